What follows belongs to an exercise in optimizing a design on an open flow for small area; a production flow would make more cautious choices.
RTL that was checked went through simulation tests only; none was proved equivalent to the original.
Order is by start time. A run may have started before the one above it ended, and the first run may already hold edits.
The series may have gaps, and a smaller design here may also do less where the tests do not look.
The RTL of runs 2 and 3 was laid out without a check of its function.
Power and IR drop assume default switching activity.

==> design/flow/design.v <==
module tcrb (
    input  wire         clk,
    input  wire         rst,
    input  wire [1:0]   h_op,
    input  wire [7:0]   h_addr,
    input  wire [31:0]  h_wdata,
    output reg          h_rvalid,
    output reg  [31:0]  h_rdata,
    input  wire [1:0]   f_valid,
    input  wire [127:0] f_data0,
    input  wire [127:0] f_data1,
    output wire         clk_en,
    output wire [23:0]  clk_rate
);
    localparam NBUS   = 2;
    localparam NSLOTS = 4;
    localparam H      = 4;
    localparam C      = 8;
    localparam NCONS  = 4;
    localparam CW     = 12;
    localparam MAXCH  = NBUS * NSLOTS;
    localparam NCELLS = C * MAXCH;
    localparam [1:0] S_IDLE = 2'd0, S_CONF = 2'd1, S_RUN = 2'd2, S_STOP = 2'd3;
    localparam [3:0] OK = 4'd0, BADOP = 4'd1, BADSEL = 4'd2, BADARG = 4'd3,
                     BADSTATE = 4'd4, BADCFG = 4'd5, NODATA = 4'd6;
    localparam [1:0] OP_RREAD = 2'd1, OP_RWRITE = 2'd2, OP_BREAD = 2'd3;
    reg [1:0]  state;
    reg        stopreq;
    reg        clken;
    reg [5:0]  res;
    reg [4:0]  nch    [0:NBUS-1];
    reg [4:0]  maplen [0:NBUS-1];
    reg [3:0]  chmap    [0:NBUS-1][0:NSLOTS-1];
    reg [23:0] ds;
    reg        swaplr;
    reg [23:0] rate;
    reg [NBUS-1:0] armed;
    reg [NBUS-1:0] pend;
    reg [NBUS-1:0] pendhalf;
    reg [NBUS-1:0] fillhalf;
    reg [1:0]  fillframe [0:NBUS-1];    
    reg [23:0] dsphase [0:NBUS-1];
    reg [31:0] counter [0:NBUS-1];
    reg [31:0] ovrcount;
    reg [CW-1:0] wpos;
    reg [CW-1:0] head [0:NBUS-1];
    reg [CW-1:0] rpos [0:NCONS-1];
    reg [NCONS-1:0] active;
    reg [NCONS-1:0] ovr;
    reg [31:0] cmdstat;
    reg [NSLOTS*32-1:0] xfer [0:NBUS-1][0:1][0:H-1];
    reg [31:0] ring [0:NCELLS-1];
    wire       used0 = (nch[0] != 5'd0);
    wire       used1 = (nch[1] != 5'd0);
    wire [4:0] ncht  = nch[0] + nch[1];
    wire [3:0] qfr   = (ds == 24'd0) ? 4'd4 : (ds <= 24'd2) ? 4'd2 : 4'd1;
    wire [31:0] check_val;
    assign check_val[1]    = (ncht == 5'd0);
    assign check_val[2]    = (res == 6'd0);
    assign check_val[3]    = (maplen[0] != nch[0]);
    assign check_val[4]    = (maplen[1] != nch[1]);
    assign check_val[5]    = (C < qfr);
    assign check_val[0]    = ~|check_val[5:1];
    assign check_val[31:6] = 26'd0;
    wire [CW-1:0] lead0 = head[0] - wpos;
    wire [CW-1:0] lead1 = head[1] - wpos;
    wire [CW-1:0] lead  = (used0 && used1) ? ((lead0 > lead1) ? lead0 : lead1) :
                          used0 ? lead0 : used1 ? lead1 : {CW{1'b0}};
    assign clk_en   = clken;
    assign clk_rate = rate;
    localparam [1:0] V_IDLE = 2'd0, V_WALK = 2'd1, V_COMMIT = 2'd2;
    reg [1:0] svc;
    reg       svc_bus;
    reg       svc_half;
    reg [1:0] svc_f;                 
    reg [1:0] svc_q;                 
    reg [2:0] svc_nw;                
    wire cmd_wr = (h_op == OP_RWRITE) && (h_addr == 8'h00);
    wire [127:0] svc_frame = xfer[svc_bus][svc_half][svc_f];
    wire [31:0]  slot_w [0:NSLOTS-1];
    assign slot_w[0] = swaplr ? svc_frame[63:32] : svc_frame[31:0];
    assign slot_w[1] = swaplr ? svc_frame[31:0]  : svc_frame[63:32];
    assign slot_w[2] = svc_frame[95:64];
    assign slot_w[3] = svc_frame[127:96];
    wire [3:0]  svc_slot = chmap[svc_bus][svc_q];
    wire [31:0] svc_raw  = slot_w[svc_slot[1:0]];
    wire [5:0]  svc_shift = 6'd32 - res;
    wire [31:0] svc_cell  = $signed(svc_raw) >>> svc_shift;
    wire [CW-1:0] svc_pos   = head[svc_bus] + svc_nw;
    wire [CW-1:0] svc_idx   = svc_pos % C;
    wire [4:0]    svc_choff = svc_bus ? nch[0] : 5'd0;
    wire [CW-1:0] svc_addr  = svc_idx * ncht + svc_choff + svc_q;
    wire [4:0]  svc_nch   = nch[svc_bus];
    wire [23:0] svc_ph    = dsphase[svc_bus];
    wire [23:0] svc_ph_nx = (svc_ph == ds) ? 24'd0 : svc_ph + 24'd1;
    wire [CW-1:0] head_c0 = svc_bus ? head[0] : head[0] + svc_nw;
    wire [CW-1:0] head_c1 = svc_bus ? head[1] + svc_nw : head[1];
    wire [CW-1:0] gain0   = head_c0 - wpos;
    wire [CW-1:0] gain1   = head_c1 - wpos;
    wire [CW-1:0] gain    = (used0 && used1) ? ((gain0 < gain1) ? gain0 : gain1) :
                            used0 ? gain0 : used1 ? gain1 : {CW{1'b0}};
    wire [CW-1:0] wpos_c  = wpos + gain;
    wire [NBUS-1:0] pend_c = pend & ~(2'b01 << svc_bus);
    reg [NCONS-1:0] ovr_hit;
    reg [CW-1:0]    dist_c;
    integer k;
    always @(*) begin
        for (k = 0; k < NCONS; k = k + 1) begin
            dist_c     = wpos_c - rpos[k];
            ovr_hit[k] = active[k] && (dist_c >= C);
        end
    end
    wire [3:0]  c_op  = h_wdata[31:28];
    wire [3:0]  c_sel = h_wdata[27:24];
    wire [23:0] c_imm = h_wdata[23:0];
    reg [3:0]  c_code;
    reg [23:0] c_val;
    reg        c_bus_sel, c_cons_sel;
    reg        c_argbad, c_statebad;
    reg        c_is_cfg;
    wire [CW-1:0] att_room = ((C - qfr) >= lead) ? (C - qfr - lead) : {CW{1'b0}};
    wire [23:0]   att_d1   = (c_imm < wpos) ? c_imm : wpos;
    wire [23:0]   att_d    = (att_d1 < att_room) ? att_d1 : att_room;
    wire [CW-1:0] adv_avail = wpos - rpos[c_sel[1:0]];
    wire [23:0]   adv_n     = (c_imm < adv_avail) ? c_imm : adv_avail;
    always @(*) begin
        c_bus_sel  = (c_op == 4'h2) || (c_op == 4'h3) || (c_op == 4'h4);
        c_cons_sel = (c_op == 4'hB) || (c_op == 4'hC) || (c_op == 4'hD);
        c_is_cfg   = (c_op >= 4'h1) && (c_op <= 4'h7);
        c_argbad   = 1'b0;
        c_statebad = 1'b0;
        c_val      = 24'd0;
        case (c_op)
            4'h1: c_argbad = (c_sel != 4'd0) || (c_imm[23:6] != 18'd0) ||
                             (c_imm[5:0] == 6'd0) || (c_imm[5:0] > 6'd32);
            4'h2, 4'h3: c_argbad = (c_imm[23:8] != 16'd0) || (c_imm[7:0] > NSLOTS);
            4'h4: c_argbad = (c_imm[23:16] != 8'd0) || (c_imm[15:8] >= NSLOTS) ||
                             (c_imm[7:0] >= NSLOTS);
            4'h5, 4'h7: c_argbad = (c_sel != 4'd0);
            4'h6: c_argbad = (c_sel != 4'd0) || (c_imm[23:1] != 23'd0);
            4'h8, 4'h9, 4'hA: c_argbad = (c_sel != 4'd0) || (c_imm != 24'd0);
            4'hD: c_argbad = (c_imm != 24'd0);
            default: c_argbad = 1'b0;
        endcase
        case (c_op)
            4'h1, 4'h2, 4'h3, 4'h4, 4'h5, 4'h6, 4'h7, 4'h8:
                c_statebad = (state == S_RUN);
            4'h9: c_statebad = (state != S_CONF) && (state != S_STOP);
            4'hA: c_statebad = (state == S_IDLE) || (state == S_CONF);
            4'hB: c_statebad = (state == S_IDLE);
            4'hC: c_statebad = !active[c_sel[1:0]];
            default: c_statebad = 1'b0;
        endcase
        if (c_op == 4'h0 || c_op == 4'hE || c_op == 4'hF)
            c_code = BADOP;
        else if ((c_bus_sel && c_sel >= NBUS) || (c_cons_sel && c_sel >= NCONS))
            c_code = BADSEL;
        else if (c_argbad)
            c_code = BADARG;
        else if (c_statebad)
            c_code = BADSTATE;
        else if (c_op == 4'h8 && !check_val[0])
            c_code = BADCFG;
        else if (c_op == 4'hC && adv_avail == {CW{1'b0}})
            c_code = NODATA;
        else
            c_code = OK;
        if (c_code == OK) begin
            if (c_op == 4'hB) c_val = att_d[23:0];
            if (c_op == 4'hC) c_val = adv_n[23:0];
        end
    end
    wire c_accept = cmd_wr && (c_code == OK);
    reg [31:0] rd_val;
    reg [CW-1:0] rd_diff;
    always @(*) begin
        rd_val  = 32'd0;
        rd_diff = {CW{1'b0}};
        casez (h_addr)
            8'h01: rd_val = cmdstat;
            8'h02: rd_val = {24'd0, pend[1], pend[0], armed[1], armed[0], clken, stopreq, state};
            8'h03: rd_val = check_val;
            8'h04: rd_val = {26'd0, res};
            8'h05: rd_val = {8'd0, ds};
            8'h06: rd_val = {31'd0, swaplr};
            8'h07: rd_val = {8'd0, rate};
            8'b0000100?: rd_val = {27'd0, nch[h_addr[0]]};
            8'b0000101?: rd_val = {27'd0, maplen[h_addr[0]]};
            8'h0C: rd_val = C;
            8'h0D: rd_val = H;
            8'h0E: rd_val = {8'd0, 8'd2, 8'd4, 8'd4};
            8'h0F: rd_val = {27'd0, ncht};
            8'b0001000?: rd_val = counter[h_addr[0]];
            8'h12: rd_val = ovrcount;
            8'h13: rd_val = {12'd0, active, 12'd0, ovr};
            8'h14: rd_val = wpos % C;
            8'h15: rd_val = wpos / C;
            8'b0001011?: rd_val = head[h_addr[0]] % C;
            8'h2?: if (h_addr[3:0] < NCONS) rd_val = rpos[h_addr[1:0]] % C;
            8'h3?: if (h_addr[3:0] < NCONS) rd_val = rpos[h_addr[1:0]] / C;
            8'h4?: if (h_addr[3:0] < NCONS && active[h_addr[1:0]]) begin
                       rd_diff = wpos - rpos[h_addr[1:0]];
                       rd_val  = rd_diff;
                   end
            8'b100?????: if (h_addr[3:0] < NSLOTS) rd_val = {28'd0, chmap[h_addr[4]][h_addr[1:0]]};
            default: rd_val = 32'd0;
        endcase
    end
    always @(posedge clk) begin
        if (rst) begin
            h_rvalid <= 1'b0;
            h_rdata  <= 32'd0;
        end else begin
            h_rvalid <= (h_op == OP_RREAD) || (h_op == OP_BREAD);
            if (h_op == OP_RREAD)
                h_rdata <= rd_val;
            else if (h_op == OP_BREAD)
                h_rdata <= (h_addr < NCELLS) ? ring[h_addr[5:0]] : 32'd0;
            else
                h_rdata <= 32'd0;
        end
    end
    always @(posedge clk) begin
        if (svc == V_WALK && svc_ph == 24'd0)
            ring[svc_addr[5:0]] <= svc_cell;
        if (f_valid[0] && armed[0])
            xfer[0][fillhalf[0]][fillframe[0]] <= f_data0;
        if (f_valid[1] && armed[1])
            xfer[1][fillhalf[1]][fillframe[1]] <= f_data1;
    end
    integer b, p;
    always @(posedge clk) begin
        if (rst) begin
            state    <= S_IDLE;
            stopreq  <= 1'b0;
            clken    <= 1'b0;
            res      <= 6'd0;
            ds       <= 24'd0;
            swaplr   <= 1'b0;
            rate     <= 24'd0;
            armed    <= 0;
            pend     <= 0;
            pendhalf <= 0;
            fillhalf <= 0;
            fillframe[0] <= 2'd0;
            fillframe[1] <= 2'd0;
            ovrcount <= 32'd0;
            wpos     <= {CW{1'b0}};
            active   <= 0;
            ovr      <= 0;
            cmdstat  <= 32'd0;
            svc      <= V_IDLE;
            svc_bus  <= 1'b0;
            svc_half <= 1'b0;
            svc_f    <= 2'd0;
            svc_q    <= 2'd0;
            svc_nw   <= 3'd0;
            for (b = 0; b < NBUS; b = b + 1) begin
                nch[b]     <= 5'd0;
                maplen[b]  <= 5'd0;
                dsphase[b] <= 24'd0;
                counter[b] <= 32'd0;
                head[b]    <= {CW{1'b0}};
                for (p = 0; p < NSLOTS; p = p + 1)
                    chmap[b][p] <= 4'd0;
            end
            for (k = 0; k < NCONS; k = k + 1)
                rpos[k] <= {CW{1'b0}};
        end else begin
            case (svc)
                V_IDLE: begin
                    if (pend[0] || pend[1]) begin
                        svc      <= V_WALK;
                        svc_bus  <= pend[0] ? 1'b0 : 1'b1;
                        svc_half <= pend[0] ? pendhalf[0] : pendhalf[1];
                        svc_f    <= 2'd0;
                        svc_q    <= 2'd0;
                        svc_nw   <= 3'd0;
                    end
                end
                V_WALK: begin
                    if (svc_ph == 24'd0 && {3'd0, svc_q} != svc_nch - 5'd1) begin
                        svc_q <= svc_q + 2'd1;
                    end else begin
                        svc_q <= 2'd0;
                        if (svc_ph == 24'd0)
                            svc_nw <= svc_nw + 3'd1;
                        dsphase[svc_bus] <= svc_ph_nx;
                        if (svc_f == H - 1)
                            svc <= V_COMMIT;
                        else
                            svc_f <= svc_f + 2'd1;
                    end
                end
                V_COMMIT: begin
                    if (!cmd_wr) begin
                        svc <= V_IDLE;
                        head[0] <= head_c0;
                        head[1] <= head_c1;
                        counter[svc_bus] <= counter[svc_bus] + 32'd1;
                        wpos <= wpos_c;
                        pend[svc_bus] <= 1'b0;
                        if (wpos_c != wpos) begin
                            ovr <= ovr | ovr_hit;
                            if (|ovr_hit && ovrcount != 32'hFFFFFFFF)
                                ovrcount <= ovrcount + 32'd1;
                        end
                        if (stopreq && armed == 0 && pend_c == 0) begin
                            state   <= S_STOP;
                            stopreq <= 1'b0;
                        end
                    end
                end
                default: svc <= V_IDLE;
            endcase
            for (b = 0; b < NBUS; b = b + 1) begin
                if (f_valid[b] && armed[b]) begin
                    if (fillframe[b] != H - 1) begin
                        fillframe[b] <= fillframe[b] + 2'd1;
                    end else begin
                        pend[b]      <= 1'b1;
                        pendhalf[b]  <= fillhalf[b];
                        fillframe[b] <= 2'd0;
                        fillhalf[b]  <= ~fillhalf[b];
                        if (stopreq)
                            armed[b] <= 1'b0;
                    end
                end
            end
            if (cmd_wr) begin
                cmdstat <= {(c_code >= BADOP && c_code <= BADCFG), 3'b000, c_code, c_val};
                if (c_accept) begin
                    if (c_is_cfg && (state == S_CONF || state == S_STOP)) begin
                        state  <= S_IDLE;
                        clken  <= 1'b0;
                        active <= 0;
                    end
                    case (c_op)
                        4'h1: res <= c_imm[5:0];
                        4'h2: nch[c_sel[0]] <= c_imm[4:0];
                        4'h3: maplen[c_sel[0]] <= c_imm[4:0];
                        4'h4: chmap[c_sel[0]][c_imm[9:8]] <= c_imm[3:0];
                        4'h5: ds <= c_imm;
                        4'h6: swaplr <= c_imm[0];
                        4'h7: rate <= c_imm;
                        4'h8: begin
                            wpos     <= {CW{1'b0}};
                            ovrcount <= 32'd0;
                            for (b = 0; b < NBUS; b = b + 1) begin
                                head[b]    <= {CW{1'b0}};
                                counter[b] <= 32'd0;
                                dsphase[b] <= 24'd0;
                            end
                            for (k = 0; k < NCONS; k = k + 1)
                                rpos[k] <= {CW{1'b0}};
                            active  <= 0;
                            ovr     <= 0;
                            stopreq <= 1'b0;
                            clken   <= 1'b1;
                            state   <= S_CONF;
                        end
                        4'h9: begin
                            if (used0) begin
                                armed[0] <= 1'b1; fillhalf[0] <= 1'b0; fillframe[0] <= 2'd0;
                                pend[0] <= 1'b0; dsphase[0] <= 24'd0;
                            end
                            if (used1) begin
                                armed[1] <= 1'b1; fillhalf[1] <= 1'b0; fillframe[1] <= 2'd0;
                                pend[1] <= 1'b0; dsphase[1] <= 24'd0;
                            end
                            stopreq <= 1'b0;
                            state   <= S_RUN;
                        end
                        4'hA: if (state == S_RUN) stopreq <= 1'b1;
                        4'hB: begin
                            rpos[c_sel[1:0]]   <= wpos - att_d[CW-1:0];
                            active[c_sel[1:0]] <= 1'b1;
                            ovr[c_sel[1:0]]    <= 1'b0;
                        end
                        4'hC: rpos[c_sel[1:0]] <= rpos[c_sel[1:0]] + adv_n[CW-1:0];
                        4'hD: begin
                            active[c_sel[1:0]] <= 1'b0;
                            ovr[c_sel[1:0]]    <= 1'b0;
                        end
                        default: ;
                    endcase
                end
            end
        end
    end
endmodule
==> design/flow/run.sh <==
#!/bin/bash
# synth_recipe.tcl (not shown) runs the flow's synth.tcl, then flattens the netlist and writes it again
# the make line also repeats each setting of config.mk as NAME=value (left out here)
make -C /OpenROAD-flow-scripts/flow DESIGN_CONFIG=/design/flow/config.mk WORK_HOME=/design/flow/orfs CLKGATE_MAP_FILE= SYNTH_SCRIPT=/design/flow/synth_recipe.tcl finish
==> design/flow/config.mk <==
export PLATFORM = sky130hd
export DESIGN_NAME = tcrb
export DESIGN_NICKNAME = tcrb
export VERILOG_FILES = /design/flow/design.v
export SDC_FILE = /design/flow/constraint.sdc
export NUM_CORES = 4
export LEC_CHECK = 0
export CAP_MARGIN = 20
export CORE_MARGIN = 2
export CORE_UTILIZATION = 40
export PLACE_DENSITY = 0.6
export SLEW_MARGIN = 20
==> design/flow/constraint.sdc <==
create_clock -name core_clock -period 14.0 [get_ports {clk}]
set_input_delay 2.8000 -clock core_clock [delete_from_list [all_inputs] [get_ports {clk}]]
set_output_delay 2.8000 -clock core_clock [all_outputs]
set_load 0.01 [all_outputs]
==> results of run 1 <==
state kept, by name, indices dropped and copies added (netlist names), 3 cells and up, named ones only:
| name | count |
|---|---|
| maplen | 10 |
| chmap | 32 |
| res | 6 |
| svc_nw | 3 |
| nch | 10 |
| ovrcount | 32 |
| active | 4 |
| counter | 64 |
| wpos | 12 |
| rpos | 48 |
| xfer | 2048 |
| fillframe | 4 |
| ring | 2048 |
| ds | 24 |
| dsphase | 48 |
| head | 24 |
| rate | 24 |
| cmdstat | 28 |
| ovr | 4 |
| h_rdata | 32 |
worst min-delay path by stage:
stage                           start          end  slack, ps  cells after the start
after floorplan           cmdstat[12]  cmdstat[12]        430                      1
after global placement    cmdstat[19]  cmdstat[19]        440                      1
after detailed placement  cmdstat[12]  cmdstat[12]        440                      1
after CTS                 cmdstat[18]  cmdstat[18]        460                      1
after global routing      cmdstat[13]  cmdstat[13]        480                      1
final                     pendhalf[1]  pendhalf[1]        460                      2
worst max-delay path, delay by kind of cell (launching register included):
kind,cells,cell delay (ps)
compound gates,28,6630
xor+xnor,1,140
fa+ha+maj,7,2130
buf+inv,4,410
flops,1,660
simple gates,11,2330
layout by cell type, fill, tap and decap left out, types with 198 or more instances in the layout:
cell,instances
edfxtp_1,4308
inv_1,198
mux2i_1,206
a21oi_1,349
o21ai_0,206
buf_4,249
mux4_2,1312
nand2_1,457
ha_1,239
nor2_1,510
clkbuf_16,461
clkdlybuf4s50_1,351
dfxtp_1,214
cell usage after synthesis, types with 42 or more instances:
master | instances | share of area, %
nand2_1 | 461 | 0.91
o21ai_0 | 214 | 0.56
xor2_1 | 95 | 0.44
or3_1 | 44 | 0.14
buf_1 | 76 | 0.15
dfxtp_1 | 220 | 2.3
clkbuf_1 | 321 | 0.63
nor2_1 | 578 | 1.1
ha_1 | 239 | 1.6
a21o_1 | 62 | 0.24
edfxtp_1 | 4308 | 68
nand2b_1 | 64 | 0.21
a21oi_1 | 354 | 0.93
mux4_2 | 1312 | 16
nand3_1 | 96 | 0.25
a22oi_1 | 51 | 0.20
mux2i_1 | 208 | 1.1
nor2b_1 | 86 | 0.28
xnor2_1 | 168 | 0.77
a211oi_1 | 83 | 0.33
mux2_2 | 42 | 0.25
and2_1 | 58 | 0.19
nor3_1 | 96 | 0.25
inv_1 | 200 | 0.39
and3_1 | 55 | 0.18
buf_2 | 81 | 0.21
layout make-up:
class	count	area [um2]	area share, %
Clock buffer	562	12000	5.51
Inverter	202	766	0.352
Tap cell	6247	7820	3.59
Antenna cell	31	77.6	0.0357
Sequential cell	4528	134000	61.5
Clock inverter	279	2700	1.24
Timing Repair Buffer	630	5910	2.72
Multi-Input combinational cell	4932	54400	25.0
power groups by stage:
stage                     combinational (uW)  sequential [uW]  clock, uW
after floorplan                          632            15200          0
after global placement                  1160            15200          0
after detailed placement                1190            15200          0
after CTS                               1190            14900      12200
after global routing                    1280            14900      12800
final                                   1200            14900      12000
logic make-up after synthesis:
family / share of synthesized area, %
DFF: 70.4
buffers and inverters: 1.59
xor gates and xnor gates: 1.24
AOI/OAI and AO/OA: 3.77
and+or+nand+nor: 4.15
other: 0.00197
muxes: 17.0
adders and majority gates: 1.86
stage by stage:
stage	utilization, %	instance area [um2]
floorplan	-	190000
global placement	42.7	203000
detailed placement	42.7	203000
CTS	45.8	217000
global route	45.9	217000
finish	45.9	217000
per-layer routing:
| metal | vias up | GRT usage, % | share of wire (%) |
|---|---|---|---|
| met4 | 80 | 6.96 | 3.4 |
| met3 | 919 | 4.47 | 8.1 |
| met1 | 54283 | 30.2 | 40 |
| li1 | 42629 | - | - |
| met5 | - | 0 | 0.097 |
| met2 | 4246 | 35.9 | 48 |
==> results.py, run 1 <==
metrics = {
    "detailed_routing": {
        "vias_per_cell": 5.87,
        "vias": 102157,
        "dr.pass1.iters": 7,
        "wl_per_cell_um": 31.1,
        "drt-total-wl_um": 542000,
        "drt-initial-drc-count": 11610,
        "route.detailed.drc": 0,
        "ant_nets": 0,
    },
    "synthesis": {
        "synth_area_mm2": 0.190,
        "syn_inst": 10160,
        "synthArstFlopShare_pct": 0,
        "synth_edf_count": 4308,
        "synth_cell_types": 105,
        "yosysSeqAreaShare_pct": 70.4,
        "yosys_warnings": 3,
        "avgSynthCellArea_um2": 18.7,
        "ys.flop_type": "edfxtp_1",
        "ys_seq_elements": 4528,
    },
    "clocking": {
        "clk_path_buf_depth": 4,
        "post-cts-setup-buffers": 0,
        "cts_hold_buffers": 0,
        "path_clk_slew_ps": 60,
        "post_cts_resized": 0,
        "cts-root-buf": "clkbuf_16",
        "numCtsBuffers": 455,
        "cts_tree": "done",
        "clock-sinks": 4528,
        "htree_num_levels": 5,
        "clock_latency_ps": 1050,
    },
    "global_routing": {
        "grt_max_degree": 130,
        "grt_antenna_before_repair": 142,
        "grt_pass1_wl_um": 767000,
        "grt.total_usage_pct": 22.1,
        "grt_overflow": 0,
        "grt_pass1_vias": 102505,
    },
    "worst_setup_path": {
        "cp.arrival_ps": 13290,
        "critPathKind": "reg -> reg",
        "critPathCaptureType": "flop",
        "timing.rr.start": "wpos[0]",
        "reg2regPathDepth": 51,
        "crit_path_top_delay_cell": "dfxtp_1",
        "worstSetupStartpointType": "flop",
        "required_ps": 14770,
        "worst-path-max-fanout": 10,
        "crit_start": "wpos[0]",
        "crit_end": "rpos[3][11]",
        "critPathMaxStageDelay_ps": 660,
        "r2r-end": "rpos[3][11]",
        "regToRegSetupSlack_ps": 1480,
        "cp_common_cell": "a21oi_1",
    },
    "power": {
        "power.share.clock_pct": 42.8,
        "total_power_uw": 28100,
        "p_int_uw": 22100,
        "power_density_mw_per_mm2": 129,
        "leakage_uw": 0.0680,
        "pwr-share-comb_pct": 4.3,
        "switching_share_pct": 21.3,
        "p_sw_uw": 6000,
        "power_frac_seq_pct": 53.0,
        "vdd_drop_max_v": 0.000119,
    },
    "floorplan": {
        "core-area_mm2": 0.474,
        "io_pins": 360,
        "row_count": 253,
        "die_w_um": 693,
        "initial_core_util_pct": 40.1,
        "dieArea_mm2": 0.481,
        "die_h_um": 693,
    },
    "place": {
        "io_buffers": 359,
        "gp_congestion": 0.975,
        "place_hpwl_um": 335000,
        "dpl.cell_count": 16538,
        "pre_cts_ws_ps": 1600,
    },
    "sta": {
        "hold_violations": 0,
        "setup_viol": 0,
        "hold-worst-slack_ps": 463,
        "tightest_slew_ps": 1210,
        "setup_slack_ps": 1480,
        "maxSlewViolCount": 0,
        "max_freq_ghz": 0.0799,
        "fin_crit_ps": 12520,
        "skew_ps": 119,
        "finalCritPeriodShare_pct": 89.4,
        "final.setup.tns_ps": 0,
        "relSlewSlack_pct": 19.2,
        "rsz0062_at_grt": "no",
    },
    "final_layout": {
        "finalNonFillerCells": 17411,
        "drive_above_1_share_pct": 22.2,
        "layout.nets": 11317,
        "fillers": 39746,
        "area_delta_synth_final_pct": 14.4,
    },
    "outcome": {
        "outcome": "complete, no violations",
    },
    "job": {
        "cap_viol_max_count": 0,
    },
    "hold_path": {
        "worstHoldPathType": "reg -> reg",
    },
}
==> inputs of run 2 (changes only) <==
==> design/flow/design.v (replaced) <==
module tcrb (
    input  wire         clk,
    input  wire         rst,
    input  wire [1:0]   h_op,
    input  wire [7:0]   h_addr,
    input  wire [31:0]  h_wdata,
    output reg          h_rvalid,
    output reg  [31:0]  h_rdata,
    input  wire [1:0]   f_valid,
    input  wire [127:0] f_data0,
    input  wire [127:0] f_data1,
    output wire         clk_en,
    output wire [23:0]  clk_rate
);
    localparam NFB = 5;
    localparam [1:0] S_IDLE = 2'd0, S_CONF = 2'd1, S_RUN = 2'd2, S_STOP = 2'd3;
    localparam [2:0] OK = 3'd0, BADOP = 3'd1, BADSEL = 3'd2, BADARG = 3'd3,
                     BADSTATE = 3'd4, BADCFG = 3'd5, NODATA = 3'd6;
    reg [1:0]  state;
    reg        stopreq;
    reg        clken;
    reg [5:0]  res;
    reg [2:0]  nch0, nch1;
    reg [2:0]  maplen0, maplen1;
    reg [1:0]  chmap [0:7];           
    reg [23:0] ds;
    reg        swaplr;
    reg [23:0] rate;
    reg [1:0]  armed;
    reg [1:0]  pend;
    reg [1:0]  fillframe0, fillframe1;
    reg [2:0]  hbase0, hbase1;        
    reg [23:0] dsdown0, dsdown1;      
    reg [31:0] counter0, counter1;
    reg [31:0] ovrcount;
    reg [11:0] wpos;
    reg [11:0] head0, head1;
    reg [11:0] rpos [0:3];
    reg [3:0]  active;
    reg [3:0]  ovr;
    reg [2:0]  cs_code;
    reg [11:0] cs_val;
    reg [127:0] xfer0 [0:NFB-1];
    reg [127:0] xfer1 [0:NFB-1];
    reg [31:0]  ring [0:63];
    wire       used0 = (nch0 != 3'd0);
    wire       used1 = (nch1 != 3'd0);
    wire [3:0] ncht  = nch0 + nch1;
    wire       ds0   = (ds == 24'd0);
    wire       ds12  = (ds[23:2] == 22'd0) && (ds[1:0] != 2'd3);
    wire [2:0] cmq   = ds0 ? 3'd4 : ds12 ? 3'd6 : 3'd7;
    wire [4:1] chk;
    assign chk[1] = (ncht == 4'd0);
    assign chk[2] = (res == 6'd0);
    assign chk[3] = (maplen0 != nch0);
    assign chk[4] = (maplen1 != nch1);
    wire   chk_ok = ~|chk;
    assign clk_en   = clken;
    assign clk_rate = rate;
    wire cmd_wr = (h_op == 2'd2) && (h_addr == 8'h00);
    localparam [1:0] V_IDLE = 2'd0, V_WALK = 2'd1, V_COMMIT = 2'd2;
    reg [1:0] svc;
    reg       svc_bus;
    reg [2:0] svc_slot;
    reg [1:0] svc_f;
    reg [1:0] svc_q;
    reg [2:0] svc_nw;
    function [2:0] inc5;
        input [2:0] x;
        inc5 = (x == 3'd4) ? 3'd0 : x + 3'd1;
    endfunction
    wire [23:0] svc_dsd  = svc_bus ? dsdown1 : dsdown0;
    wire        svc_keep = (svc_dsd == 24'd0);
    wire [23:0] svc_dsd_nx = svc_keep ? ds : svc_dsd - 24'd1;
    wire [2:0]  svc_nch  = svc_bus ? nch1 : nch0;
    wire        svc_last = ({1'b0, svc_q} == svc_nch - 3'd1);
    wire [1:0]  svc_map  = chmap[{svc_bus, svc_q}];
    wire [1:0]  svc_word = {svc_map[1], svc_map[0] ^ (swaplr & ~svc_map[1])};
    wire [127:0] svc_frame = svc_bus ? xfer1[svc_slot] : xfer0[svc_slot];
    reg  [31:0] svc_raw;
    always @(*) begin
        case (svc_word)
            2'd0: svc_raw = svc_frame[31:0];
            2'd1: svc_raw = svc_frame[63:32];
            2'd2: svc_raw = svc_frame[95:64];
            default: svc_raw = svc_frame[127:96];
        endcase
    end
    wire [4:0]  svc_shift = 5'd0 - res[4:0];
    wire [31:0] svc_cell  = $signed(svc_raw) >>> svc_shift;
    wire [11:0] svc_head = svc_bus ? head1 : head0;
    wire [2:0]  svc_idx  = svc_head[2:0] + svc_nw;
    wire [5:0]  svc_addr = svc_idx * ncht + (svc_bus ? {3'd0, nch0} : 6'd0) + {4'd0, svc_q};
    wire [11:0] head_c0 = svc_bus ? head0 : head0 + {9'd0, svc_nw};
    wire [11:0] head_c1 = svc_bus ? head1 + {9'd0, svc_nw} : head1;
    wire [11:0] gain0   = head_c0 - wpos;
    wire [11:0] gain1   = head_c1 - wpos;
    wire [11:0] gain    = (used0 && used1) ? ((gain0 < gain1) ? gain0 : gain1) :
                          used0 ? gain0 : used1 ? gain1 : 12'd0;
    wire [11:0] wpos_c  = wpos + gain;
    wire [1:0]  pend_c  = pend & ~(2'b01 << svc_bus);
    reg [3:0]  ovr_hit;
    reg [11:0] dist_c;
    integer k;
    always @(*) begin
        for (k = 0; k < 4; k = k + 1) begin
            dist_c     = wpos_c - rpos[k];
            ovr_hit[k] = active[k] && (dist_c[11:3] != 9'd0);
        end
    end
    wire [3:0]  c_op  = h_wdata[31:28];
    wire [3:0]  c_sel = h_wdata[27:24];
    wire [23:0] c_imm = h_wdata[23:0];
    wire [1:0]  av_k     = h_op[1] ? c_sel[1:0] : h_addr[1:0];
    wire [11:0] av_diff  = wpos - rpos[av_k];
    wire [11:0] lead0 = head0 - wpos;
    wire [11:0] lead1 = head1 - wpos;
    wire [11:0] lead  = (used0 && used1) ? ((lead0 > lead1) ? lead0 : lead1) :
                        used0 ? lead0 : used1 ? lead1 : 12'd0;
    wire        room_pos = (lead[11:3] == 9'd0) && (lead[2:0] <= cmq);
    wire [2:0]  att_room = room_pos ? cmq - lead[2:0] : 3'd0;
    wire [2:0]  att_imm  = (c_imm[23:3] != 21'd0) ? 3'd7 : c_imm[2:0];
    wire [2:0]  att_wp   = (wpos[11:3] != 9'd0) ? 3'd7 : wpos[2:0];
    wire [2:0]  att_d1   = (att_imm < att_wp) ? att_imm : att_wp;
    wire [2:0]  att_d    = (att_d1 < att_room) ? att_d1 : att_room;
    wire [11:0] adv_n = ((c_imm[23:12] == 12'd0) && (c_imm[11:0] < av_diff)) ? c_imm[11:0] : av_diff;
    reg [2:0] c_code;
    reg       c_argbad, c_statebad, c_bus_sel, c_cons_sel;
    wire      c_is_cfg = (c_op >= 4'h1) && (c_op <= 4'h7);
    always @(*) begin
        c_bus_sel  = (c_op == 4'h2) || (c_op == 4'h3) || (c_op == 4'h4);
        c_cons_sel = (c_op == 4'hB) || (c_op == 4'hC) || (c_op == 4'hD);
        case (c_op)
            4'h1: c_argbad = (c_sel != 4'd0) || (c_imm[23:6] != 18'd0) ||
                             (c_imm[5:0] == 6'd0) || (c_imm[5:0] > 6'd32);
            4'h2, 4'h3: c_argbad = (c_imm[23:8] != 16'd0) || (c_imm[7:0] > 8'd4);
            4'h4: c_argbad = (c_imm[23:16] != 8'd0) || (c_imm[15:8] >= 8'd4) ||
                             (c_imm[7:0] >= 8'd4);
            4'h5, 4'h7: c_argbad = (c_sel != 4'd0);
            4'h6: c_argbad = (c_sel != 4'd0) || (c_imm[23:1] != 23'd0);
            4'h8, 4'h9, 4'hA: c_argbad = (c_sel != 4'd0) || (c_imm != 24'd0);
            4'hD: c_argbad = (c_imm != 24'd0);
            default: c_argbad = 1'b0;
        endcase
        case (c_op)
            4'h1, 4'h2, 4'h3, 4'h4, 4'h5, 4'h6, 4'h7, 4'h8:
                c_statebad = (state == S_RUN);
            4'h9: c_statebad = (state != S_CONF) && (state != S_STOP);
            4'hA: c_statebad = (state == S_IDLE) || (state == S_CONF);
            4'hB: c_statebad = (state == S_IDLE);
            4'hC: c_statebad = !active[c_sel[1:0]];
            default: c_statebad = 1'b0;
        endcase
        if (c_op == 4'h0 || c_op == 4'hE || c_op == 4'hF)
            c_code = BADOP;
        else if ((c_bus_sel && c_sel >= 4'd2) || (c_cons_sel && c_sel >= 4'd4))
            c_code = BADSEL;
        else if (c_argbad)
            c_code = BADARG;
        else if (c_statebad)
            c_code = BADSTATE;
        else if (c_op == 4'h8 && !chk_ok)
            c_code = BADCFG;
        else if (c_op == 4'hC && av_diff == 12'd0)
            c_code = NODATA;
        else
            c_code = OK;
    end
    wire        c_ok  = (c_code == OK);
    wire [11:0] c_val = !c_ok ? 12'd0 :
                        (c_op == 4'hB) ? {9'd0, att_d} :
                        (c_op == 4'hC) ? adv_n : 12'd0;
    wire c_accept = cmd_wr && c_ok;
    reg [31:0] rd_val;
    always @(*) begin
        rd_val = 32'd0;
        casez (h_addr)
            8'h01: rd_val = {(cs_code != 3'd0 && cs_code != 3'd6), 4'b0000, cs_code, 12'd0, cs_val};
            8'h02: rd_val = {24'd0, pend[1], pend[0], armed[1], armed[0], clken, stopreq, state};
            8'h03: rd_val = {27'd0, chk, chk_ok};
            8'h04: rd_val = {26'd0, res};
            8'h05: rd_val = {8'd0, ds};
            8'h06: rd_val = {31'd0, swaplr};
            8'h07: rd_val = {8'd0, rate};
            8'h08: rd_val = {29'd0, nch0};
            8'h09: rd_val = {29'd0, nch1};
            8'h0A: rd_val = {29'd0, maplen0};
            8'h0B: rd_val = {29'd0, maplen1};
            8'h0C: rd_val = 32'd8;
            8'h0D: rd_val = 32'd4;
            8'h0E: rd_val = 32'h00020404;
            8'h0F: rd_val = {28'd0, ncht};
            8'h10: rd_val = counter0;
            8'h11: rd_val = counter1;
            8'h12: rd_val = ovrcount;
            8'h13: rd_val = {12'd0, active, 12'd0, ovr};
            8'h14: rd_val = {29'd0, wpos[2:0]};
            8'h15: rd_val = {23'd0, wpos[11:3]};
            8'h16: rd_val = {29'd0, head0[2:0]};
            8'h17: rd_val = {29'd0, head1[2:0]};
            8'b001000??: rd_val = {29'd0, rpos[h_addr[1:0]][2:0]};
            8'b001100??: rd_val = {23'd0, rpos[h_addr[1:0]][11:3]};
            8'b010000??: if (active[h_addr[1:0]]) rd_val = {20'd0, av_diff};
            8'b100?00??: rd_val = {30'd0, chmap[{h_addr[4], h_addr[1:0]}]};
            default: rd_val = 32'd0;
        endcase
    end
    always @(posedge clk) begin
        h_rvalid <= !rst && h_op[0];
        if (h_op[1])
            h_rdata <= h_addr[7:6] == 2'b00 ? ring[h_addr[5:0]] : 32'd0;
        else
            h_rdata <= rd_val;
    end
    wire [2:0] wslot0 = (hbase0 + {1'b0, fillframe0} >= 3'd5) ? hbase0 + {1'b0, fillframe0} - 3'd5
                                                              : hbase0 + {1'b0, fillframe0};
    wire [2:0] wslot1 = (hbase1 + {1'b0, fillframe1} >= 3'd5) ? hbase1 + {1'b0, fillframe1} - 3'd5
                                                              : hbase1 + {1'b0, fillframe1};
    always @(posedge clk) begin
        if (svc == V_WALK && svc_keep)
            ring[svc_addr] <= svc_cell;
        if (f_valid[0] && armed[0])
            xfer0[wslot0] <= f_data0;
        if (f_valid[1] && armed[1])
            xfer1[wslot1] <= f_data1;
    end
    always @(posedge clk) begin
        if (rst) begin
            state    <= S_IDLE;
            stopreq  <= 1'b0;
            clken    <= 1'b0;
            res      <= 6'd0;
            ds       <= 24'd0;
            swaplr   <= 1'b0;
            rate     <= 24'd0;
            armed    <= 2'b00;
            pend     <= 2'b00;
            fillframe0 <= 2'd0;
            fillframe1 <= 2'd0;
            hbase0   <= 3'd0;
            hbase1   <= 3'd0;
            ovrcount <= 32'd0;
            wpos     <= 12'd0;
            active   <= 4'd0;
            ovr      <= 4'd0;
            cs_code  <= 3'd0;
            cs_val   <= 12'd0;
            svc      <= V_IDLE;
            svc_bus  <= 1'b0;
            svc_slot <= 3'd0;
            svc_f    <= 2'd0;
            svc_q    <= 2'd0;
            svc_nw   <= 3'd0;
            nch0     <= 3'd0;
            nch1     <= 3'd0;
            maplen0  <= 3'd0;
            maplen1  <= 3'd0;
            dsdown0  <= 24'd0;
            dsdown1  <= 24'd0;
            counter0 <= 32'd0;
            counter1 <= 32'd0;
            head0    <= 12'd0;
            head1    <= 12'd0;
            for (k = 0; k < 8; k = k + 1)
                chmap[k] <= 2'd0;
            for (k = 0; k < 4; k = k + 1)
                rpos[k] <= 12'd0;
        end else begin
            case (svc)
                V_IDLE: begin
                    if (pend[0] || pend[1]) begin
                        svc      <= V_WALK;
                        svc_bus  <= !pend[0];
                        svc_slot <= pend[0] ? inc5(hbase0) : inc5(hbase1);
                        svc_f    <= 2'd0;
                        svc_q    <= 2'd0;
                        svc_nw   <= 3'd0;
                    end
                end
                V_WALK: begin
                    if (svc_keep && !svc_last) begin
                        svc_q <= svc_q + 2'd1;
                    end else begin
                        svc_q <= 2'd0;
                        if (svc_keep)
                            svc_nw <= svc_nw + 3'd1;
                        if (svc_bus) dsdown1 <= svc_dsd_nx;
                        else         dsdown0 <= svc_dsd_nx;
                        svc_slot <= inc5(svc_slot);
                        if (svc_f == 2'd3)
                            svc <= V_COMMIT;
                        else
                            svc_f <= svc_f + 2'd1;
                    end
                end
                V_COMMIT: begin
                    if (!cmd_wr) begin
                        svc   <= V_IDLE;
                        head0 <= head_c0;
                        head1 <= head_c1;
                        if (svc_bus) counter1 <= counter1 + 32'd1;
                        else         counter0 <= counter0 + 32'd1;
                        wpos <= wpos_c;
                        pend[svc_bus] <= 1'b0;
                        if (wpos_c != wpos) begin
                            ovr <= ovr | ovr_hit;
                            if (|ovr_hit && ovrcount != 32'hFFFFFFFF)
                                ovrcount <= ovrcount + 32'd1;
                        end
                        if (stopreq && armed == 2'b00 && pend_c == 2'b00) begin
                            state   <= S_STOP;
                            stopreq <= 1'b0;
                        end
                    end
                end
                default: svc <= V_IDLE;
            endcase
            if (f_valid[0] && armed[0]) begin
                fillframe0 <= fillframe0 + 2'd1;
                if (fillframe0 == 2'd3) begin
                    pend[0] <= 1'b1;
                    hbase0  <= (hbase0 == 3'd0) ? 3'd4 : hbase0 - 3'd1;
                    if (stopreq) armed[0] <= 1'b0;
                end
            end
            if (f_valid[1] && armed[1]) begin
                fillframe1 <= fillframe1 + 2'd1;
                if (fillframe1 == 2'd3) begin
                    pend[1] <= 1'b1;
                    hbase1  <= (hbase1 == 3'd0) ? 3'd4 : hbase1 - 3'd1;
                    if (stopreq) armed[1] <= 1'b0;
                end
            end
            if (cmd_wr) begin
                cs_code <= c_code;
                cs_val  <= c_val;
                if (c_accept) begin
                    if (c_is_cfg && (state == S_CONF || state == S_STOP)) begin
                        state  <= S_IDLE;
                        clken  <= 1'b0;
                        active <= 4'd0;
                    end
                    case (c_op)
                        4'h1: res <= c_imm[5:0];
                        4'h2: if (c_sel[0]) nch1 <= c_imm[2:0]; else nch0 <= c_imm[2:0];
                        4'h3: if (c_sel[0]) maplen1 <= c_imm[2:0]; else maplen0 <= c_imm[2:0];
                        4'h4: chmap[{c_sel[0], c_imm[9:8]}] <= c_imm[1:0];
                        4'h5: ds <= c_imm;
                        4'h6: swaplr <= c_imm[0];
                        4'h7: rate <= c_imm;
                        4'h8: begin
                            wpos     <= 12'd0;
                            ovrcount <= 32'd0;
                            head0    <= 12'd0;
                            head1    <= 12'd0;
                            counter0 <= 32'd0;
                            counter1 <= 32'd0;
                            dsdown0  <= 24'd0;
                            dsdown1  <= 24'd0;
                            for (k = 0; k < 4; k = k + 1)
                                rpos[k] <= 12'd0;
                            active  <= 4'd0;
                            ovr     <= 4'd0;
                            stopreq <= 1'b0;
                            clken   <= 1'b1;
                            state   <= S_CONF;
                        end
                        4'h9: begin
                            if (used0) begin
                                armed[0] <= 1'b1; fillframe0 <= 2'd0;
                                pend[0] <= 1'b0; dsdown0 <= 24'd0;
                            end
                            if (used1) begin
                                armed[1] <= 1'b1; fillframe1 <= 2'd0;
                                pend[1] <= 1'b0; dsdown1 <= 24'd0;
                            end
                            stopreq <= 1'b0;
                            state   <= S_RUN;
                        end
                        4'hA: if (state == S_RUN) stopreq <= 1'b1;
                        4'hB: begin
                            rpos[c_sel[1:0]]   <= wpos - {9'd0, att_d};
                            active[c_sel[1:0]] <= 1'b1;
                            ovr[c_sel[1:0]]    <= 1'b0;
                        end
                        4'hC: rpos[c_sel[1:0]] <= rpos[c_sel[1:0]] + adv_n;
                        4'hD: begin
                            active[c_sel[1:0]] <= 1'b0;
                            ovr[c_sel[1:0]]    <= 1'b0;
                        end
                        default: ;
                    endcase
                end
            end
        end
    end
endmodule
--- a/design/flow/config.mk
+++ b/design/flow/config.mk
@@ -9,4 +9,6 @@
 export CORE_MARGIN = 2
-export CORE_UTILIZATION = 40
-export PLACE_DENSITY = 0.6
+export CORE_UTILIZATION = 60
+export CTS_BUF_LIST = sky130_fd_sc_hd__clkbuf_4 sky130_fd_sc_hd__clkbuf_8
+export CTS_CLUSTER_SIZE = 40
+export PLACE_DENSITY = 0.7
 export SLEW_MARGIN = 20
==> results.py, run 2 <==
metrics = {
    "outcome": {
        "outcome": "complete, no violations",
    },
    "synthesis": {
        "avgSynthCellArea_um2": 18.1,
        "synth_area_mm2": 0.157,
        "synth_top_cell_by_area": "edfxtp_1",
        "synth_cell_types": 89,
        "syn_inst": 8677,
        "ys_seq_elements": 3729,
        "synth.most_common_cell": "edfxtp_1",
        "yosys_warnings": 1,
        "ys.flop_type": "edfxtp_1",
        "synth_common_cells": "3392 x edfxtp_1, 1105 x mux4_2, 559 x nor2_1",
        "synthArstFlopShare_pct": 0,
        "synthTopCellsByArea": "edfxtp_1 65%, mux4_2 16%, dfxtp_1 4.3%",
        "synth_edf_count": 3392,
        "synth_top_area_share_pct": 65.0,
        "yosysSeqAreaShare_pct": 69.3,
    },
    "sta": {
        "setup_viol": 0,
        "hold_violations": 0,
        "max_freq_ghz": 0.0963,
        "setup_slack_ps": 3620,
        "rsz0062_at_grt": "no",
        "fin_crit_ps": 10380,
        "maxSlewViolCount": 0,
        "hold-worst-slack_ps": 461,
        "relSlewSlack_pct": 23.2,
        "skew_ps": 73.1,
        "final.setup.tns_ps": 0,
        "finalCritPeriodShare_pct": 74.2,
        "tightest_slew_ps": 1150,
    },
    "final_layout": {
        "largest_reg_flops": 2048,
        "fillers": 16884,
        "largest-register": "ring",
        "layout.nets": 9945,
        "drive_above_1_share_pct": 25.2,
        "most-common-layout-cells": "3392 x edfxtp_1, 1105 x mux4_2, 607 x clkbuf_8",
        "layout.cells.most_common": "edfxtp_1",
        "utilization_pct": 68.2,
        "area_delta_synth_final_pct": 13.0,
    },
    "clocking": {
        "post-cts-setup-buffers": 0,
        "clock-sinks": 3729,
        "numCtsBuffers": 590,
        "cts_hold_buffers": 0,
        "post_cts_resized": 0,
        "clk_path_buf_depth": 4,
        "cts-root-buf": "clkbuf_8",
        "path_clk_slew_ps": 60,
        "htree_num_levels": 6,
        "cts_tree": "done",
        "clock_latency_ps": 1170,
    },
    "worst_setup_path": {
        "worst-path-max-fanout": 50,
        "worstSetupStartpointType": "flop",
        "timing.rr.start": "head0[0]",
        "critPathKind": "reg -> reg",
        "cp.arrival_ps": 11410,
        "crit_family": "compound AO/OA/AOI/OAI gates",
        "regToRegSetupSlack_ps": 3620,
        "critPathCaptureType": "flop",
        "reg2regPathDepth": 44,
        "cp_common_cell": "a21oi_1",
        "required_ps": 15030,
        "r2r-end": "ovrcount[21]",
        "crit_path_top_delay_cell": "or4_1",
        "crit_end": "ovrcount[21]",
        "crit_cells": 44,
        "cp_num_buf_inv": 3,
        "critPathMaxStageDelay_ps": 470,
        "crit_start": "head0[0]",
    },
    "power": {
        "leakage_uw": 0.0569,
        "power_density_mw_per_mm2": 126,
        "vdd_drop_max_v": 0.000122,
    },
    "hold_path": {
        "worstHoldPathType": "reg -> reg",
        "hold_start": "cs_val[0]",
    },
    "global_routing": {
        "grt_overflow": 0,
        "grt_pass1_wl_um": 616000,
        "use_met3_pct": 8.11,
        "grt_max_degree": 129,
        "grt_pass1_vias": 87906,
        "grt_antenna_before_repair": 100,
        "grt_use_met2_pct": 50.2,
        "grt_most_used_layer": "met2",
        "grt_use_met1_pct": 45.9,
        "grt.total_usage_pct": 32.4,
    },
    "detailed_routing": {
        "vias": 88559,
        "vias_per_cell": 6.67,
        "ant_nets": 0,
        "dr.pass1.iters": 7,
        "route.detailed.drc": 0,
        "drt-initial-drc-count": 11432,
        "drt-total-wl_um": 430000,
        "wl_per_cell_um": 32.4,
    },
    "floorplan": {
        "io_pins": 360,
        "die_h_um": 515,
        "row_count": 187,
        "initial_core_util_pct": 60.4,
        "die_w_um": 515,
        "core-area_mm2": 0.260,
        "dieArea_mm2": 0.265,
    },
    "place": {
        "pre_cts_ws_ps": 3310,
        "place_hpwl_um": 259000,
        "io_buffers": 359,
        "gp_congestion": 0.944,
    },
    "job": {
        "cap_viol_max_count": 0,
    },
}
## run 2: kinds of logic (layout without fill, tap and decap cells)
| kind of cell | count (synthesis) | after routing | synth area share [%] |
|---|---|---|---|
| muxes | 1311 | 1311 | 17.2 |
| other | 0 | 33 | 0 |
| buffers and inverters | 627 | 1789 | 1.70 |
| and+or+nand+nor | 1637 | 1637 | 4.74 |
| DFF | 3729 | 3729 | 69.3 |
| AOI/OAI and AO/OA | 883 | 883 | 3.65 |
| xor gates and xnor gates | 262 | 262 | 1.49 |
| adders and majority gates | 228 | 228 | 1.92 |
## run 2: how the worst min path moves through the flow
stage	cells past startpoint	end
after floorplan	2	cs_val[0]
after global placement	2	cs_val[0]
after detailed placement	2	cs_val[0]
after CTS	2	cs_val[0]
after global routing	2	cs_val[0]
final	2	cs_val[0]
## run 2: stage by stage
step | cells | total power, uW | area [um2]
after global placement | 12220 | 13400 | 165000
after global routing | 13254 | 22900 | 177000
after floorplan | 8677 | 12900 | 157000
after CTS | 13238 | 22400 | 177000
final | 13274 | 22300 | 177000
after detailed placement | 12222 | 13400 | 166000
## run 2: area by class of cell
class / count / area [um2] / share of cell area, %
flip-flops and latches: 3729 / 109000 / 61.3
inverters: 173 / 649 / 0.367
multi-input cells: 4321 / 46500 / 26.3
well taps: 3402 / 4260 / 2.40
diodes: 33 / 82.6 / 0.0466
clock inverters: 211 / 1600 / 0.903
repair buffers: 600 / 5540 / 3.13
clock buffers: 805 / 9830 / 5.55
## run 2: report_power, final
part / switching [uW] / internal, uW / leakage (uW) / total, uW
Sequential: 10.7 / 12100 / 0.0332 / 12200
Combinational: 605 / 399 / 0.0176 / 1000
Clock: 4330 / 4760 / 0.00605 / 9090
Total: 4950 / 17300 / 0.0569 / 22300
## run 2: worst min-delay path: stages, from the launching register on
cell     delay, ps
dfxtp_1        330
nand2_1         50
o31ai_1         50
## run 2: layer usage
layer	share of wire, %	vias up
li1	-	36638
met1	39	46068
met2	47	4892
met3	11	849
met4	3.1	112
met5	0.17	-
==> inputs of run 3 (changes only) <==
--- a/design/flow/design.v
+++ b/design/flow/design.v
@@ -207,2 +207,9 @@
     end
+    reg [31:0] ring_rd;
+    integer ri;
+    always @(*) begin
+        ring_rd = 32'd0;
+        for (ri = 0; ri < 64; ri = ri + 1)
+            ring_rd = ring_rd | (ring[ri] & {32{h_addr == ri}});
+    end
     always @(posedge clk) begin
@@ -210,3 +217,3 @@
         if (h_op[1])
-            h_rdata <= h_addr[7:6] == 2'b00 ? ring[h_addr[5:0]] : 32'd0;
+            h_rdata <= ring_rd;
         else
==> design/flow/config.mk (replaced) <==
export PLATFORM = sky130hd
export DESIGN_NAME = tcrb
export DESIGN_NICKNAME = tcrb
export VERILOG_FILES = /design/flow/design.v
export SDC_FILE = /design/flow/constraint.sdc
export NUM_CORES = 4
export LEC_CHECK = 0
export CAP_MARGIN = 20
export CORE_MARGIN = 2
export CORE_UTILIZATION = 40
export CTS_BUF_LIST = sky130_fd_sc_hd__clkbuf_8
export CTS_CLUSTER_DIAMETER = 40
export CTS_CLUSTER_SIZE = 16
export PLACE_DENSITY = 0.6
export SLEW_MARGIN = 20
==> results.py, run 3 <==
metrics = {
    "synthesis": {
        "ys_seq_elements": 3729,
        "synth.most_common_cell": "edfxtp_1",
        "yosys_warnings": 1,
        "synth_area_mm2": 0.151,
        "synth_top_cell_by_area": "edfxtp_1",
        "synth_common_cells": "3392 x edfxtp_1, 635 x nor2_1, 572 x a22oi_1",
        "synthTopCellsByArea": "edfxtp_1 67%, mux4_2 6.4%, dfxtp_1 4.5%",
        "avgSynthCellArea_um2": 16.4,
        "synth_edf_count": 3392,
        "synthArstFlopShare_pct": 0,
        "ys.flop_type": "edfxtp_1",
        "synth_cell_types": 96,
        "synth_top_area_share_pct": 67.3,
        "syn_inst": 9224,
        "yosysSeqAreaShare_pct": 71.8,
    },
    "clocking": {
        "numCtsBuffers": 458,
        "cts-root-buf": "clkbuf_8",
        "htree_num_levels": 5,
        "cts_tree": "done",
        "cts_hold_buffers": 0,
        "post-cts-setup-buffers": 0,
        "post_cts_resized": 0,
        "path_clk_slew_ps": 80,
        "clock_latency_ps": 1230,
        "clock-sinks": 3729,
        "clk_path_buf_depth": 4,
    },
    "detailed_routing": {
        "wirelength_met1_um": 202000,
        "dr.pass1.iters": 10,
        "wl_per_cell_um": 36.1,
        "drt-total-wl_um": 554000,
        "vias": 97278,
        "route.detailed.drc": 0,
        "highest_layer": "met5",
        "ant_nets": 0,
        "met2_length_um": 247000,
        "wl_met3_um": 72200,
        "drt-initial-drc-count": 16248,
        "vias_per_cell": 6.35,
    },
    "final_layout": {
        "drive_above_1_share_pct": 17.7,
        "fillers": 32376,
        "layout.cells.most_common": "edfxtp_1",
        "most-common-layout-cells": "3392 x edfxtp_1, 572 x a22oi_1, 498 x nor2_1",
        "layout.nets": 10425,
        "area_delta_synth_final_pct": 15.2,
        "largest_reg_flops": 2048,
        "largest-register": "ring",
        "finalNonFillerCells": 15326,
    },
    "sta": {
        "max_freq_ghz": 0.0926,
        "setup_slack_ps": 3200,
        "tightest_slew_ps": 1310,
        "hold-worst-slack_ps": 464,
        "fin_crit_ps": 10800,
        "hold_violations": 0,
        "rsz0062_at_grt": "no",
        "skew_ps": 141,
        "setup_viol": 0,
        "finalCritPeriodShare_pct": 77.1,
        "maxSlewViolCount": 0,
        "final.setup.tns_ps": 0,
        "relSlewSlack_pct": 11.7,
    },
    "global_routing": {
        "grt_max_degree": 104,
        "grt_antenna_before_repair": 123,
        "grt.total_usage_pct": 28.2,
        "grt_overflow": 0,
        "grt_pass1_wl_um": 754000,
        "grt_pass1_vias": 93876,
    },
    "power": {
        "total_power_uw": 21800,
        "vdd_drop_max_v": 0.0000889,
        "leakage_uw": 0.0551,
        "power_density_mw_per_mm2": 125,
    },
    "worst_setup_path": {
        "cp.arrival_ps": 11850,
        "worstSetupStartpointType": "flop",
        "critPathMaxStageDelay_ps": 740,
        "critPathKind": "reg -> reg",
        "crit_start": "svc_nw[0]",
        "crit_path_top_delay_cell": "xnor2_1",
        "worst-path-max-fanout": 59,
        "reg2regPathDepth": 40,
        "critPathCaptureType": "flop",
        "regToRegSetupSlack_ps": 3200,
        "timing.rr.start": "svc_nw[0]",
        "r2r-end": "ovrcount[11]",
        "crit_end": "ovrcount[11]",
        "required_ps": 15060,
    },
    "hold_path": {
        "worstHoldPathType": "reg -> reg",
    },
    "place": {
        "gp_congestion": 0.932,
        "pre_cts_ws_ps": 2510,
        "dpl.cell_count": 14426,
        "place_hpwl_um": 331000,
        "io_buffers": 359,
    },
    "floorplan": {
        "io_pins": 360,
        "initial_core_util_pct": 40.2,
        "row_count": 225,
        "die_h_um": 619,
        "core-area_mm2": 0.376,
        "dieArea_mm2": 0.383,
        "die_w_um": 619,
    },
    "outcome": {
        "outcome": "complete, no violations",
    },
    "job": {
        "cap_viol_max_count": 0,
    },
}
==> run 3: cell types whose count changed after synthesis, moves of 58 or more <==
cell	change
mux4_2	-675
a22oi_1	+519
a221oi_1	+185
nand4_1	+171
a22o_1	+168
nand2_1	-120
a222oi_1	+103
clkbuf_1	+85
mux2i_1	+76
nor2_1	+76
a21oi_1	-58
==> run 3: through the flow <==
stage                     instance area, um2  util (%)
after floorplan                       151000         -
after global placement                163000      43.4
after detailed placement              163000      43.5
after CTS                             174000      46.3
after global routing                  174000      46.3
final                                 174000      46.3
==> run 3: layout make-up <==
| cell class | instances | area (um2) | area share, % |
|---|---|---|---|
| Sequential cell | 3729 | 109000 | 62.3 |
| Multi-Input combinational cell | 4830 | 41600 | 23.9 |
| Clock buffer | 472 | 6500 | 3.73 |
| Timing Repair Buffer | 689 | 6270 | 3.60 |
| Tap cell | 4994 | 6250 | 3.59 |
| Clock inverter | 394 | 4210 | 2.42 |
| Inverter | 186 | 698 | 0.401 |
| Antenna cell | 32 | 80.1 | 0.0459 |
==> run 3: power breakdown <==
group | leakage [uW] | switching (uW) | total (uW) | internal [uW]
Clock | 0.00535 | 4630 | 8950 | 4320
Sequential | 0.0332 | 12.4 | 12200 | 12200
Combinational | 0.0165 | 498 | 712 | 214
Total | 0.0551 | 5150 | 21800 | 16700
==> run 3: per-layer routing <==
metal	vias to the layer above	global-route usage, %
met3	1679	8.48
met2	6917	43.3
met4	142	13.7
met5	-	0.126
met1	49619	36.5
li1	38921	-
==> run 3: critical path, delay by kind of cell (launching register included) <==
| family | cells | cell delay [ps] |
|---|---|---|
| AOI/OAI and AO/OA | 17 | 4070 |
| and+or+nand+nor | 10 | 2080 |
| muxes | 1 | 290 |
| adders and majority gates | 7 | 2180 |
| DFF | 1 | 450 |
| buffers and inverters | 2 | 520 |
| xor gates and xnor gates | 3 | 1080 |
==> run 3: logic make-up (layout without fill, tap and decap cells) <==
logic type      after synthesis  in the layout  synth area share (%)
compound gates             1841           1841                  9.04
simple gates               1810           1810                  5.78
fa+ha+maj                   229            229                  2.00
other cells                   0             32                     0
buf+inv                     665           1741                  1.73
flops                      3729           3729                  71.8
xor+xnor                    258            258                  1.53
mux                         692            692                  8.15
==> run 3: worst min-delay path by stage <==
| stage | to | slack (ps) | depth (start not counted) | from |
|---|---|---|---|---|
| after floorplan | cs_val[11] | 430 | 2 | cs_val[11] |
| after global placement | svc_f[1] | 440 | 2 | svc_f[1] |
| after detailed placement | svc_f[1] | 450 | 2 | svc_f[1] |
| after CTS | svc_f[1] | 470 | 2 | svc_f[1] |
| after global routing | cs_val[5] | 500 | 1 | cs_val[5] |
| final | svc_f[1] | 460 | 2 | svc_f[1] |
==> inputs of run 4 (changes only) <==
--- a/design/flow/design.v
+++ b/design/flow/design.v
@@ -78,12 +78,7 @@
     wire [1:0]  svc_word = {svc_map[1], svc_map[0] ^ (swaplr & ~svc_map[1])};
-    wire [127:0] svc_frame = svc_bus ? xfer1[svc_slot] : xfer0[svc_slot];
-    reg  [31:0] svc_raw;
-    always @(*) begin
-        case (svc_word)
-            2'd0: svc_raw = svc_frame[31:0];
-            2'd1: svc_raw = svc_frame[63:32];
-            2'd2: svc_raw = svc_frame[95:64];
-            default: svc_raw = svc_frame[127:96];
-        endcase
-    end
+    wire [1279:0] xf_all = {xfer1[4], xfer1[3], xfer1[2], xfer1[1], xfer1[0],
+                            xfer0[4], xfer0[3], xfer0[2], xfer0[1], xfer0[0]};
+    wire [31:0]   svc_raw;
+    tcrb_xsel u_xsel (.fr(xf_all), .fsel({{5{svc_bus}} & (5'b00001 << svc_slot), {5{!svc_bus}} & (5'b00001 << svc_slot)}),
+                      .w(svc_word), .o(svc_raw));
     wire [4:0]  svc_shift = 5'd0 - res[4:0];
@@ -173,36 +168,13 @@
     wire c_accept = cmd_wr && c_ok;
-    reg [31:0] rd_val;
-    always @(*) begin
-        rd_val = 32'd0;
-        casez (h_addr)
-            8'h01: rd_val = {(cs_code != 3'd0 && cs_code != 3'd6), 4'b0000, cs_code, 12'd0, cs_val};
-            8'h02: rd_val = {24'd0, pend[1], pend[0], armed[1], armed[0], clken, stopreq, state};
-            8'h03: rd_val = {27'd0, chk, chk_ok};
-            8'h04: rd_val = {26'd0, res};
-            8'h05: rd_val = {8'd0, ds};
-            8'h06: rd_val = {31'd0, swaplr};
-            8'h07: rd_val = {8'd0, rate};
-            8'h08: rd_val = {29'd0, nch0};
-            8'h09: rd_val = {29'd0, nch1};
-            8'h0A: rd_val = {29'd0, maplen0};
-            8'h0B: rd_val = {29'd0, maplen1};
-            8'h0C: rd_val = 32'd8;
-            8'h0D: rd_val = 32'd4;
-            8'h0E: rd_val = 32'h00020404;
-            8'h0F: rd_val = {28'd0, ncht};
-            8'h10: rd_val = counter0;
-            8'h11: rd_val = counter1;
-            8'h12: rd_val = ovrcount;
-            8'h13: rd_val = {12'd0, active, 12'd0, ovr};
-            8'h14: rd_val = {29'd0, wpos[2:0]};
-            8'h15: rd_val = {23'd0, wpos[11:3]};
-            8'h16: rd_val = {29'd0, head0[2:0]};
-            8'h17: rd_val = {29'd0, head1[2:0]};
-            8'b001000??: rd_val = {29'd0, rpos[h_addr[1:0]][2:0]};
-            8'b001100??: rd_val = {23'd0, rpos[h_addr[1:0]][11:3]};
-            8'b010000??: if (active[h_addr[1:0]]) rd_val = {20'd0, av_diff};
-            8'b100?00??: rd_val = {30'd0, chmap[{h_addr[4], h_addr[1:0]}]};
-            default: rd_val = 32'd0;
-        endcase
-    end
+    wire [31:0] rd_val;
+    tcrb_rdmux u_rdmux (
+        .a(h_addr), .cs({(cs_code != 3'd0 && cs_code != 3'd6), cs_code, cs_val}),
+        .st({pend[1], pend[0], armed[1], armed[0], clken, stopreq, state}),
+        .chk({chk, chk_ok}), .res(res), .ds(ds), .swaplr(swaplr), .rate(rate),
+        .nch0(nch0), .nch1(nch1), .maplen0(maplen0), .maplen1(maplen1), .ncht(ncht),
+        .counter0(counter0), .counter1(counter1), .ovrcount(ovrcount),
+        .active(active), .ovr(ovr), .wpos(wpos), .head0(head0[2:0]), .head1(head1[2:0]),
+        .rpos({rpos[3], rpos[2], rpos[1], rpos[0]}), .av_diff(av_diff),
+        .chmap({chmap[7], chmap[6], chmap[5], chmap[4], chmap[3], chmap[2], chmap[1], chmap[0]}),
+        .o(rd_val));
     reg [31:0] ring_rd;
@@ -403,2 +375,77 @@
     end
+endmodule
+module tcrb_xsel (
+    input  wire [1279:0] fr,
+    input  wire [9:0]    fsel,
+    input  wire [1:0]    w,
+    output reg  [31:0]   o
+);
+    reg [127:0] f;
+    integer i;
+    always @(*) begin
+        f = 128'd0;
+        for (i = 0; i < 10; i = i + 1)
+            f = f | (fr[128*i +: 128] & {128{fsel[i]}});
+        case (w)
+            2'd0: o = f[31:0];
+            2'd1: o = f[63:32];
+            2'd2: o = f[95:64];
+            default: o = f[127:96];
+        endcase
+    end
+endmodule
+module tcrb_rdmux (
+    input  wire [7:0]  a,
+    input  wire [15:0] cs,
+    input  wire [7:0]  st,
+    input  wire [4:0]  chk,
+    input  wire [5:0]  res,
+    input  wire [23:0] ds,
+    input  wire        swaplr,
+    input  wire [23:0] rate,
+    input  wire [2:0]  nch0, nch1, maplen0, maplen1,
+    input  wire [3:0]  ncht,
+    input  wire [31:0] counter0, counter1, ovrcount,
+    input  wire [3:0]  active, ovr,
+    input  wire [11:0] wpos,
+    input  wire [2:0]  head0, head1,
+    input  wire [47:0] rpos,
+    input  wire [11:0] av_diff,
+    input  wire [15:0] chmap,
+    output reg  [31:0] o
+);
+    wire [11:0] rp = rpos[12*a[1:0] +: 12];
+    always @(*) begin
+        o = 32'd0;
+        casez (a)
+            8'h01: o = {cs[15], 4'b0000, cs[14:12], 12'd0, cs[11:0]};
+            8'h02: o = {24'd0, st};
+            8'h03: o = {27'd0, chk};
+            8'h04: o = {26'd0, res};
+            8'h05: o = {8'd0, ds};
+            8'h06: o = {31'd0, swaplr};
+            8'h07: o = {8'd0, rate};
+            8'h08: o = {29'd0, nch0};
+            8'h09: o = {29'd0, nch1};
+            8'h0A: o = {29'd0, maplen0};
+            8'h0B: o = {29'd0, maplen1};
+            8'h0C: o = 32'd8;
+            8'h0D: o = 32'd4;
+            8'h0E: o = 32'h00020404;
+            8'h0F: o = {28'd0, ncht};
+            8'h10: o = counter0;
+            8'h11: o = counter1;
+            8'h12: o = ovrcount;
+            8'h13: o = {12'd0, active, 12'd0, ovr};
+            8'h14: o = {29'd0, wpos[2:0]};
+            8'h15: o = {23'd0, wpos[11:3]};
+            8'h16: o = {29'd0, head0};
+            8'h17: o = {29'd0, head1};
+            8'b001000??: o = {29'd0, rp[2:0]};
+            8'b001100??: o = {23'd0, rp[11:3]};
+            8'b010000??: if (active[a[1:0]]) o = {20'd0, av_diff};
+            8'b100?00??: o = {30'd0, chmap[2*{a[4], a[1:0]} +: 2]};
+            default: o = 32'd0;
+        endcase
+    end
 endmodule
==> design/flow/flow/run.sh (new file) <==
#!/bin/bash
set -euo pipefail
export CTS_ARGS="-sink_clustering_enable -repair_clock_nets -dont_use_dummy_load -buf_list sky130_fd_sc_hd__clkbuf_16 -sink_clustering_size 24 -sink_clustering_max_diameter 60"
export BUFFER_PORTS_ARGS="-buffer_cell sky130_fd_sc_hd__buf_1"
bash standard.sh > standard_make.log 2>&1
==> design/flow/standard.sh (new file) <==
#!/bin/bash
# synth_recipe.tcl (not shown) runs the flow's synth.tcl, then flattens the netlist and writes it again
# the make line also repeats each setting of config.mk as NAME=value (left out here)
make -C /OpenROAD-flow-scripts/flow DESIGN_CONFIG=/design/flow/config.mk WORK_HOME=/design/flow/orfs CLKGATE_MAP_FILE= SYNTH_SCRIPT=/design/flow/synth_recipe.tcl "${@:-finish}"
--- a/design/flow/config.mk
+++ b/design/flow/config.mk
@@ -10,6 +10,4 @@
 export CORE_UTILIZATION = 40
-export CTS_BUF_LIST = sky130_fd_sc_hd__clkbuf_8
-export CTS_CLUSTER_DIAMETER = 40
-export CTS_CLUSTER_SIZE = 16
 export PLACE_DENSITY = 0.6
 export SLEW_MARGIN = 20
+export SYNTH_HIERARCHICAL = 1
removed: design/flow/run.sh
==> results.py, run 4 <==
metrics = {
    "outcome": {
        "outcome": "complete, no violations",
    },
    "detailed_routing": {
        "ant_nets": 0,
        "drt-total-wl_um": 588000,
        "vias_per_cell": 6.71,
        "dr.pass1.iters": 8,
        "drt-initial-drc-count": 20082,
        "vias": 102021,
        "route.detailed.drc": 0,
        "wl_per_cell_um": 38.7,
    },
    "synthesis": {
        "synth.most_common_cell": "edfxtp_1",
        "synth_edf_count": 3392,
        "synth_common_cells": "3392 x edfxtp_1, 646 x nor2_1, 583 x a22oi_1",
        "synth_cell_types": 98,
        "yosys_warnings": 9,
        "synthTopCellsByArea": "edfxtp_1 68%, dfxtp_1 4.5%, a22oi_1 2.9%",
        "yosysSeqAreaShare_pct": 72.9,
        "ys_seq_elements": 3726,
        "synth_top_cell_by_area": "edfxtp_1",
        "ys.flop_type": "edfxtp_1",
        "synth_area_mm2": 0.149,
        "syn_inst": 9752,
        "synth_top_area_share_pct": 68.4,
        "avgSynthCellArea_um2": 15.3,
        "synthArstFlopShare_pct": 0,
    },
    "worst_setup_path": {
        "worstSetupStartpointType": "flop",
        "timing.rr.start": "svc_bus",
        "r2r-end": "ovrcount[15]",
        "cp.arrival_ps": 11760,
        "worst-path-max-fanout": 37,
        "critPathMaxStageDelay_ps": 730,
        "required_ps": 14820,
        "critPathCaptureType": "flop",
        "regToRegSetupSlack_ps": 3060,
        "crit_path_top_delay_cell": "dfxtp_4",
        "critPathKind": "reg -> reg",
        "reg2regPathDepth": 39,
    },
    "sta": {
        "skew_ps": 173,
        "final.setup.tns_ps": 0,
        "finalCritPeriodShare_pct": 78.1,
        "rsz0062_at_grt": "no",
        "tightest_slew_ps": 1320,
        "setup_viol": 0,
        "maxSlewViolCount": 0,
        "fin_crit_ps": 10940,
        "max_freq_ghz": 0.0914,
        "setup_slack_ps": 3060,
        "relSlewSlack_pct": 11.7,
        "hold_violations": 0,
    },
    "clocking": {
        "cts_tree": "done",
        "cts-root-buf": "clkbuf_16",
        "post-cts-setup-buffers": 0,
        "clock-sinks": 3726,
        "path_clk_slew_ps": 60,
        "clock_latency_ps": 1000,
        "cts_hold_buffers": 0,
        "numCtsBuffers": 291,
        "clk_path_buf_depth": 4,
        "htree_num_levels": 5,
        "post_cts_resized": 0,
    },
    "floorplan": {
        "row_count": 224,
        "io_pins": 360,
        "die_h_um": 614,
        "core-area_mm2": 0.372,
        "initial_core_util_pct": 40.1,
        "die_w_um": 614,
        "dieArea_mm2": 0.377,
    },
    "global_routing": {
        "grt_max_degree": 129,
        "grt_antenna_before_repair": 128,
        "grt_pass1_vias": 95053,
        "grt.total_usage_pct": 29.9,
        "grt_pass1_wl_um": 790000,
        "grt_overflow": 0,
    },
    "final_layout": {
        "drive_above_1_share_pct": 9.15,
        "layout.cells.most_common": "edfxtp_1",
        "layout.nets": 10696,
        "area_delta_synth_final_pct": 11.3,
        "fin_area_mm2": 0.166,
        "most-common-layout-cells": "3392 x edfxtp_1, 583 x a22oi_1, 506 x nor2_1",
        "largest_reg_flops": 2048,
        "utilization_pct": 44.6,
        "largest-register": "ring",
    },
    "place": {
        "gp_congestion": 0.939,
        "postPlaceCellArea_mm2": 0.158,
        "io_buffers": 359,
        "pre_cts_ws_ps": 2730,
        "place_hpwl_um": 334000,
    },
    "power": {
        "leakage_uw": 0.0513,
        "power_density_mw_per_mm2": 122,
        "vdd_drop_max_v": 0.000125,
        "total_power_uw": 20300,
    },
    "hold_path": {
        "hold_depth": 2,
        "hold_start": "rate[2]",
        "worstHoldPathType": "reg -> reg",
        "hold_end": "rate[2]",
    },
    "job": {
        "cap_viol_max_count": 0,
    },
}
## run 4: layout make-up
class / count / area [um2]
multi-input cells: 5312 / 39100
fillers: 32597 / 206000
well taps: 4972 / 6220
inverters: 173 / 649
clock buffers: 291 / 7280
flip-flops and latches: 3726 / 109000
diodes: 70 / 175
repair buffers: 658 / 3800
## run 4: metrics by stage
stage,instances,hold slack [ps]
6_report,15202,473
5_1_grt,15178,495
4_1_cts,15129,476
3_5_place_dp,14838,461
3_3_place_gp,14835,452
2_1_floorplan,9752,424
## run 4: worst max-delay path by stage
| stage | end | start |
|---|---|---|
| after CTS | ovrcount[15] | svc_bus |
| after global routing | ovrcount[15] | svc_bus |
| after detailed placement | rpos[1][11] | h_wdata[25] |
| final | ovrcount[15] | svc_bus |
| after global placement | rpos[2][11] | h_addr[0] |
| after floorplan | xfer0[4][0] | f_valid[0] |
## run 4: layer usage
layer	share of wire, %	GRT usage, %	up-vias
li1	-	-	40052
met1	35	38.2	51590
met2	44	45.0	8474
met3	14	8.95	1777
met4	7.1	18.1	128
met5	0.15	0.139	-
## run 4: kinds of logic (layout without fill, tap and decap cells)
| group | after synthesis | in the layout | share of synthesized area (%) |
|---|---|---|---|
| compound gates | 2472 | 2472 | 12.8 |
| xor+xnor | 270 | 270 | 1.60 |
| fa+ha+maj | 232 | 232 | 2.05 |
| buf+inv | 714 | 1122 | 1.96 |
| flops | 3726 | 3726 | 72.9 |
| mux | 196 | 196 | 1.86 |
| other cells | 0 | 70 | 0 |
| simple gates | 2142 | 2142 | 6.87 |
## run 4: report_power, final
group	total (uW)	internal, uW	switching [uW]
Clock	7380	3660	3720
Combinational	695	171	525
Sequential	12200	12200	12.0
## run 4: critical path: cells and delay by family, from the launching register on
family | cells | cell delay, ps
buf+inv | 2 | 150
compound gates | 14 | 4250
simple gates | 13 | 2930
fa+ha+maj | 5 | 1570
flops | 1 | 730
xor+xnor | 5 | 1180
## run 4: Yosys stat by module (local to each module, per instance)
module | flip-flops and latches | cells | area [um2] | times used
tcrb | 3726 | 8449 | 139000 | 1
tcrb_xsel | 0 | 957 | 7230 | 1
tcrb_rdmux | 0 | 346 | 2550 | 1
==> inputs of run 5 (changes only) <==
--- a/design/flow/config.mk
+++ b/design/flow/config.mk
@@ -7,7 +7,7 @@
 export LEC_CHECK = 0
-export CAP_MARGIN = 20
+export CAP_MARGIN = 10
 export CORE_MARGIN = 2
-export CORE_UTILIZATION = 40
-export PLACE_DENSITY = 0.6
-export SLEW_MARGIN = 20
+export CORE_UTILIZATION = 55
+export PLACE_DENSITY = 0.75
+export SLEW_MARGIN = 10
 export SYNTH_HIERARCHICAL = 1
==> results.py, run 5 <==
metrics = {
    "worst_setup_path": {
        "timing.rr.start": "svc_nw[0]",
        "cp_num_buf_inv": 5,
        "required_ps": 14550,
        "crit_path_top_delay_cell": "a2111oi_2",
        "critPathMaxStageDelay_ps": 840,
        "critPathKind": "in -> reg",
        "r2r-end": "ovrcount[15]",
        "crit_cells": 33,
        "worstSetupStartpointType": "input pin",
        "critPathCaptureType": "flop",
        "regToRegSetupSlack_ps": 3150,
        "reg2regPathDepth": 40,
        "worst-path-max-fanout": 12,
        "cp.arrival_ps": 11530,
        "crit_family": "compound AO/OA/AOI/OAI gates",
    },
    "sta": {
        "setup_slack_ps": 3020,
        "rsz0062_at_grt": "no",
        "maxSlewViolCount": 0,
        "fin_crit_ps": 10980,
        "max_freq_ghz": 0.0911,
        "finalCritPeriodShare_pct": 78.4,
        "setup_viol": 0,
        "final.setup.tns_ps": 0,
        "hold-worst-slack_ps": 480,
        "relSlewSlack_pct": 9.05,
        "skew_ps": 124,
        "tightest_slew_ps": 1360,
        "hold_violations": 0,
    },
    "place": {
        "gp_congestion": 0.959,
        "pre_cts_ws_ps": 2290,
        "postPlaceCellArea_mm2": 0.156,
        "io_buffers": 359,
        "place_hpwl_um": 299000,
    },
    "detailed_routing": {
        "wirelength_met1_um": 171000,
        "route.detailed.drc": 0,
        "vias_per_cell": 7.50,
        "vias": 102785,
        "highest_layer": "met5",
        "drt-total-wl_um": 540000,
        "wl_per_cell_um": 39.4,
        "dr.pass1.iters": 10,
        "ant_nets": 0,
        "wl_met3_um": 97500,
        "met2_length_um": 224000,
        "drt-initial-drc-count": 22875,
    },
    "synthesis": {
        "yosys_warnings": 9,
        "synth_cell_types": 98,
        "synth.most_common_cell": "edfxtp_1",
        "avgSynthCellArea_um2": 15.3,
        "synth_top_area_share_pct": 68.4,
        "synth_common_cells": "3392 x edfxtp_1, 646 x nor2_1, 583 x a22oi_1",
        "ys.flop_type": "edfxtp_1",
        "ys_seq_elements": 3726,
        "synth_top_cell_by_area": "edfxtp_1",
        "synth_area_mm2": 0.149,
        "synth_edf_count": 3392,
        "synthTopCellsByArea": "edfxtp_1 68%, dfxtp_1 4.5%, a22oi_1 2.9%",
        "synthArstFlopShare_pct": 0,
        "syn_inst": 9752,
        "yosysSeqAreaShare_pct": 72.9,
    },
    "floorplan": {
        "io_pins": 360,
        "die_w_um": 524,
        "die_h_um": 524,
        "dieArea_mm2": 0.275,
        "core-area_mm2": 0.270,
        "row_count": 191,
        "initial_core_util_pct": 55.2,
    },
    "clocking": {
        "cts-root-buf": "clkbuf_16",
        "cts_hold_buffers": 0,
        "path_clk_slew_ps": 40,
        "clock-sinks": 3726,
        "post-cts-setup-buffers": 0,
        "clock_latency_ps": 970,
        "post_cts_resized": 0,
        "numCtsBuffers": 215,
        "cts_tree": "done",
        "clk_path_buf_depth": 4,
        "htree_num_levels": 4,
    },
    "final_layout": {
        "most-common-layout-cells": "3392 x edfxtp_1, 583 x a22oi_1, 506 x nor2_1",
        "drive_above_1_share_pct": 8.16,
        "largest_reg_flops": 2048,
        "largest-register": "ring",
        "fin_area_mm2": 0.162,
        "multi_input_area_mm2": 0.0390,
        "layout.nets": 10593,
        "regArea_mm2": 0.109,
        "fillers": 19570,
        "area_delta_synth_final_pct": 8.63,
        "layout.cells.most_common": "edfxtp_1",
    },
    "global_routing": {
        "grt_overflow": 0,
        "grt.total_usage_pct": 38.1,
        "grt_pass1_wl_um": 736000,
        "grt_max_degree": 129,
        "grt_pass1_vias": 95332,
        "grt_antenna_before_repair": 123,
    },
    "hold_path": {
        "worstHoldPathType": "reg -> reg",
        "hold_end": "cs_val[6]",
        "hold_start": "cs_val[6]",
        "hold_depth": 1,
    },
    "power": {
        "power_frac_seq_pct": 64.3,
        "p_int_uw": 15000,
        "vdd_drop_max_v": 0.000114,
        "leakage_uw": 0.0502,
        "power.share.clock_pct": 32.2,
        "power_density_mw_per_mm2": 117,
        "pwr-share-comb_pct": 3.5,
        "p_sw_uw": 3890,
        "switching_share_pct": 20.5,
        "total_power_uw": 18900,
    },
    "outcome": {
        "outcome": "complete, no violations",
    },
    "job": {
        "cap_viol_max_count": 0,
    },
}
-- run 5: cell counts after synthesis --
No cell type changed its count.
-- run 5: routing by layer --
layer  vias to the layer above  global-route usage, %
met3                      2565                   15.9
met5                         -                      0
met4                        96                   24.7
li1                      39841                      -
met1                     49626                   47.6
met2                     10657                   54.5
-- run 5: cell families (layout without fill, tap and decap cells) --
family / Yosys count / after routing / synth area share, %
adder cells (fa/ha/maj): 232 / 232 / 2.05
buffers and inverters: 714 / 1019 / 1.96
AO/OA/AOI/OAI: 2472 / 2472 / 12.8
XOR/XNOR: 270 / 270 / 1.60
flip-flops: 3726 / 3726 / 72.9
AND/OR/NAND/NOR: 2142 / 2142 / 6.87
multiplexers: 196 / 196 / 1.86
other: 0 / 73 / 0
-- run 5: how the worst max path moves through the flow --
stage                     startpoint     endpoint  slack [ps]
after detailed placement     h_op[1]  rpos[2][11]        2290
after CTS                    h_op[1]  rpos[2][11]        3130
after global routing         h_op[1]  rpos[2][11]        2200
after global placement       h_op[1]  rpos[3][11]        2340
final                        h_op[1]  rpos[2][11]        3020
after floorplan           f_valid[0]  xfer0[4][0]        1570
-- run 5: per-module statistics from Yosys, one instance, submodules excluded --
module / flip-flops and latches / copies in the design / area (um2)
tcrb: 3726 / 1 / 139000
tcrb_rdmux: 0 / 1 / 2550
tcrb_xsel: 0 / 1 / 7230
-- run 5: final cells by class --
type / instances / area share [%]
antenna: 73 / 0.113
clock buffer: 215 / 3.32
tap: 3570 / 2.76
timing repair buffer: 631 / 2.20
sequential: 3726 / 67.1
multi-input combinational: 5312 / 24.1
inverter: 173 / 0.401
-- run 5: power by group through the flow --
stage | Clock [uW] | Sequential, uW | Combinational (uW)
after floorplan | 0 | 12400 | 317
after global placement | 0 | 12400 | 618
after detailed placement | 0 | 12400 | 637
after CTS | 6030 | 12200 | 639
after global routing | 6370 | 12200 | 700
final | 6090 | 12200 | 671
-- run 5: stage by stage --
step / cells / util [%]
2_1_floorplan: 9752 / -
3_3_place_gp: 13411 / 57.9
3_5_place_dp: 13411 / 57.9
4_1_cts: 13626 / 59.8
5_1_grt: 13661 / 59.9
6_report: 13700 / 59.9
-- run 5: worst register-to-register path, delay by kind of cell (launching register included) --
kind,cells,cell delay [ps]
flip-flops,1,450
AO/OA/AOI/OAI,18,4650
AND/OR/NAND/NOR,8,1830
buffers and inverters,2,150
adder cells (fa/ha/maj),7,2410
multiplexers,1,310
XOR/XNOR,4,1030
==> inputs of run 6 (changes only) <==
--- a/design/flow/design.v
+++ b/design/flow/design.v
@@ -14,3 +14,2 @@
 );
-    localparam NFB = 5;
     localparam [1:0] S_IDLE = 2'd0, S_CONF = 2'd1, S_RUN = 2'd2, S_STOP = 2'd3;
@@ -31,3 +30,4 @@
     reg [1:0]  fillframe0, fillframe1;
-    reg [2:0]  hbase0, hbase1;        
+    reg        cf0x0, cf0x1;          
+    reg        pf0x0, pf0x1;          
     reg [23:0] dsdown0, dsdown1;      
@@ -42,4 +42,5 @@
     reg [11:0] cs_val;
-    reg [127:0] xfer0 [0:NFB-1];
-    reg [127:0] xfer1 [0:NFB-1];
+    reg [127:0] xfer0 [0:3];
+    reg [127:0] xfer1 [0:3];
+    reg [127:0] xferx;
     reg [31:0]  ring [0:63];
@@ -63,3 +64,2 @@
     reg       svc_bus;
-    reg [2:0] svc_slot;
     reg [1:0] svc_f;
@@ -67,6 +67,2 @@
     reg [2:0] svc_nw;
-    function [2:0] inc5;
-        input [2:0] x;
-        inc5 = (x == 3'd4) ? 3'd0 : x + 3'd1;
-    endfunction
     wire [23:0] svc_dsd  = svc_bus ? dsdown1 : dsdown0;
@@ -78,6 +74,8 @@
     wire [1:0]  svc_word = {svc_map[1], svc_map[0] ^ (swaplr & ~svc_map[1])};
-    wire [1279:0] xf_all = {xfer1[4], xfer1[3], xfer1[2], xfer1[1], xfer1[0],
-                            xfer0[4], xfer0[3], xfer0[2], xfer0[1], xfer0[0]};
+    wire [1151:0] xf_all = {xferx, xfer1[3], xfer1[2], xfer1[1], xfer1[0],
+                            xfer0[3], xfer0[2], xfer0[1], xfer0[0]};
+    wire          svc_x   = (svc_f == 2'd0) && (svc_bus ? pf0x1 : pf0x0);
+    wire [3:0]    svc_pos = svc_x ? 4'd0 : (4'b0001 << svc_f);
     wire [31:0]   svc_raw;
-    tcrb_xsel u_xsel (.fr(xf_all), .fsel({{5{svc_bus}} & (5'b00001 << svc_slot), {5{!svc_bus}} & (5'b00001 << svc_slot)}),
+    tcrb_xsel u_xsel (.fr(xf_all), .fsel({svc_x, {4{svc_bus}} & svc_pos, {4{!svc_bus}} & svc_pos}),
                       .w(svc_word), .o(svc_raw));
@@ -193,6 +191,9 @@
     end
-    wire [2:0] wslot0 = (hbase0 + {1'b0, fillframe0} >= 3'd5) ? hbase0 + {1'b0, fillframe0} - 3'd5
-                                                              : hbase0 + {1'b0, fillframe0};
-    wire [2:0] wslot1 = (hbase1 + {1'b0, fillframe1} >= 3'd5) ? hbase1 + {1'b0, fillframe1} - 3'd5
-                                                              : hbase1 + {1'b0, fillframe1};
+    wire svc_done = (svc == V_WALK) && (!svc_keep || svc_last);
+    wire f0_read0 = !svc_bus && ((svc == V_WALK && (svc_f != 2'd0 || svc_done)) || svc == V_COMMIT);
+    wire f0_read1 =  svc_bus && ((svc == V_WALK && (svc_f != 2'd0 || svc_done)) || svc == V_COMMIT);
+    wire tox0 = (fillframe0 == 2'd0) && pend[0] && !pf0x0 && !f0_read0;
+    wire tox1 = (fillframe1 == 2'd0) && pend[1] && !pf0x1 && !f0_read1;
+    wire st0  = f_valid[0] && armed[0];
+    wire st1  = f_valid[1] && armed[1];
     always @(posedge clk) begin
@@ -200,6 +201,10 @@
             ring[svc_addr] <= svc_cell;
-        if (f_valid[0] && armed[0])
-            xfer0[wslot0] <= f_data0;
-        if (f_valid[1] && armed[1])
-            xfer1[wslot1] <= f_data1;
+        if (st0 && !tox0)
+            xfer0[fillframe0] <= f_data0;
+        if (st1 && !tox1)
+            xfer1[fillframe1] <= f_data1;
+        if (st0 && tox0)
+            xferx <= f_data0;
+        else if (st1 && tox1)
+            xferx <= f_data1;
     end
@@ -218,4 +223,2 @@
             fillframe1 <= 2'd0;
-            hbase0   <= 3'd0;
-            hbase1   <= 3'd0;
             ovrcount <= 32'd0;
@@ -228,3 +231,2 @@
             svc_bus  <= 1'b0;
-            svc_slot <= 3'd0;
             svc_f    <= 2'd0;
@@ -252,3 +254,2 @@
                         svc_bus  <= !pend[0];
-                        svc_slot <= pend[0] ? inc5(hbase0) : inc5(hbase1);
                         svc_f    <= 2'd0;
@@ -267,3 +268,2 @@
                         else         dsdown0 <= svc_dsd_nx;
-                        svc_slot <= inc5(svc_slot);
                         if (svc_f == 2'd3)
@@ -298,5 +298,6 @@
                 fillframe0 <= fillframe0 + 2'd1;
+                if (fillframe0 == 2'd0) cf0x0 <= tox0;
                 if (fillframe0 == 2'd3) begin
                     pend[0] <= 1'b1;
-                    hbase0  <= (hbase0 == 3'd0) ? 3'd4 : hbase0 - 3'd1;
+                    pf0x0   <= cf0x0;
                     if (stopreq) armed[0] <= 1'b0;
@@ -306,5 +307,6 @@
                 fillframe1 <= fillframe1 + 2'd1;
+                if (fillframe1 == 2'd0) cf0x1 <= tox1;
                 if (fillframe1 == 2'd3) begin
                     pend[1] <= 1'b1;
-                    hbase1  <= (hbase1 == 3'd0) ? 3'd4 : hbase1 - 3'd1;
+                    pf0x1   <= cf0x1;
                     if (stopreq) armed[1] <= 1'b0;
@@ -377,4 +379,4 @@
 module tcrb_xsel (
-    input  wire [1279:0] fr,
-    input  wire [9:0]    fsel,
+    input  wire [1151:0] fr,
+    input  wire [8:0]    fsel,
     input  wire [1:0]    w,
@@ -386,3 +388,3 @@
         f = 128'd0;
-        for (i = 0; i < 10; i = i + 1)
+        for (i = 0; i < 9; i = i + 1)
             f = f | (fr[128*i +: 128] & {128{fsel[i]}});
--- a/design/flow/config.mk
+++ b/design/flow/config.mk
@@ -7,7 +7,7 @@
 export LEC_CHECK = 0
-export CAP_MARGIN = 10
+export CAP_MARGIN = 20
 export CORE_MARGIN = 2
-export CORE_UTILIZATION = 55
-export PLACE_DENSITY = 0.75
-export SLEW_MARGIN = 10
+export CORE_UTILIZATION = 40
+export PLACE_DENSITY = 0.6
+export SLEW_MARGIN = 20
 export SYNTH_HIERARCHICAL = 1
==> results.py, run 6 <==
metrics = {
    "worst_setup_path": {
        "worstSetupStartpointType": "flop",
        "reg2regPathDepth": 37,
        "critPathKind": "reg -> reg",
        "timing.rr.start": "svc_bus",
        "regToRegSetupSlack_ps": 2790,
        "critPathMaxStageDelay_ps": 790,
        "crit_path_top_delay_cell": "xnor2_1",
        "critPathCaptureType": "flop",
        "worst-path-max-fanout": 57,
        "required_ps": 14730,
        "cp_common_cell": "a21oi_1",
        "r2r-end": "ovrcount[20]",
        "cp.arrival_ps": 11940,
    },
    "synthesis": {
        "ys.flop_type": "edfxtp_1",
        "syn_inst": 9772,
        "synthTopCellsByArea": "edfxtp_1 67%, a22oi_1 4.8%, dfxtp_1 4.4%",
        "synth_common_cells": "3268 x edfxtp_1, 939 x a22oi_1, 682 x nor2_1",
        "synth_top_cell_by_area": "edfxtp_1",
        "synth_top_area_share_pct": 67.0,
        "yosysSeqAreaShare_pct": 71.4,
        "synth_edf_count": 3268,
        "synth_area_mm2": 0.147,
        "synth.most_common_cell": "edfxtp_1",
        "synth_cell_types": 103,
        "ys_seq_elements": 3593,
        "avgSynthCellArea_um2": 15.0,
        "synthArstFlopShare_pct": 0,
        "yosys_warnings": 9,
    },
    "clocking": {
        "numCtsBuffers": 280,
        "clk_path_buf_depth": 4,
        "cts_hold_buffers": 0,
        "post_cts_resized": 0,
        "htree_num_levels": 5,
        "clock-sinks": 3593,
        "path_clk_slew_ps": 70,
        "cts_tree": "done",
        "cts-root-buf": "clkbuf_16",
        "clock_latency_ps": 990,
        "post-cts-setup-buffers": 0,
    },
    "global_routing": {
        "grt_most_used_layer": "met2",
        "grt_max_degree": 102,
        "grt_pass1_vias": 94506,
        "grt_pass1_wl_um": 790000,
        "grt_antenna_before_repair": 137,
        "grt_use_met1_pct": 39.2,
        "grt.total_usage_pct": 30.5,
        "use_met3_pct": 9.48,
        "grt_overflow": 0,
        "grt_use_met2_pct": 45.5,
    },
    "sta": {
        "relSlewSlack_pct": 9.97,
        "final.setup.tns_ps": 0,
        "rsz0062_at_grt": "no",
        "max_freq_ghz": 0.0892,
        "setup_viol": 0,
        "hold_violations": 0,
        "tightest_slew_ps": 1340,
        "finalCritPeriodShare_pct": 80.0,
        "maxSlewViolCount": 0,
        "skew_ps": 146,
        "fin_crit_ps": 11210,
    },
    "detailed_routing": {
        "drt-total-wl_um": 587000,
        "vias": 101001,
        "route.detailed.drc": 0,
        "vias_per_cell": 6.70,
        "ant_nets": 0,
        "dr.pass1.iters": 9,
        "drt-initial-drc-count": 18356,
        "wl_per_cell_um": 39.0,
    },
    "floorplan": {
        "core-area_mm2": 0.365,
        "die_w_um": 609,
        "row_count": 222,
        "io_pins": 360,
        "dieArea_mm2": 0.371,
        "die_h_um": 609,
        "initial_core_util_pct": 40.1,
    },
    "job": {
        "cap_viol_max_count": 0,
    },
    "power": {
        "vdd_drop_max_v": 0.000109,
        "power_density_mw_per_mm2": 120,
        "leakage_uw": 0.0509,
    },
    "hold_path": {
        "worstHoldPathType": "reg -> reg",
        "hold_depth": 0,
        "hold_start": "cf0x1",
        "hold_end": "pf0x1",
    },
    "final_layout": {
        "fin_area_mm2": 0.163,
        "regArea_mm2": 0.105,
        "drive_above_1_share_pct": 10.7,
        "layout.cells.most_common": "edfxtp_1",
        "area_delta_synth_final_pct": 11.1,
        "fillers": 31687,
        "layout.nets": 10726,
        "largest-register": "ring",
        "multi_input_area_mm2": 0.0402,
        "most-common-layout-cells": "3268 x edfxtp_1, 939 x a22oi_1, 549 x nor2_1",
        "largest_reg_flops": 2048,
    },
    "place": {
        "gp_congestion": 0.961,
        "io_buffers": 359,
        "place_hpwl_um": 339000,
        "postPlaceCellArea_mm2": 0.156,
    },
    "outcome": {
        "outcome": "complete, no violations",
    },
}
## run 6: cell count changes after synthesis, moves of 124 or more
| cell | change |
|---|---|
| a211oi_1 | -176 |
| mux2_2 | +131 |
| edfxtp_1 | -124 |
| a222oi_1 | -129 |
| a22oi_1 | +356 |
| a22o_1 | -159 |
## run 6: final cells by class
class,instances,share of cell area (%)
Antenna cell,55,0.0846
Timing Repair Buffer,685,2.44
Multi-Input combinational cell,5455,24.7
Tap cell,4816,3.70
Inverter,188,0.437
Clock buffer,280,4.31
Sequential cell,3593,64.3
## run 6: worst max-delay path by stage
stage / end / from / slack, ps
2_1_floorplan: rpos[0][10] / h_addr[0] / 3830
3_3_place_gp: rpos[1][10] / h_op[1] / 2490
3_5_place_dp: rpos[2][10] / h_op[1] / 2500
4_1_cts: ovrcount[20] / svc_bus / 2980
5_1_grt: ovrcount[20] / svc_bus / 2170
6_report: ovrcount[20] / svc_bus / 2790
## run 6: logic make-up (layout without fill, tap and decap cells)
family / after synthesis / count (layout) / share of synthesized area (%)
other cells: 0 / 55 / 0
compound gates: 2427 / 2427 / 12.3
simple gates: 2184 / 2184 / 7.40
mux: 374 / 374 / 3.22
fa+ha+maj: 221 / 221 / 1.98
xor+xnor: 249 / 249 / 1.50
buf+inv: 724 / 1153 / 2.16
flops: 3593 / 3593 / 71.4
## run 6: Yosys stat by module (local to each module, per instance)
module,flip-flops and latches,cell area [um2]
tcrb,3593,137000
tcrb_xsel,0,6970
tcrb_rdmux,0,2500
## run 6: report_power, final
group / internal [uW] / total [uW] / switching (uW) / leakage [uW]
Combinational: 184 / 711 / 527 / 0.0155
Clock: 3530 / 7120 / 3590 / 0.00345
Sequential: 11700 / 11700 / 14.8 / 0.0320
## run 6: stage by stage
step           std cells  utilization, %  setup slack, ps  power [uW]  hold WS (ps)
3_3_place_gp       14732            42.6             2490       12700           402
6_report           15072            44.6             2790       19600           398
5_1_grt            15041            44.5             2170       20000           416
3_5_place_dp       14735            42.6             2500       12700           405
4_1_cts            15015            44.5             2980       19500           400
2_1_floorplan       9772               -             3830       12300           400
## run 6: layer usage
layer | wire length (um) | vias to the layer above
li1 | - | 39895
met1 | 208000 | 50898
met2 | 254000 | 8190
met3 | 82500 | 1870
met4 | 41500 | 148
met5 | 995 | -
## run 6: critical path: cells and delay by family (launching register included)
family                   cells  cell delay (ps)
AO/OA/AOI/OAI               19             4770
adder cells (fa/ha/maj)      5             1770
multiplexers                 3             1310
XOR/XNOR                     2              970
buffers and inverters        3              850
AND/OR/NAND/NOR              5              690
flip-flops                   1              680
==> inputs of run 7 (changes only) <==
--- a/design/flow/config.mk
+++ b/design/flow/config.mk
@@ -7,7 +7,7 @@
 export LEC_CHECK = 0
-export CAP_MARGIN = 20
+export CAP_MARGIN = 10
 export CORE_MARGIN = 2
-export CORE_UTILIZATION = 40
-export PLACE_DENSITY = 0.6
-export SLEW_MARGIN = 20
+export CORE_UTILIZATION = 55
+export PLACE_DENSITY = 0.75
+export SLEW_MARGIN = 10
 export SYNTH_HIERARCHICAL = 1
==> results.py, run 7 <==
metrics = {
    "floorplan": {
        "row_count": 189,
        "io_pins": 360,
        "core-area_mm2": 0.265,
        "initial_core_util_pct": 55.3,
        "die_h_um": 520,
        "die_w_um": 520,
        "dieArea_mm2": 0.271,
    },
    "place": {
        "dpl.cell_count": 13393,
        "place_hpwl_um": 301000,
        "pre_cts_ws_ps": 2200,
        "gp_congestion": 0.945,
        "io_buffers": 359,
    },
    "sta": {
        "rsz0062_at_grt": "no",
        "final.setup.tns_ps": 0,
        "fin_crit_ps": 10670,
        "tightest_slew_ps": 1460,
        "setup_viol": 0,
        "skew_ps": 151,
        "setup_slack_ps": 3330,
        "finalCritPeriodShare_pct": 76.2,
        "relSlewSlack_pct": 2.33,
        "hold_violations": 0,
        "max_freq_ghz": 0.0937,
        "maxSlewViolCount": 0,
    },
    "synthesis": {
        "synth_edf_count": 3268,
        "synth_cell_types": 103,
        "avgSynthCellArea_um2": 15.0,
        "synth.most_common_cell": "edfxtp_1",
        "yosys_warnings": 9,
        "ys_seq_elements": 3593,
        "synthTopCellsByArea": "edfxtp_1 67%, a22oi_1 4.8%, dfxtp_1 4.4%",
        "synth_top_area_share_pct": 67.0,
        "synthArstFlopShare_pct": 0,
        "synth_area_mm2": 0.147,
        "ys.flop_type": "edfxtp_1",
        "syn_inst": 9772,
        "yosysSeqAreaShare_pct": 71.4,
        "synth_top_cell_by_area": "edfxtp_1",
        "synth_common_cells": "3268 x edfxtp_1, 939 x a22oi_1, 682 x nor2_1",
    },
    "global_routing": {
        "grt_max_degree": 111,
        "grt_overflow": 0,
        "grt_pass1_vias": 95021,
        "grt_pass1_wl_um": 735000,
        "grt.total_usage_pct": 38.7,
        "grt_antenna_before_repair": 130,
    },
    "detailed_routing": {
        "dr.pass1.iters": 13,
        "vias": 102940,
        "ant_nets": 0,
        "drt-initial-drc-count": 21692,
        "drt-total-wl_um": 541000,
        "vias_per_cell": 7.53,
        "route.detailed.drc": 0,
        "wl_per_cell_um": 39.6,
    },
    "worst_setup_path": {
        "worstSetupStartpointType": "input pin",
        "required_ps": 14730,
        "regToRegSetupSlack_ps": 3330,
        "crit_path_top_delay_cell": "mux2i_4",
        "cp_common_cell": "o21ai_0",
        "critPathCaptureType": "flop",
        "worst-path-max-fanout": 20,
        "cp.arrival_ps": 11400,
        "critPathKind": "in -> reg",
        "critPathMaxStageDelay_ps": 730,
    },
    "final_layout": {
        "fillers": 19254,
        "largest-register": "ring",
        "finalNonFillerCells": 13679,
        "drive_above_1_share_pct": 9.49,
        "most-common-layout-cells": "3268 x edfxtp_1, 939 x a22oi_1, 551 x nor2_1",
        "layout.nets": 10597,
        "utilization_pct": 60.0,
        "layout.cells.most_common": "edfxtp_1",
        "largest_reg_flops": 2048,
        "area_delta_synth_final_pct": 8.46,
    },
    "clocking": {
        "clk_path_buf_depth": 4,
        "htree_num_levels": 4,
        "post-cts-setup-buffers": 0,
        "post_cts_resized": 0,
        "cts_hold_buffers": 0,
        "cts-root-buf": "clkbuf_16",
        "numCtsBuffers": 212,
        "clock_latency_ps": 970,
        "path_clk_slew_ps": 70,
        "cts_tree": "done",
        "clock-sinks": 3593,
    },
    "hold_path": {
        "worstHoldPathType": "reg -> reg",
    },
    "job": {
        "cap_viol_max_count": 0,
    },
    "power": {
        "vdd_drop_max_v": 0.000108,
        "leakage_uw": 0.0497,
        "power_density_mw_per_mm2": 116,
    },
    "outcome": {
        "outcome": "complete, no violations",
    },
}
-- run 7: layout make-up --
type,count,area (um2),area share (%)
Antenna cell,74,185,0.117
Clock buffer,212,5310,3.34
Inverter,188,711,0.447
Multi-Input combinational cell,5455,40200,25.3
Sequential cell,3593,105000,65.8
Tap cell,3533,4420,2.78
Timing Repair Buffer,624,3420,2.15
-- run 7: where the power goes --
group | internal, uW | total (uW) | leakage, uW | switching (uW)
combinational | 181 | 682 | 0.0151 | 501
sequential | 11700 | 11700 | 0.0320 | 12.5
clock | 2680 | 6000 | 0.00261 | 3320
total | 14600 | 18400 | 0.0497 | 3840
-- run 7: final timing paths --
path         startpoint      endpoint  cells after the start
max             h_op[1]   rpos[1][11]                     31
min               cf0x0         pf0x0                      0
max reg2reg   svc_nw[0]  ovrcount[20]                     39
min reg2reg       cf0x0         pf0x0                      0
-- run 7: kinds of logic after synthesis --
group / share of synthesized area (%)
flops: 71.4
xor+xnor: 1.50
buf+inv: 2.16
mux: 3.22
compound gates: 12.3
simple gates: 7.40
fa+ha+maj: 1.98
-- run 7: modules after synthesis (local to each module, per instance) --
module      cell area [um2]  flops+latches  cells
tcrb                 137000           3593   8448
tcrb_rdmux             2500              0    338
tcrb_xsel              6970              0    986
-- run 7: metal layers --
metal	vias to the layer above	wire (um)	track usage (%)
met2	10702	225000	55.3
met5	-	1060	0.228
met3	2699	96700	16.5
met1	49781	173000	48.5
li1	39630	-	-
met4	128	45300	24.9
-- run 7: worst max-delay path: cells and delay by family --
kind | cells | cell delay (ps)
buf+inv | 2 | 590
xor+xnor | 1 | 390
fa+ha+maj | 4 | 1230
mux | 5 | 2150
simple gates | 6 | 1520
compound gates | 13 | 2700
-- run 7: metrics by stage --
| stage | instance area [um2] | hold slack (ps) | total power, uW |
|---|---|---|---|
| 6_report | 159000 | 423 | 18400 |
| 3_5_place_dp | 153000 | 407 | 12600 |
| 5_1_grt | 159000 | 434 | 18700 |
| 3_3_place_gp | 153000 | 404 | 12600 |
| 2_1_floorplan | 147000 | 400 | 12300 |
| 4_1_cts | 159000 | 422 | 18300 |

==> port drivers added, routing unchanged <==
No port has a modelled driver above. Below, the same layouts with a new extraction and two added sets of constraints. Step 1: set_driving_cell puts a clkbuf_16 on clk and a buf_2 on each other input, an assumption about the parent block. Step 2 adds t to the input delays and takes it off the output delays; t is the mean of the earliest and latest rising clock arrival at the registers after step 1. Input paths then give back, and output paths get back, about the clock's delay inside the block. Three values: no drivers, after step 1, after step 2; two values: the first two.
run | t, ns | setup WS [ns] | latest minus earliest clock arrival (ns)
run 1 | 1.125 | 1.478 / 1.478 / 1.478 | 0.130 / 0.129
run 2 | 1.229 | 3.615 / 3.615 / 3.143 | 0.075 / 0.075
run 3 | 1.264 | 3.204 / 3.204 / 2.382 | 0.141 / 0.141
run 4 | 1.022 | 3.060 / 3.060 / 2.465 | 0.173 / 0.173
run 5 | 0.998 | 3.020 / 3.088 / 2.090 | 0.140 / 0.140
run 6 | 1.023 | 2.795 / 2.795 / 2.210 | 0.146 / 0.146
run 7 | 0.997 | 3.326 / 3.332 / 2.404 | 0.152 / 0.151
After both steps setup and hold are still met in every run listed. The setup slack of run 5, which loses most, moves by +0.068 ns with the drivers and by -0.930 ns with both steps.
